Background: an optimization exercise with open tools, aiming at small area, a short achievable clock period and few clock cycles per item. Do not read the settings as production practice.
In this exercise RTL edits were held to simulation tests only and were not proved equivalent to the original.
The runs stand in the order in which they began. Some may have run side by side, so a run need not build on the results above it, and the first need not be the original design.
Not every run is shown, and edits may drop behaviour that the tests do not exercise.
Power and IR drop assume default switching activity.

==> flow/design.v <==
module wbcomp (
    input  wire        clk,
    input  wire        rst,       
    input  wire        start,
    input  wire [1:0]  op,        
    input  wire [19:0] raw,       
    input  wire [15:0] dig_t1,    
    input  wire [15:0] dig_t2,    
    input  wire [15:0] dig_t3,    
    input  wire [7:0]  dig_h1,    
    input  wire [15:0] dig_h2,    
    input  wire [7:0]  dig_h3,    
    input  wire [11:0] dig_h4,    
    input  wire [11:0] dig_h5,    
    input  wire [7:0]  dig_h6,    
    input  wire [15:0] dig_p1,    
    input  wire [15:0] dig_p2,    
    input  wire [15:0] dig_p3,
    input  wire [15:0] dig_p4,
    input  wire [15:0] dig_p5,
    input  wire [15:0] dig_p6,
    input  wire [15:0] dig_p7,
    input  wire [15:0] dig_p8,
    input  wire [15:0] dig_p9,
    output wire        ready,
    output reg         done,
    output reg  [31:0] result,
    output reg         oor,
    output wire [31:0] fine_out
);
    localparam OP_TEMP = 2'd0, OP_HUM = 2'd1, OP_PRES = 2'd2;
    localparam A_ADD = 3'd0, A_SUB = 3'd1, A_SHL = 3'd2, A_ASR = 3'd3,
               A_MUL = 3'd4, A_DIV = 3'd5, A_END = 3'd6;
    localparam S_IDLE = 1'b0, S_RUN = 1'b1;
    wire signed [63:0] x_raw  = {44'd0, raw};
    wire signed [63:0] x_rawh = {48'd0, raw[15:0]};
    wire signed [63:0] x_t1 = {48'd0, dig_t1};
    wire signed [63:0] x_t2 = {{48{dig_t2[15]}}, dig_t2};
    wire signed [63:0] x_t3 = {{48{dig_t3[15]}}, dig_t3};
    wire signed [63:0] x_h1 = {56'd0, dig_h1};
    wire signed [63:0] x_h2 = {{48{dig_h2[15]}}, dig_h2};
    wire signed [63:0] x_h3 = {56'd0, dig_h3};
    wire signed [63:0] x_h4 = {{52{dig_h4[11]}}, dig_h4};
    wire signed [63:0] x_h5 = {{52{dig_h5[11]}}, dig_h5};
    wire signed [63:0] x_h6 = {{56{dig_h6[7]}}, dig_h6};
    wire signed [63:0] x_p1 = {48'd0, dig_p1};
    wire signed [63:0] x_p2 = {{48{dig_p2[15]}}, dig_p2};
    wire signed [63:0] x_p3 = {{48{dig_p3[15]}}, dig_p3};
    wire signed [63:0] x_p4 = {{48{dig_p4[15]}}, dig_p4};
    wire signed [63:0] x_p5 = {{48{dig_p5[15]}}, dig_p5};
    wire signed [63:0] x_p6 = {{48{dig_p6[15]}}, dig_p6};
    wire signed [63:0] x_p7 = {{48{dig_p7[15]}}, dig_p7};
    wire signed [63:0] x_p8 = {{48{dig_p8[15]}}, dig_p8};
    wire signed [63:0] x_p9 = {{48{dig_p9[15]}}, dig_p9};
    reg        state;
    reg [1:0]  cur_op;
    reg [5:0]  step;
    reg [6:0]  cnt;         
    reg        ovf_acc;     
    reg [31:0] tfine;
    reg signed [63:0] r0, r1, r2, r3;
    reg [63:0] hi, lo;      
    reg        neg;         
    assign ready    = (state == S_IDLE);
    assign fine_out = tfine;
    wire signed [63:0] fine64 = {{32{tfine[31]}}, tfine};
    reg [2:0]         u_op;
    reg signed [63:0] u_a, u_b;
    reg [5:0]         u_k;
    reg [1:0]         u_dst;
    always @* begin
        u_op = A_END; u_a = 64'sd0; u_b = 64'sd0; u_k = 6'd0; u_dst = 2'd0;
        case (cur_op)
        OP_TEMP: case (step)
            6'd0:  begin u_op = A_ASR; u_a = x_raw; u_k = 6'd3;  u_dst = 2'd0; end
            6'd1:  begin u_op = A_SHL; u_a = x_t1;  u_k = 6'd1;  u_dst = 2'd1; end
            6'd2:  begin u_op = A_SUB; u_a = r0;    u_b = r1;    u_dst = 2'd0; end  
            6'd3:  begin u_op = A_MUL; u_a = r0;    u_b = x_t2;  u_dst = 2'd0; end  
            6'd4:  begin u_op = A_ASR; u_a = r0;    u_k = 6'd11; u_dst = 2'd0; end  
            6'd5:  begin u_op = A_ASR; u_a = x_raw; u_k = 6'd4;  u_dst = 2'd1; end
            6'd6:  begin u_op = A_SUB; u_a = r1;    u_b = x_t1;  u_dst = 2'd1; end  
            6'd7:  begin u_op = A_MUL; u_a = r1;    u_b = r1;    u_dst = 2'd1; end  
            6'd8:  begin u_op = A_ASR; u_a = r1;    u_k = 6'd12; u_dst = 2'd1; end  
            6'd9:  begin u_op = A_MUL; u_a = r1;    u_b = x_t3;  u_dst = 2'd1; end  
            6'd10: begin u_op = A_ASR; u_a = r1;    u_k = 6'd14; u_dst = 2'd1; end  
            6'd11: begin u_op = A_ADD; u_a = r0;    u_b = r1;    u_dst = 2'd0; end  
            6'd12: begin u_op = A_MUL; u_a = r0;    u_b = 64'sd5;   u_dst = 2'd1; end
            6'd13: begin u_op = A_ADD; u_a = r1;    u_b = 64'sd128; u_dst = 2'd1; end  
            6'd14: begin u_op = A_ASR; u_a = r1;    u_k = 6'd8;  u_dst = 2'd1; end  
            default: ;
        endcase
        OP_HUM: case (step)
            6'd0:  begin u_op = A_SUB; u_a = fine64; u_b = 64'sd76800; u_dst = 2'd0; end  
            6'd1:  begin u_op = A_SHL; u_a = x_rawh; u_k = 6'd14; u_dst = 2'd1; end  
            6'd2:  begin u_op = A_SHL; u_a = x_h4;   u_k = 6'd20; u_dst = 2'd2; end  
            6'd3:  begin u_op = A_SUB; u_a = r1;     u_b = r2;    u_dst = 2'd1; end
            6'd4:  begin u_op = A_MUL; u_a = x_h5;   u_b = r0;    u_dst = 2'd2; end  
            6'd5:  begin u_op = A_SUB; u_a = r1;     u_b = r2;    u_dst = 2'd1; end
            6'd6:  begin u_op = A_ADD; u_a = r1;     u_b = 64'sd16384; u_dst = 2'd1; end  
            6'd7:  begin u_op = A_ASR; u_a = r1;     u_k = 6'd15; u_dst = 2'd1; end  
            6'd8:  begin u_op = A_MUL; u_a = r0;     u_b = x_h6;  u_dst = 2'd2; end
            6'd9:  begin u_op = A_ASR; u_a = r2;     u_k = 6'd10; u_dst = 2'd2; end  
            6'd10: begin u_op = A_MUL; u_a = r0;     u_b = x_h3;  u_dst = 2'd3; end
            6'd11: begin u_op = A_ASR; u_a = r3;     u_k = 6'd11; u_dst = 2'd3; end
            6'd12: begin u_op = A_ADD; u_a = r3;     u_b = 64'sd32768; u_dst = 2'd3; end  
            6'd13: begin u_op = A_MUL; u_a = r2;     u_b = r3;    u_dst = 2'd2; end
            6'd14: begin u_op = A_ASR; u_a = r2;     u_k = 6'd10; u_dst = 2'd2; end
            6'd15: begin u_op = A_ADD; u_a = r2;     u_b = 64'sd2097152; u_dst = 2'd2; end  
            6'd16: begin u_op = A_MUL; u_a = r2;     u_b = x_h2;  u_dst = 2'd2; end
            6'd17: begin u_op = A_ADD; u_a = r2;     u_b = 64'sd8192; u_dst = 2'd2; end  
            6'd18: begin u_op = A_ASR; u_a = r2;     u_k = 6'd14; u_dst = 2'd2; end  
            6'd19: begin u_op = A_MUL; u_a = r1;     u_b = r2;    u_dst = 2'd1; end  
            6'd20: begin u_op = A_ASR; u_a = r1;     u_k = 6'd15; u_dst = 2'd2; end  
            6'd21: begin u_op = A_MUL; u_a = r2;     u_b = r2;    u_dst = 2'd2; end  
            6'd22: begin u_op = A_ASR; u_a = r2;     u_k = 6'd7;  u_dst = 2'd2; end  
            6'd23: begin u_op = A_MUL; u_a = r2;     u_b = x_h1;  u_dst = 2'd2; end  
            6'd24: begin u_op = A_ASR; u_a = r2;     u_k = 6'd4;  u_dst = 2'd2; end  
            6'd25: begin u_op = A_SUB; u_a = r1;     u_b = r2;    u_dst = 2'd1; end  
            default: ;
        endcase
        OP_PRES: case (step)
            6'd0:  begin u_op = A_SUB; u_a = fine64; u_b = 64'sd128000; u_dst = 2'd0; end  
            6'd1:  begin u_op = A_MUL; u_a = r0;     u_b = r0;    u_dst = 2'd1; end  
            6'd2:  begin u_op = A_MUL; u_a = r1;     u_b = x_p6;  u_dst = 2'd2; end  
            6'd3:  begin u_op = A_MUL; u_a = r0;     u_b = x_p5;  u_dst = 2'd3; end
            6'd4:  begin u_op = A_SHL; u_a = r3;     u_k = 6'd17; u_dst = 2'd3; end  
            6'd5:  begin u_op = A_ADD; u_a = r2;     u_b = r3;    u_dst = 2'd2; end
            6'd6:  begin u_op = A_SHL; u_a = x_p4;   u_k = 6'd35; u_dst = 2'd3; end  
            6'd7:  begin u_op = A_ADD; u_a = r2;     u_b = r3;    u_dst = 2'd2; end  
            6'd8:  begin u_op = A_MUL; u_a = r1;     u_b = x_p3;  u_dst = 2'd1; end  
            6'd9:  begin u_op = A_ASR; u_a = r1;     u_k = 6'd8;  u_dst = 2'd1; end  
            6'd10: begin u_op = A_MUL; u_a = r0;     u_b = x_p2;  u_dst = 2'd3; end
            6'd11: begin u_op = A_SHL; u_a = r3;     u_k = 6'd12; u_dst = 2'd3; end  
            6'd12: begin u_op = A_ADD; u_a = r1;     u_b = r3;    u_dst = 2'd1; end  
            6'd13: begin u_op = A_ADD; u_a = 64'sh0000_8000_0000_0000; u_b = r1; u_dst = 2'd1; end  
            6'd14: begin u_op = A_MUL; u_a = r1;     u_b = x_p1;  u_dst = 2'd1; end  
            6'd15: begin u_op = A_ASR; u_a = r1;     u_k = 6'd33; u_dst = 2'd1; end  
            6'd16: begin u_op = A_SUB; u_a = 64'sd1048576; u_b = x_raw; u_dst = 2'd3; end  
            6'd17: begin u_op = A_SHL; u_a = r3;     u_k = 6'd31; u_dst = 2'd3; end
            6'd18: begin u_op = A_SUB; u_a = r3;     u_b = r2;    u_dst = 2'd3; end  
            6'd19: begin u_op = A_MUL; u_a = r3;     u_b = 64'sd3125; u_dst = 2'd3; end  
            6'd20: begin u_op = A_DIV; u_a = r3;     u_b = r1;    u_dst = 2'd3; end  
            6'd21: begin u_op = A_ASR; u_a = r3;     u_k = 6'd13; u_dst = 2'd0; end  
            6'd22: begin u_op = A_MUL; u_a = x_p9;   u_b = r0;    u_dst = 2'd2; end
            6'd23: begin u_op = A_MUL; u_a = r2;     u_b = r0;    u_dst = 2'd2; end  
            6'd24: begin u_op = A_ASR; u_a = r2;     u_k = 6'd25; u_dst = 2'd2; end  
            6'd25: begin u_op = A_MUL; u_a = x_p8;   u_b = r3;    u_dst = 2'd1; end
            6'd26: begin u_op = A_ASR; u_a = r1;     u_k = 6'd19; u_dst = 2'd1; end  
            6'd27: begin u_op = A_ADD; u_a = r3;     u_b = r2;    u_dst = 2'd3; end
            6'd28: begin u_op = A_ADD; u_a = r3;     u_b = r1;    u_dst = 2'd3; end  
            6'd29: begin u_op = A_ASR; u_a = r3;     u_k = 6'd8;  u_dst = 2'd3; end
            6'd30: begin u_op = A_SHL; u_a = x_p7;   u_k = 6'd4;  u_dst = 2'd1; end
            6'd31: begin u_op = A_ADD; u_a = r3;     u_b = r1;    u_dst = 2'd3; end  
            default: ;
        endcase
        default: ;
        endcase
    end
    wire [63:0]  sum  = u_a + u_b;
    wire [63:0]  diff = u_a - u_b;
    wire [127:0] shl_full = {{64{u_a[63]}}, u_a} << u_k;
    wire [63:0]  asr_y = u_a >>> u_k;
    reg [63:0] alu_y;
    reg        alu_ovf;
    always @* begin
        alu_y = 64'd0; alu_ovf = 1'b0;
        case (u_op)
            A_ADD: begin alu_y = sum;  alu_ovf = (u_a[63] == u_b[63]) && (sum[63]  != u_a[63]); end
            A_SUB: begin alu_y = diff; alu_ovf = (u_a[63] != u_b[63]) && (diff[63] != u_a[63]); end
            A_SHL: begin alu_y = shl_full[63:0];
                         alu_ovf = !((&shl_full[127:63]) || !(|shl_full[127:63])); end
            A_ASR: begin alu_y = asr_y; end
            default: ;
        endcase
    end
    wire [63:0] mag_a = u_a[63] ? -u_a : u_a;
    wire [63:0] mag_b = u_b[63] ? -u_b : u_b;
    wire [64:0] mul_sum = {1'b0, hi} + (lo[0] ? {1'b0, mag_a} : 65'd0);
    wire [64:0] div_t  = {hi, lo[63]};
    wire        div_ge = (div_t >= {1'b0, mag_b});
    wire [64:0] div_r  = div_ge ? (div_t - {1'b0, mag_b}) : div_t;
    wire [127:0] prod_s = neg ? -{hi, lo} : {hi, lo};
    wire [63:0]  mul_y   = prod_s[63:0];
    wire         mul_ovf = !((&prod_s[127:63]) || !(|prod_s[127:63]));
    wire [63:0]  div_y   = neg ? -lo : lo;
    wire         div_ovf = !neg && lo[63];
    wire multi = (u_op == A_MUL) || (u_op == A_DIV);
    wire        w_neg  = r1[63];
    wire        w_big  = !r1[63] && (r1 > 64'sd419430400);
    wire [63:0] w_cl   = w_neg ? 64'd0 : (w_big ? 64'd419430400 : r1);
    wire        den_zero = (r1 == 64'sd0);
    wire        p2_oor   = r3[63] || (|r3[62:32]);
    reg        wb_en;
    reg [63:0] wb_val;
    always @* begin
        wb_en = 1'b0; wb_val = alu_y;
        if (state == S_RUN && u_op != A_END) begin
            if (!multi) begin
                wb_en = 1'b1;
            end else if (cnt == 7'd65) begin
                wb_en  = 1'b1;
                wb_val = (u_op == A_MUL) ? mul_y : div_y;
            end
        end
    end
    always @(posedge clk) begin
        if (wb_en) begin
            case (u_dst)
                2'd0: r0 <= wb_val;
                2'd1: r1 <= wb_val;
                2'd2: r2 <= wb_val;
                default: r3 <= wb_val;
            endcase
        end
    end
    always @(posedge clk) begin
        if (rst) begin
            state  <= S_IDLE;
            done   <= 1'b0;
            result <= 32'd0;
            oor    <= 1'b0;
            tfine  <= 32'd0;
            cur_op <= 2'd0;
            step   <= 6'd0;
            cnt    <= 7'd0;
            ovf_acc <= 1'b0;
        end else begin
            done <= 1'b0;
            case (state)
            S_IDLE: begin
                if (start) begin
                    state   <= S_RUN;
                    cur_op  <= op;
                    step    <= 6'd0;
                    cnt     <= 7'd0;
                    ovf_acc <= 1'b0;
                end
            end
            S_RUN: begin
                if (u_op == A_END) begin
                    state <= S_IDLE;
                    done  <= 1'b1;
                    case (cur_op)
                        OP_TEMP: begin
                            result <= r1[31:0];
                            tfine  <= r0[31:0];
                            oor    <= ovf_acc;
                        end
                        OP_HUM: begin
                            result <= {12'd0, w_cl[31:12]};
                            oor    <= ovf_acc | w_neg | w_big;
                        end
                        default: begin
                            result <= r3[31:0];
                            oor    <= ovf_acc | p2_oor;
                        end
                    endcase
                end else if (cur_op == OP_PRES && step == 6'd16 && den_zero) begin
                    state  <= S_IDLE;
                    done   <= 1'b1;
                    result <= 32'd0;
                    oor    <= 1'b1;
                end else if (!multi) begin
                    ovf_acc <= ovf_acc | alu_ovf;
                    step    <= step + 6'd1;
                end else if (cnt == 7'd0) begin
                    neg <= u_a[63] ^ u_b[63];
                    hi  <= 64'd0;
                    lo  <= (u_op == A_MUL) ? mag_b : mag_a;
                    cnt <= 7'd1;
                end else if (cnt <= 7'd64) begin
                    if (u_op == A_MUL) begin
                        hi <= mul_sum[64:1];
                        lo <= {mul_sum[0], lo[63:1]};
                    end else begin
                        hi <= div_r[63:0];
                        lo <= {lo[62:0], div_ge};
                    end
                    cnt <= cnt + 7'd1;
                end else begin
                    ovf_acc <= ovf_acc | ((u_op == A_MUL) ? mul_ovf : div_ovf);
                    cnt  <= 7'd0;
                    step <= step + 6'd1;
                end
            end
            endcase
        end
    end
endmodule
==> flow/run.sh <==
#!/bin/bash
# synth_recipe.tcl (not shown) runs the flow's synth.tcl, then flattens the netlist and writes it again
# the make line also repeats each setting of config.mk as NAME=value (left out here)
make -C /OpenROAD-flow-scripts/flow DESIGN_CONFIG=/design/flow/config.mk WORK_HOME=/design/flow/orfs CLKGATE_MAP_FILE= SYNTH_SCRIPT=/design/flow/synth_recipe.tcl finish
==> flow/config.mk <==
export PLATFORM = sky130hd
export DESIGN_NAME = wbcomp
export DESIGN_NICKNAME = wbcomp
export VERILOG_FILES = /design/flow/design.v
export SDC_FILE = /design/flow/constraint.sdc
export NUM_CORES = 8
export LEC_CHECK = 0
export CAP_MARGIN = 20
export CORE_MARGIN = 2
export CORE_UTILIZATION = 25
export SLEW_MARGIN = 20
==> flow/constraint.sdc <==
create_clock -name core_clock -period 12.0 [get_ports {clk}]
set_input_delay 2.4000 -clock core_clock [delete_from_list [all_inputs] [get_ports {clk}]]
set_output_delay 2.4000 -clock core_clock [all_outputs]
set_load 0.01 [all_outputs]
==> results of run 1 <==
## worst reg2reg max path, delay by kind of cell (launching register included)
kind,cells,cell delay [ps]
muxes,1,140
DFF,1,420
xor gates and xnor gates,1,150
adders and majority gates,2,800
AOI/OAI and AO/OA,16,4080
buffers and inverters,9,1960
and+or+nand+nor,10,3190
## logic make-up after synthesis
group / count (synthesis) / share of synthesized area (%)
compound gates: 3062 / 34.1
simple gates: 2566 / 19.9
buf+inv: 917 / 5.90
flops: 468 / 21.6
mux: 429 / 7.60
xor+xnor: 383 / 5.47
fa+ha+maj: 268 / 5.52
## layout make-up
class	instances	area (µm²)
Antenna cell	20	50.0
Clock buffer	78	1770
Clock inverter	44	559
Fill cell	26123	171000
Inverter	234	878
Multi-Input combinational cell	6708	45000
Sequential cell	468	13200
Tap cell	3202	4010
Timing Repair Buffer	784	6900
## metal layers
metal	share of wire (%)	wire, µm
met1	38	156000
met2	41	169000
met3	13	54000
met4	7.0	28600
met5	0.055	225
## per-stage QoR
stage               cell area [µm²]  hold slack, ps
floorplan                     61300             487
global placement              70000             466
detailed placement            70000             467
CTS                           72400             476
global route                  72400             516
finish                        72400             470
## cell usage in the layout (no fill, tap or decap), drive strengths merged, types with 125 or more instances in the layout
master         count
a22oi            274
nand3            171
mux2i            373
xnor2            238
xor2             145
clkdlybuf4s50    346
nor3             204
edfxtp           385
a222oi           141
inv              241
buf              438
a31oi            136
a21oi            751
a21o             151
nor2             675
o21ai            470
ha               264
nand2            815
a211oi           125
## path summary, 6_finish.rpt
| check | start | cells past startpoint | slack, ps | endpoint |
|---|---|---|---|---|
| max | step[0] | 39 | 1110 | hi[62] |
| min | oor | 2 | 470 | oor |
| max reg2reg | step[0] | 39 | 1110 | hi[62] |
| min reg2reg | oor | 2 | 470 | oor |
## registers in the layout, indices dropped and copies added, names as in the netlist
| register | count |
|---|---|
| cur_op | 2 |
| neg | 1 |
| result | 32 |
| tfine | 32 |
| cnt | 7 |
| r2 | 64 |
| hi | 64 |
| oor | 1 |
| state | 1 |
| step | 6 |
| lo | 64 |
| ovf_acc | 1 |
| r1 | 64 |
| r0 | 64 |
| done | 1 |
| r3 | 64 |
## report_power, final
part | switching (W) | leakage, nW | internal [W] | total [W]
combinational | 0.00199 | 21.5 | 0.000871 | 0.00286
clock | 0.000946 | 1.12 | 0.00123 | 0.00218
sequential | 0.0000972 | 4.24 | 0.00190 | 0.00200
total | 0.00303 | 26.8 | 0.00401 | 0.00704
==> flow_summary.ini, run 1 <==
[outcome]
status = complete, no violations

[cts]
clockBufferDepth = 3
cts_sinks = 468
cts_root_buffer = clkbuf_16
cts_tree = done
ctsHoldBuffers = 0
clk_pin_slew_worst_paths_ps = 60
cts_setup_buffers = 0
clk_latency_ps = 740
cts_resized = 0
cts_buffers = 67
htree_num_levels = 3

[synthesis]
ys_types = 112
seq_area_frac_synth_pct = 21.6
ys_top_cells_by_count = nand2_1 (812), a21oi_1 (751), nor2_1 (672)
synth_edf_count = 385
ys_ff_latch = 468
synth_top_cell_by_area = edfxtp_1
avgSynthCellArea_um2 = 7.58
netlist_area_um2 = 61300
syn_inst = 8093
synth_warnings = 1
yosysMostFrequentCell = nand2_1
synthArstFlopShare_pct = 0
ys.flop_type = edfxtp_1
yosys-top-cells-area = edfxtp_1 (19%), a21oi_1 (6.1%), mux2i_1 (6.1%), ha_1 (5.4%), nand2_1 (5.0%)
netlist.area_leader.share_pct = 18.8

[die]
core-area_um2 = 244000
die_area_um2 = 249000
die_x_um = 499
initial_core_util_pct = 25.2
row_count = 181
ioPinCount = 348
die_h_um = 499

[route]
drt_iter0_drc = 15446
avgRoutedWirePerCell_um = 35.4
drt-total-wl_um = 408000
dr.pass1.iters = 20
vias = 75953
drc = 0
ant_nets = 0
vias_per_cell = 6.58

[place]
dp.cells = 11395
dp_hpwl_um = 309000
preCtsSetupSlack_ps = 925
gp_congestion = 1.12
io_buffers = 347

[finish]
fin_cells = 11538
area_delta_synth_final_pct = 18.1
num-nets-final = 8812
utilization_pct = 29.7
drive_gt1_share_pct = 10.0

[worst_setup_path]
cp_top_family = compound AO/OA/AOI/OAI gates
path_max_fanout = 59
slowest_stage = nor4_2
crit_top_cell = buf_4
crit_type = register to register
critPathRequiredTime_ps = 12550
endpoint_kind = register
max_stage_delay_ps = 1080
startpoint_type = register
path_buf_inv = 9
arrival_ps = 11440

[global_route]
gr-usage-met3_pct = 9.70
grt_pass1_wl_um = 557000
gr-usage-met1_pct = 39.2
top_usage_layer = met2
track_usage_pct = 30.9
use_met2_pct = 46.0
grt_pass1_vias = 69986
antenna_found_initial = 24
grt_max_degree = 148
grt_overflow = 0

[power_and_ir_drop]
leakagePower_nw = 26.8
finalPower_w = 0.00704
p_per_area_nw_per_um2 = 97.1
max-vdd-ir-drop_uv = 91.7

[timing]
rsz0062_at_grt = no
maxClockFrequency_mhz = 91.8
period_minus_slack_ps = 10890
finalWorstSetupSlack_ps = 1110
finalSetupViolCount = 0
final-hold-violation-count = 0
fin_crit_sh_pct = 90.7
maxSlewHeadroom_pct = 4.46
totalNegativeSetupSlack_ps = 0
worstMarginPinSlew_ps = 1420
slew_viol_final = 0
fin_skew_ps = 47.5

[flow_run]
maxCapViolCount = 0

[min_path]
hold_path.class = register to register
Testbench counts, summed over its fixed seeds: cycles 503,680, items 960.
==> run 2: too many edits to list; what changed since run 1 <==
flow/design.v: 289 -> 2300 lines; modules unchanged: 0
  wbcomp: edited, 289 -> 456 lines
  wbmac: new, 1844 lines, shown in part
==> module wbcomp as of run 2 <==
module wbcomp (
    input  wire        clk,
    input  wire        rst,       
    input  wire        start,
    input  wire [1:0]  op,        
    input  wire [19:0] raw,       
    input  wire [15:0] dig_t1,    
    input  wire [15:0] dig_t2,    
    input  wire [15:0] dig_t3,    
    input  wire [7:0]  dig_h1,    
    input  wire [15:0] dig_h2,    
    input  wire [7:0]  dig_h3,    
    input  wire [11:0] dig_h4,    
    input  wire [11:0] dig_h5,    
    input  wire [7:0]  dig_h6,    
    input  wire [15:0] dig_p1,    
    input  wire [15:0] dig_p2,    
    input  wire [15:0] dig_p3,
    input  wire [15:0] dig_p4,
    input  wire [15:0] dig_p5,
    input  wire [15:0] dig_p6,
    input  wire [15:0] dig_p7,
    input  wire [15:0] dig_p8,
    input  wire [15:0] dig_p9,
    output wire        ready,
    output wire        done,
    output reg  [31:0] result,
    output reg         oor,
    output wire [31:0] fine_out
);
    localparam K  = 16;               
    localparam W  = K + 66;           
    localparam YW = 52;               
    localparam NJ = 4;                
    localparam DR = 3;                
    localparam BF = 33;               
    localparam BL = 63;               
    localparam CW = 5;
    localparam OP_TEMP = 2'd0, OP_HUM = 2'd1, OP_PRES = 2'd2;
    localparam S_IDLE = 2'd0, S_RUN = 2'd1, S_DIV = 2'd2, S_DONE = 2'd3;
    localparam X_R1 = 0, X_R2 = 1, X_R3 = 2, X_A0 = 3, X_A4 = 4, X_A7 = 5, X_A8 = 6,
               X_A10 = 7, X_A11 = 8, X_A12 = 9, X_A13 = 10, X_A14 = 11, X_A19 = 12,
               X_R3S15 = 13, X_R2S13 = 14, X_R2Q = 15, X_A15 = 16, NX = 17;
    localparam Z_0 = 0, Z_K14 = 1, Z_R3S = 2, Z_2P26 = 4, Z_ACC = 5,
               Z_K21 = 6, Z_R3 = 7, Z_A17 = 8, Z_2P35 = 9, Z_A20 = 10, Z_A25 = 11,
               Z_K4 = 3, NZ = 12;
    localparam Y_NONE = 5'd0, Y_T2 = 5'd1, Y_R2 = 5'd2, Y_T3 = 5'd3, Y_5 = 5'd4,
               Y_H6 = 5'd6, Y_H3 = 5'd7, Y_A10 = 5'd8, Y_H2 = 5'd9,
               Y_A15 = 5'd10, Y_H1 = 5'd11, Y_M1 = 5'd12, Y_NP6 = 5'd15, Y_3125 = 5'd16,
               Y_P2 = 5'd17, Y_P3 = 5'd18, Y_P1 = 5'd19, Y_P9 = 5'd20, Y_A13 = 5'd21,
               Y_1 = 5'd22, Y_P8 = 5'd23, Y_NP5 = 5'd24, Y_R2S13 = 5'd25, Y_R2Q = 5'd26, Y_R3S15 = 5'd27;
    reg [1:0]  state;
    reg [1:0]  cur_op;
    reg [4:0]  step;
    reg [22:0] tf;           
    reg [64:0] acc;          
    reg [W-64:0] topb;       
    reg        chk_last, chk_mid;
    reg        ovf;          
    reg        zres;         
    reg [YW-1:0] y;          
    reg [1:0]    j;          
    reg          fst;        
    reg [23:0] r1;
    reg [63:0] r2, r3;
    reg [30:0] kr;           
    reg [31:0] rem;          
    reg [CW-1:0] dcnt;
    reg        qsgn;         
    reg        dsgn;         
    reg        spec;         
    reg        ovl;          
    reg        act;          
    reg [NX-1:0] c_x;        
    reg [NZ-1:0] c_z;        
    reg          c_mac, c_ovf, c_last, c_hold;
    reg [4:0]    c_y;
    assign ready    = (state == S_IDLE) || (state == S_DONE);
    assign done     = (state == S_DONE);
    assign fine_out = {{9{tf[22]}}, tf};
    function [17:0] ucode(input [1:0] o, input [4:0] s, input ov_l);
        reg mac, ov, last, hold; reg [4:0] x; reg [3:0] z; reg [4:0] yy;
        begin
            mac = 1'b1; ov = 1'b1; last = 1'b0; hold = 1'b0; x = X_R1; z = Z_0; yy = Y_NONE;
            case (o)
            OP_TEMP: case (s)
                5'd0: begin x = X_R1;  yy = Y_R2; end                  
                5'd1: begin x = X_R2;  yy = Y_T3; end                  
                default: begin x = X_A12; z = Z_R3S; last = 1'b1; end  
            endcase
            OP_HUM: case (s)
                5'd0: begin x = X_R1;  z = Z_K14;  yy = Y_H6; end      
                5'd1: begin x = X_R1;  yy = Y_H3; end                  
                5'd2: begin x = X_R1;  z = Z_2P26; yy = Y_A10; end     
                5'd3: begin x = X_A11; yy = Y_H2; hold = 1'b1; end     
                5'd4: begin x = X_A10; z = Z_K21; yy = Y_R2; end       
                5'd5: begin x = X_A14; hold = 1'b1; end                
                5'd6: begin x = X_A15; yy = Y_H1; ov = 1'b0; end       
                5'd7: begin x = X_A7;  yy = Y_M1; end                  
                5'd8: begin x = X_A4; z = Z_R3; last = 1'b1; end       
                5'd9: begin mac = 1'b0; yy = Y_R3S15; end              
                default: begin x = X_R3S15; yy = Y_H1; end             
            endcase
            default: case (s)
                5'd0: begin x = X_R1;  yy = Y_P2; end                  
                5'd1: begin x = X_R1;  z = Z_2P35; yy = Y_P3; end      
                5'd2: begin x = X_R2;  z = Z_A20;  yy = Y_P1; end      
                5'd3: begin x = X_A8;  yy = Y_NP5; end                 
                5'd4: begin x = X_R1;  z = Z_K14;  yy = Y_NP6; end     
                5'd5: begin x = X_R2;  z = Z_A17;  yy = Y_3125; end    
                5'd6: begin x = X_A0;  yy = Y_P9; end                  
                5'd7: begin mac = 1'b0; yy = Y_M1; end                 
                5'd8: begin x = X_R3;  ov = 1'b0; end                  
                5'd9: begin mac = 1'b0; end                            
                5'd10: begin x = X_R2; end                             
                5'd11: begin mac = 1'b0; yy = Y_P9; end                
                5'd12: begin x = ov_l ? X_R2Q : X_R2S13;               
                             yy = ov_l ? Y_R2Q : Y_R2S13; end
                5'd13: begin x = X_A0; yy = Y_1; hold = 1'b1; end      
                5'd14: begin x = X_R2; z = Z_A25; yy = Y_P8; end       
                5'd15: begin x = X_R2; yy = Y_1; end                   
                5'd16: begin x = X_A19; z = Z_R3; yy = Y_1; end        
                default: begin x = X_A8; z = Z_K4; last = 1'b1; end    
            endcase
            endcase
            ucode = {mac, ov, last, hold, x, z, yy};
        end
    endfunction
    function [63:0] asr64(input [63:0] v, input integer s);
        asr64 = {{64{v[63]}}, v} >> s;
    endfunction
    wire [63:0] a64 = acc[63:0];
    wire [63:0] xsrc [0:NX-1];
    assign xsrc[X_R1]  = {{40{r1[23]}}, r1};
    assign xsrc[X_R2]  = r2;
    assign xsrc[X_R3]  = r3;
    assign xsrc[X_A0]  = a64;
    assign xsrc[X_A4]  = asr64(a64, 4);
    assign xsrc[X_A7]  = asr64(a64, 7);
    assign xsrc[X_A8]  = asr64(a64, 8);
    assign xsrc[X_A10] = asr64(a64, 10);
    assign xsrc[X_A11] = asr64(a64, 11);
    assign xsrc[X_A12] = asr64(a64, 12);
    assign xsrc[X_A13] = asr64(a64, 13);
    assign xsrc[X_A14] = asr64(a64, 14);
    assign xsrc[X_A19] = asr64(a64, 19);
    assign xsrc[X_R3S15] = asr64(r3, 15);
    assign xsrc[X_R2S13] = asr64(r2, 13);
    assign xsrc[X_R2Q]  = {44'd0, r2[20:1]};
    assign xsrc[X_A15]  = asr64(a64, 15);
    wire [63:0] kr_x = {{33{kr[30]}}, kr};
    wire [63:0] zsrc [0:NZ-1];
    assign zsrc[Z_0]    = 64'd0;
    assign zsrc[Z_ACC]  = 64'd0;
    assign zsrc[Z_K14]  = kr_x << 14;
    assign zsrc[Z_R3S]  = asr64(r3, 11) << 14;
    assign zsrc[Z_2P26] = 64'd1 << 26;
        assign zsrc[Z_K21]  = (kr_x << 21) | 64'd8192;
    assign zsrc[Z_R3]   = r3;
    assign zsrc[Z_A17]  = a64 << 17;
    assign zsrc[Z_2P35] = 64'd1 << 35;
    assign zsrc[Z_A20]  = a64 << 20;
    assign zsrc[Z_A25]  = asr64(a64, 25);
    assign zsrc[Z_K4]   = kr_x << 4;
    reg [63:0] xv;
    reg [W-2:0] zv;
    integer i;
    always @* begin
        xv = 64'd0;
        for (i = 0; i < NX; i = i + 1) xv = xv | (xsrc[i] & {64{c_x[i]}});
        zv = {acc, 16'd0} & {(W-1){c_z[Z_ACC]}};
        for (i = 0; i < NZ; i = i + 1)
            if (i != Z_ACC) zv = zv | ({{(W-65){zsrc[i][63]}}, zsrc[i]} & {(W-1){c_z[i]}});
    end
    reg [8:0] b_one, b_two, b_neg;
    wire      lastdig = (j == 2'd0);
    wire [W-1:0] sum;
    wbmac mac (.X(xv), .ONE(b_one), .TWO(b_two), .NEG(b_neg), .AZ(zv), .SUM(sum));
    wire [23:0] v1   = {tf[22], tf} - 24'sd128000;
    wire [23:0] xh   = {tf[22], tf} - 24'sd76800;
    wire [17:0] ta   = {1'b0, raw[19:3]} - {1'b0, dig_t1, 1'b0};
    wire [16:0] td   = {1'b0, raw[19:4]} - {1'b0, dig_t1};
    wire [18:0] hk   = {3'b0, raw[15:0]} - {{1{dig_h4[11]}}, dig_h4, 6'd0} + 19'd1;
    wire [22:0] pk   = 23'd1048576 - {3'b0, raw} - {{3{dig_p4[15]}}, dig_p4, 4'd0};
    function [YW-1:0] sx16(input [15:0] v);
        sx16 = {{(YW-16){v[15]}}, v};
    endfunction
    function [YW-1:0] neg16(input [15:0] v);
        neg16 = -{{(YW-16){v[15]}}, v};
    endfunction
    reg [YW-1:0] yn;
    always @* begin
        case (c_y)
            Y_T2:   yn = sx16(dig_t2);
            Y_R2:   yn = r2[YW-1:0];
            Y_T3:   yn = sx16(dig_t3);
            Y_H6:   yn = {{(YW-8){dig_h6[7]}}, dig_h6};
            Y_H3:   yn = {{(YW-8){1'b0}}, dig_h3};
            Y_A10:  yn = asr64(a64, 10);
            Y_H2:   yn = sx16(dig_h2);
            Y_H1:   yn = {{(YW-8){1'b0}}, dig_h1};
            Y_M1:   yn = {YW{1'b1}};
            Y_NP5:  yn = neg16(dig_p5);
            Y_NP6:  yn = neg16(dig_p6);
            Y_3125: yn = 3125;
            Y_P2:   yn = sx16(dig_p2);
            Y_P3:   yn = sx16(dig_p3);
            Y_P1:   yn = {{(YW-16){1'b0}}, dig_p1};
            Y_P9:   yn = sx16(dig_p9);
            Y_R2S13: yn = asr64(r2, 13);
            Y_R2Q:  yn = {{(YW-20){1'b0}}, r2[20:1]};
            Y_R3S15: yn = asr64(r3, 15);
            Y_P8:   yn = sx16(dig_p8);
            default: yn = 1;
        endcase
    end
    function [1:0] topdig(input [YW-1:0] v);
        begin
            if ((&v[YW-1:K]) || !(|v[YW-1:K]))            topdig = 2'd0;
            else if ((&v[YW-1:2*K]) || !(|v[YW-1:2*K]))   topdig = 2'd1;
            else if ((&v[YW-1:3*K]) || !(|v[YW-1:3*K]))   topdig = 2'd2;
            else                                          topdig = 2'd3;
        end
    endfunction
    reg [YW-1:0] ys;
    always @* begin
        case (op)
            OP_TEMP: ys = sx16(dig_t2);
            OP_HUM:  ys = -{{(YW-12){dig_h5[11]}}, dig_h5};
            default: ys = {{(YW-24){v1[23]}}, v1};
        endcase
    end
    wire [30:0] den      = acc[63:33];
    wire        den_neg  = den[30];
    wire [30:0] den_abs  = den_neg ? -den : den;
    wire        den_zero = (den == 31'd0);
    wire [63:0] dv_n  = r3[63] ? a64 : r3;
    reg [31:0] rq;
    reg [63:0] qq;
    reg [31:0] dt;
    integer s;
    always @* begin
        rq = rem; qq = r2;
        for (s = 0; s < DR; s = s + 1) begin
            dt = {rq[30:0], qq[63]};
            rq = dt + ({1'b0, kr} ^ {32{~rq[31]}}) + {31'd0, ~rq[31]};
            qq = {qq[62:0], ~rq[31]};
        end
    end
    wire [25:0] t5 = {{3{tf[22]}}, tf} + {tf[22], tf, 2'b0} + 26'd128;
    wire ovf_pend = (chk_last && !((&topb) || !(|topb))) ||
                    (chk_mid  && !((&topb[W-64:1]) || !(|topb[W-64:1])));
    wire ovf_all  = ovf || ovf_pend;
    wire w_neg = acc[63];
    wire w_big = !acc[63] && (|acc[62:29] || (acc[28:0] > 29'd419430400));
    always @* begin
        case (cur_op)
            OP_TEMP: begin result = {{14{t5[25]}}, t5[25:8]}; oor = 1'b0; end
            OP_HUM: begin
                result = w_neg ? 32'd0 : w_big ? 32'd102400 : {12'd0, acc[31:12]};
                oor    = ovf_all | w_neg | w_big;
            end
            default: begin
                result = zres ? 32'd0 : acc[31:0];
                oor    = zres | ovf_all | acc[63] | (|acc[62:32]);
            end
        endcase
    end
    wire go      = (state == S_IDLE || state == S_DONE) && start;
    wire stepend = act && (!c_mac || lastdig);
    wire is_pres = (cur_op == OP_PRES);
    wire is_hum  = (cur_op == OP_HUM);
    wire zres_now = (state == S_RUN) && is_pres && step == 5'd4 && fst && den_zero;
    wire spec_div = (state == S_RUN) && is_pres && step == 5'd6 && stepend;
    wire chk_div  = (state == S_RUN) && is_pres && step == 5'd9;
    wire dfirst   = (state == S_DIV) && spec && (dcnt == BF / DR);
    wire spec_ok  = !a64[63] && (rem < {1'b0, kr});
    wire div_bad  = dfirst && !spec_ok;
    wire div_last = (state == S_DIV) && (dcnt == 1);
    wire ovl_go   = (state == S_DIV) && ovl && (dcnt == 5);
    wire hs_load  = act && is_hum && step == 5'd5 && lastdig;
    wire hs_fits  = (&a64[63:31]) || !(|a64[63:31]);
    wire hs_redo  = act && is_hum && step == 5'd6 && !hs_fits;
    reg [YW-1:0] n_y; reg n_yload; reg [1:0] n_j; reg n_fst;
    always @* begin
        n_y = yn; n_yload = 1'b0;
        if (go) begin
            n_y = ys; n_yload = 1'b1;
        end else if (div_last) begin
            if (!ovl) begin
                n_y = qsgn ? {YW{1'b1}} : sx16(dig_p9); n_yload = 1'b1;
            end
        end else if (stepend && c_y != Y_NONE) begin
            n_yload = 1'b1;
        end
        n_fst = fst; n_j = j;
        if (go || div_last || ovl_go || div_bad) n_fst = 1'b1;
        else if (act && c_mac && !lastdig) begin
            n_fst = 1'b0; n_j = j - 1'b1;
        end else if (stepend) n_fst = 1'b1;
        if (n_yload) n_j = topdig(n_y);
    end
    reg [1:0] n_op; reg [4:0] n_step; reg n_act; reg n_ovl;
    always @* begin
        n_op = cur_op; n_step = step; n_act = act; n_ovl = ovl;
        if (dfirst) n_ovl = spec_ok && !dsgn;
        if (go) begin
            n_op = op; n_step = 5'd0; n_act = 1'b1; n_ovl = 1'b0;
        end else if (div_bad) begin
            n_step = 5'd7; n_act = 1'b1; n_ovl = 1'b0;
        end else if (div_last) begin
            n_act = 1'b1;
            n_step = ovl ? 5'd14 : qsgn ? 5'd10 : 5'd12;
        end else if (ovl_go) begin
            n_act = 1'b1; n_step = 5'd12;
        end else if (stepend) begin
            if (zres_now || c_last || spec_div || chk_div) n_act = 1'b0;
            else if (state == S_DIV && step == 5'd13) begin
                n_act = 1'b0; n_step = 5'd14;
            end else if (hs_redo) n_step = 5'd9;
            else if (is_hum && step == 5'd10) n_step = 5'd7;
            else n_step = step + 1'b1;
        end
    end
    wire [17:0] nu = ucode(n_op, n_step, n_ovl);
    wire [YW-1:0] n_ysrc = n_yload ? n_y : y;
    wire [63:0]   n_yx   = {{(64-YW){n_ysrc[YW-1]}}, n_ysrc};
    wire [K:0]    n_dig  = hs_load ? {sum[31], sum[30:15]} : {n_fst & n_ysrc[YW-1], n_yx[n_j*K +: K]};
    wire [K+2:0]  n_de   = {n_dig[K], n_dig, 1'b0};
    reg  [8:0]    n_one, n_two, n_neg;
    reg  [2:0]    bg;
    integer g;
    always @* begin
        for (g = 0; g < 9; g = g + 1) begin
            bg = n_de[2*g +: 3];
            n_one[g] = bg[1] ^ bg[0];
            n_two[g] = (bg == 3'b011) || (bg == 3'b100);
            n_neg[g] = bg[2] & ~(bg[1] & bg[0]);
        end
    end
    always @(posedge clk) begin
        c_mac  <= nu[17] && n_act;
        c_ovf  <= nu[16];
        c_last <= nu[15];
        c_hold <= nu[14];
        c_y    <= nu[4:0];
        c_x    <= (nu[14] && !n_fst) ? (1 << X_R3) : (1 << nu[13:9]);
        c_z    <= !n_fst ? (1 << Z_ACC) : (n_j == 2'd0) ? (1 << nu[8:5]) : 1;
        if (n_yload) y <= n_y;
        b_one <= n_one;
        b_two <= n_two;
        b_neg <= n_neg;
        j   <= n_j;
        fst <= n_fst;
        step <= n_step;
        cur_op <= n_op;
        ovl <= n_ovl;
        if (go) begin
            case (op)
                OP_TEMP: begin
                    r1 <= {{6{ta[17]}}, ta};
                    r2 <= {{47{td[16]}}, td};
                end
                OP_HUM: begin
                    r1 <= xh;
                    kr <= {{12{hk[18]}}, hk};
                end
                default: begin
                    r1 <= v1;
                    kr <= {{8{pk[22]}}, pk};
                end
            endcase
        end else begin
            if (act && c_mac) begin
                acc  <= sum[64:0];
                topb <= sum[W-1:63];
            end
            if (act && c_hold && fst) r3 <= xv;
            if (act && fst) begin
                case ({cur_op, step})
                    {OP_TEMP, 5'd1}: r3 <= a64;
                    {OP_HUM, 5'd1}: begin
                        r2 <= asr64(a64, 15);
                        kr <= {{15{dig_h2[15]}}, dig_h2};
                    end
                    {OP_HUM, 5'd6}: r3 <= a64;
                    {OP_PRES, 5'd1}: r2 <= a64;
                    {OP_PRES, 5'd4}: begin
                        kr   <= den_abs;
                        dsgn <= den_neg;
                    end
                    {OP_PRES, 5'd11}: r2 <= a64;
                    {OP_PRES, 5'd14}: kr <= {{15{dig_p7[15]}}, dig_p7};
                    {OP_PRES, 5'd15}: r3 <= a64;
                    default: ;
                endcase
            end
            if (spec_div) begin
                rem  <= {1'b0, sum[63:33]};
                r2   <= {sum[32:0], 31'd0};
                dcnt <= BF / DR;
                spec <= 1'b1;
            end else if (chk_div) begin
                rem  <= 32'd0;
                r2   <= dv_n << (64 - BL);
                dcnt <= BL / DR;
                spec <= 1'b0;
            end else if (state == S_DIV) begin
                rem  <= rq;
                r2   <= qq;
                dcnt <= dcnt - 1'b1;
                if (dfirst) begin
                    r3   <= a64;
                    qsgn <= a64[63] ^ dsgn;
                    spec <= 1'b0;
                end
            end
        end
    end
    always @(posedge clk) begin
        if (rst) begin
            state    <= S_IDLE;
            tf       <= 23'd0;
            act      <= 1'b0;
            ovf      <= 1'b0;
            zres     <= 1'b0;
            chk_last <= 1'b0;
            chk_mid  <= 1'b0;
        end else begin
            act      <= n_act;
            chk_last <= act && c_mac && c_ovf && lastdig;
            chk_mid  <= act && c_mac && c_ovf && !lastdig;
            ovf      <= go ? 1'b0 : ovf_all;
            if (go) zres <= 1'b0;
            if (stepend && c_last && cur_op == OP_TEMP)
                tf <= sum[36:14];
            case (state)
            S_IDLE, S_DONE: state <= go ? S_RUN : S_IDLE;
            S_RUN: begin
                if (zres_now) begin
                    state <= S_DONE;
                    zres  <= 1'b1;
                end else if (spec_div || chk_div) begin
                    state <= S_DIV;
                end else if (stepend && c_last) begin
                    state <= S_DONE;
                end
            end
            S_DIV: begin
                if (div_bad || div_last) state <= S_RUN;
            end
            default: state <= S_IDLE;
            endcase
        end
    end
endmodule
==> module wbmac as of run 2, first 27 of 1844 lines <==
module wbmac (input [63:0] X, input [8:0] ONE, input [8:0] TWO, input [8:0] NEG, input [80:0] AZ, output [81:0] SUM);
  wire [65:0] pp0;
  assign pp0[0] = (ONE[0] & X[0]) ^ NEG[0];
  assign pp0[1] = ((ONE[0] & X[1]) | (TWO[0] & X[0])) ^ NEG[0];
  assign pp0[2] = ((ONE[0] & X[2]) | (TWO[0] & X[1])) ^ NEG[0];
  assign pp0[3] = ((ONE[0] & X[3]) | (TWO[0] & X[2])) ^ NEG[0];
  assign pp0[4] = ((ONE[0] & X[4]) | (TWO[0] & X[3])) ^ NEG[0];
  assign pp0[5] = ((ONE[0] & X[5]) | (TWO[0] & X[4])) ^ NEG[0];
  assign pp0[6] = ((ONE[0] & X[6]) | (TWO[0] & X[5])) ^ NEG[0];
  assign pp0[7] = ((ONE[0] & X[7]) | (TWO[0] & X[6])) ^ NEG[0];
  assign pp0[8] = ((ONE[0] & X[8]) | (TWO[0] & X[7])) ^ NEG[0];
  assign pp0[9] = ((ONE[0] & X[9]) | (TWO[0] & X[8])) ^ NEG[0];
  assign pp0[10] = ((ONE[0] & X[10]) | (TWO[0] & X[9])) ^ NEG[0];
  assign pp0[11] = ((ONE[0] & X[11]) | (TWO[0] & X[10])) ^ NEG[0];
  assign pp0[12] = ((ONE[0] & X[12]) | (TWO[0] & X[11])) ^ NEG[0];
  assign pp0[13] = ((ONE[0] & X[13]) | (TWO[0] & X[12])) ^ NEG[0];
  assign pp0[14] = ((ONE[0] & X[14]) | (TWO[0] & X[13])) ^ NEG[0];
  assign pp0[15] = ((ONE[0] & X[15]) | (TWO[0] & X[14])) ^ NEG[0];
  assign pp0[16] = ((ONE[0] & X[16]) | (TWO[0] & X[15])) ^ NEG[0];
  assign pp0[17] = ((ONE[0] & X[17]) | (TWO[0] & X[16])) ^ NEG[0];
  assign pp0[18] = ((ONE[0] & X[18]) | (TWO[0] & X[17])) ^ NEG[0];
  assign pp0[19] = ((ONE[0] & X[19]) | (TWO[0] & X[18])) ^ NEG[0];
  assign pp0[20] = ((ONE[0] & X[20]) | (TWO[0] & X[19])) ^ NEG[0];
  assign pp0[21] = ((ONE[0] & X[21]) | (TWO[0] & X[20])) ^ NEG[0];
  assign pp0[22] = ((ONE[0] & X[22]) | (TWO[0] & X[21])) ^ NEG[0];
  assign pp0[23] = ((ONE[0] & X[23]) | (TWO[0] & X[22])) ^ NEG[0];
  assign pp0[24] = ((ONE[0] & X[24]) | (TWO[0] & X[23])) ^ NEG[0];
--- a/flow/config.mk
+++ b/flow/config.mk
@@ -8,4 +8,6 @@
 export CAP_MARGIN = 20
 export CORE_MARGIN = 2
-export CORE_UTILIZATION = 25
+export CORE_UTILIZATION = 35
+export PLACE_DENSITY = 0.5
+export SETUP_SLACK_MARGIN = 5
 export SLEW_MARGIN = 20
==> run 2 against run 1 <==
Sequential share of layout area down 5.3 points. Die area down 13%. Synthesized area up 22%. Core utilization up 16 points. Clock-buffer cell count up 11. Synthesized cell count up 12%. Still clean. Clock skew up 24 ps. Maximum frequency up 30%. Final cell count up 8.8%. Highest routed layer unchanged. Final area up 32%. Routed wire length up 11%. Worst hold slack worse by 28 ps.
==> flow_summary.ini, run 2 <==
[min_path]
hold_path.class = register to register

[finish]
fin_area_um2 = 96000
layout_commonest_cell = a22oi_1
drive_gt1_share_pct = 20.7
multiInputGateArea_um2 = 61100
nFillCells = 20624
area_delta_synth_final_pct = 28.4
fin_cells = 12548
mostFrequentLayoutCells = a22oi_1 (809), inv_1 (798), buf_4 (687)
ff_latch_area_um2 = 12400
num-nets-final = 10886
top_regs = acc x64, r2 x64, r3 x64

[worst_setup_path]
arrival_ps = 8860
endpoint_kind = register
critPathRequiredTime_ps = 12470
crit_type = register to register
crit_top_cell = buf_6
startpoint_type = register
path_max_fanout = 8
slowest_stage = edfxtp_1
max_stage_delay_ps = 550

[synthesis]
ys_ff_latch = 461
netlist.area_leader.share_pct = 14.1
syn_inst = 9049
ys_top_cells_by_count = a22oi_1 (871), inv_1 (823), clkbuf_1 (691)
ys_types = 112
ys.flop_type = edfxtp_1
synth_edf_count = 305
yosys-top-cells-area = fa_1 (14%), edfxtp_1 (12%), a22oi_1 (8.7%), ha_1 (7.4%), xnor2_1 (7.0%)
synth_top_cell_by_area = fa_1
seq_area_frac_synth_pct = 16.4
avgSynthCellArea_um2 = 8.26
synthArstFlopShare_pct = 0
netlist_area_um2 = 74700
yosysMostFrequentCell = a22oi_1
synth_warnings = 1

[route]
ant_nets = 0
avgRoutedWirePerCell_um = 36.1
drt-total-wl_um = 453000
dr.pass1.iters = 17
drc = 0
vias = 83010
drt_iter0_drc = 13604
vias_per_cell = 6.62

[global_route]
antenna_found_initial = 40
track_usage_pct = 40.1
grt_pass1_wl_um = 624000
grt_max_degree = 92
grt_pass1_vias = 79479
grt_overflow = 0

[place]
gp_congestion = 1.07
dp.cells = 11759
io_buffers = 347
dp_hpwl_um = 319000
postPlaceCellArea_um2 = 82400

[cts]
cts_buffers = 68
clockBufferDepth = 3
cts_tree = done
cts_sinks = 461
cts_root_buffer = clkbuf_16
clk_latency_ps = 740
htree_num_levels = 3
clk_pin_slew_worst_paths_ps = 70

[timing]
rsz0062_at_grt = yes
maxSlewHeadroom_pct = 13.3
fin_crit_sh_pct = 69.9
totalNegativeSetupSlack_ps = 0
finalSetupViolCount = 0
worstMarginPinSlew_ps = 1290
fin_skew_ps = 71.2
slew_viol_final = 0
maxClockFrequency_mhz = 119
final-hold-violation-count = 0
period_minus_slack_ps = 8390

[die]
ioPinCount = 348
die_area_um2 = 217000
core-area_um2 = 212000
die_x_um = 466
initial_core_util_pct = 35.2
die_h_um = 466
row_count = 169

[flow_run]
maxCapViolCount = 0

[outcome]
status = complete, no violations
-- run 2: area by class of cell --
| cell class | count | share of cell area, % |
|---|---|---|
| Multi-Input combinational cell | 6913 | 63.7 |
| Timing Repair Buffer | 1364 | 14.0 |
| Sequential cell | 461 | 13.0 |
| Tap cell | 2821 | 3.68 |
| Inverter | 832 | 3.27 |
| Clock buffer | 89 | 1.92 |
| Clock inverter | 36 | 0.460 |
| Antenna cell | 32 | 0.0835 |
-- run 2: final timing paths --
path | startpoint | end | slack (ps) | depth (start not counted)
max | acc[32] | rem[18] | 3610 | 35
min | y[17] | y[17] | 440 | 2
max reg2reg | acc[32] | rem[18] | 3610 | 35
min reg2reg | y[17] | y[17] | 440 | 2
-- run 2: layer usage --
layer	vias to the layer above	track usage [%]	part of all wire [%]
met5	-	6.08	0.45
met4	46	23.0	6.9
met3	1580	16.9	14
met2	6086	56.3	40
met1	41462	50.6	38
li1	33836	-	-
-- run 2: critical path: cells and delay by family, from the launching register on --
family,cells,cell delay [ps]
AOI/OAI and AO/OA,14,2770
xor gates and xnor gates,2,340
adders and majority gates,6,2700
buffers and inverters,11,1360
DFF,1,550
and+or+nand+nor,2,380
-- run 2: repair_timing --
action | 4_1_cts | 5_1_grt
setup buffers | 488 | 130
resized for setup | 983 | 360
cloned | 10 | 1
hold endpoints to repair | 0 | 0
pin swaps | 378 | 206
setup endpoints to repair | 245 | 214
hold buffers | 0 | 0
-- run 2: logic make-up (layout without fill, tap and decap cells) --
group,after synthesis,in the layout,share of synthesized area (%)
and+or+nand+nor,1830,1830,11.6
DFF,461,461,16.4
other,1,33,0.00502
buffers and inverters,1675,2321,8.58
muxes,240,240,3.27
xor gates and xnor gates,982,982,11.5
adders and majority gates,965,965,21.4
AOI/OAI and AO/OA,2895,2895,27.2
-- run 2: metrics by stage --
| stage | util [%] | hold slack (ps) | setup slack [ps] |
|---|---|---|---|
| finish | 45.2 | 443 | 3610 |
| global route | 45.2 | 451 | 3350 |
| CTS | 43.9 | 438 | 3630 |
| detailed placement | 38.8 | 425 | 2030 |
| global placement | 38.8 | 414 | 1590 |
| floorplan | - | 407 | 4260 |
Testbench counts for the RTL of run 2, summed over its fixed seeds: cycles 12,002, items 960.
Power of run 2 is left out: the tool's default activity adds up to more than one toggle a clock period on the data nets, which glitch-free logic cannot reach.
==> run 3, diff against run 2 <==
--- a/flow/design.v
+++ b/flow/design.v
@@ -40,14 +40,14 @@
     localparam S_IDLE = 2'd0, S_RUN = 2'd1, S_DIV = 2'd2, S_DONE = 2'd3;
     localparam X_R1 = 0, X_R2 = 1, X_R3 = 2, X_A0 = 3, X_A4 = 4, X_A7 = 5, X_A8 = 6,
-               X_A10 = 7, X_A11 = 8, X_A12 = 9, X_A13 = 10, X_A14 = 11, X_A19 = 12,
-               X_R3S15 = 13, X_R2S13 = 14, X_R2Q = 15, X_A15 = 16, NX = 17;
+               X_A10 = 7, X_A11 = 8, X_A12 = 9, X_A14 = 10, X_A19 = 11,
+               X_R2S13 = 12, X_R2Q = 13, X_A15 = 14, X_R3S15 = 15, NX = 16;
     localparam Z_0 = 0, Z_K14 = 1, Z_R3S = 2, Z_2P26 = 4, Z_ACC = 5,
-               Z_K21 = 6, Z_R3 = 7, Z_A17 = 8, Z_2P35 = 9, Z_A20 = 10, Z_A25 = 11,
-               Z_K4 = 3, NZ = 12;
+               Z_K21 = 6, Z_R3 = 7, Z_A17 = 8, Z_2P35 = 9, Z_A20 = 10, Z_A25 = 11, Z_R2S19 = 12,
+               Z_K4 = 3, NZ = 13;
     localparam Y_NONE = 5'd0, Y_T2 = 5'd1, Y_R2 = 5'd2, Y_T3 = 5'd3, Y_5 = 5'd4,
                Y_H6 = 5'd6, Y_H3 = 5'd7, Y_A10 = 5'd8, Y_H2 = 5'd9,
-               Y_A15 = 5'd10, Y_H1 = 5'd11, Y_M1 = 5'd12, Y_NP6 = 5'd15, Y_3125 = 5'd16,
+               Y_A15 = 5'd10, Y_H1 = 5'd11, Y_M1 = 5'd12, Y_P6 = 5'd15, Y_M3125 = 5'd16,
                Y_P2 = 5'd17, Y_P3 = 5'd18, Y_P1 = 5'd19, Y_P9 = 5'd20, Y_A13 = 5'd21,
-               Y_1 = 5'd22, Y_P8 = 5'd23, Y_NP5 = 5'd24, Y_R2S13 = 5'd25, Y_R2Q = 5'd26, Y_R3S15 = 5'd27;
+               Y_1 = 5'd22, Y_P8 = 5'd23, Y_P5 = 5'd24, Y_R3S15 = 5'd27, Y_R2S13 = 5'd25, Y_R2Q = 5'd26;
     reg [1:0]  state;
     reg [1:0]  cur_op;
@@ -106,7 +106,7 @@
                 5'd1: begin x = X_R1;  z = Z_2P35; yy = Y_P3; end      
                 5'd2: begin x = X_R2;  z = Z_A20;  yy = Y_P1; end      
-                5'd3: begin x = X_A8;  yy = Y_NP5; end                 
-                5'd4: begin x = X_R1;  z = Z_K14;  yy = Y_NP6; end     
-                5'd5: begin x = X_R2;  z = Z_A17;  yy = Y_3125; end    
+                5'd3: begin x = X_A8;  yy = Y_P5; end                  
+                5'd4: begin x = X_R1;  z = Z_K14;  yy = Y_P6; end      
+                5'd5: begin x = X_R2;  z = Z_A17;  yy = Y_M3125; end   
                 5'd6: begin x = X_A0;  yy = Y_P9; end                  
                 5'd7: begin mac = 1'b0; yy = Y_M1; end                 
@@ -117,9 +117,11 @@
                 5'd12: begin x = ov_l ? X_R2Q : X_R2S13;               
                              yy = ov_l ? Y_R2Q : Y_R2S13; end
-                5'd13: begin x = X_A0; yy = Y_1; hold = 1'b1; end      
-                5'd14: begin x = X_R2; z = Z_A25; yy = Y_P8; end       
-                5'd15: begin x = X_R2; yy = Y_1; end                   
-                5'd16: begin x = X_A19; z = Z_R3; yy = Y_1; end        
-                default: begin x = X_A8; z = Z_K4; last = 1'b1; end    
+                5'd13: begin x = X_A0; yy = ov_l ? Y_P8 : Y_1; hold = 1'b1; end  
+                5'd14: begin x = X_R2; z = Z_R2S19; yy = Y_1; end      
+                5'd15: begin x = X_A19; z = Z_R3; last = 1'b1; end    
+                5'd19: begin x = X_A8; z = Z_K4; last = 1'b1; end      
+                5'd16: begin x = X_R2; z = Z_A25; yy = Y_P8; end       
+                5'd17: begin x = X_R2; yy = Y_1; end                   
+                default: begin x = X_A19; z = Z_R3; yy = Y_1; end      
             endcase
             endcase
@@ -142,11 +144,10 @@
     assign xsrc[X_A11] = asr64(a64, 11);
     assign xsrc[X_A12] = asr64(a64, 12);
-    assign xsrc[X_A13] = asr64(a64, 13);
     assign xsrc[X_A14] = asr64(a64, 14);
     assign xsrc[X_A19] = asr64(a64, 19);
-    assign xsrc[X_R3S15] = asr64(r3, 15);
     assign xsrc[X_R2S13] = asr64(r2, 13);
     assign xsrc[X_R2Q]  = {44'd0, r2[20:1]};
     assign xsrc[X_A15]  = asr64(a64, 15);
+    assign xsrc[X_R3S15] = asr64(r3, 15);
     wire [63:0] kr_x = {{33{kr[30]}}, kr};
     wire [63:0] zsrc [0:NZ-1];
@@ -162,4 +163,5 @@
     assign zsrc[Z_A20]  = a64 << 20;
     assign zsrc[Z_A25]  = asr64(a64, 25);
+    assign zsrc[Z_R2S19] = r2 << 19;
     assign zsrc[Z_K4]   = kr_x << 4;
     reg [63:0] xv;
@@ -177,16 +179,13 @@
     wire [W-1:0] sum;
     wbmac mac (.X(xv), .ONE(b_one), .TWO(b_two), .NEG(b_neg), .AZ(zv), .SUM(sum));
-    wire [23:0] v1   = {tf[22], tf} - 24'sd128000;
-    wire [23:0] xh   = {tf[22], tf} - 24'sd76800;
+    wire [23:0] v1   = {tf[22], tf} - ((op == OP_HUM) ? 24'd76800 : 24'd128000);
+    wire [23:0] xh   = v1;
     wire [17:0] ta   = {1'b0, raw[19:3]} - {1'b0, dig_t1, 1'b0};
     wire [16:0] td   = {1'b0, raw[19:4]} - {1'b0, dig_t1};
     wire [18:0] hk   = {3'b0, raw[15:0]} - {{1{dig_h4[11]}}, dig_h4, 6'd0} + 19'd1;
-    wire [22:0] pk   = 23'd1048576 - {3'b0, raw} - {{3{dig_p4[15]}}, dig_p4, 4'd0};
+    wire [22:0] pk   = {3'b0, raw} + {{3{dig_p4[15]}}, dig_p4, 4'd0} - 23'd1048576;
     function [YW-1:0] sx16(input [15:0] v);
         sx16 = {{(YW-16){v[15]}}, v};
     endfunction
-    function [YW-1:0] neg16(input [15:0] v);
-        neg16 = -{{(YW-16){v[15]}}, v};
-    endfunction
     reg [YW-1:0] yn;
     always @* begin
@@ -201,7 +200,7 @@
             Y_H1:   yn = {{(YW-8){1'b0}}, dig_h1};
             Y_M1:   yn = {YW{1'b1}};
-            Y_NP5:  yn = neg16(dig_p5);
-            Y_NP6:  yn = neg16(dig_p6);
-            Y_3125: yn = 3125;
+            Y_P5:   yn = sx16(dig_p5);
+            Y_P6:   yn = sx16(dig_p6);
+            Y_M3125: yn = -3125;
             Y_P2:   yn = sx16(dig_p2);
             Y_P3:   yn = sx16(dig_p3);
@@ -252,6 +251,6 @@
                     (chk_mid  && !((&topb[W-64:1]) || !(|topb[W-64:1])));
     wire ovf_all  = ovf || ovf_pend;
-    wire w_neg = acc[63];
-    wire w_big = !acc[63] && (|acc[62:29] || (acc[28:0] > 29'd419430400));
+    wire        w_neg = acc[63];
+    wire        w_big = !acc[63] && (|acc[62:29] || (acc[28:0] > 29'd419430400));
     always @* begin
         case (cur_op)
@@ -262,6 +261,6 @@
             end
             default: begin
-                result = zres ? 32'd0 : acc[31:0];
-                oor    = zres | ovf_all | acc[63] | (|acc[62:32]);
+                result = zres ? 32'd0 : ovl ? acc[39:8] : acc[31:0];
+                oor    = zres | ovf_all | acc[63] | (ovl ? (|acc[62:40]) : (|acc[62:32]));
             end
         endcase
@@ -318,5 +317,7 @@
             else if (state == S_DIV && step == 5'd13) begin
                 n_act = 1'b0; n_step = 5'd14;
-            end else if (hs_redo) n_step = 5'd9;
+            end else if (is_pres && step == 5'd13) n_step = 5'd16;
+            else if (hs_redo) n_step = 5'd9;
+            else if (is_pres && step == 5'd18) n_step = 5'd19;
             else if (is_hum && step == 5'd10) n_step = 5'd7;
             else n_step = step + 1'b1;
@@ -391,6 +392,10 @@
                     end
                     {OP_PRES, 5'd11}: r2 <= a64;
-                    {OP_PRES, 5'd14}: kr <= {{15{dig_p7[15]}}, dig_p7};
-                    {OP_PRES, 5'd15}: r3 <= a64;
+                    {OP_PRES, 5'd14}: begin
+                        kr <= {{15{dig_p7[15]}}, dig_p7};
+                        r3 <= asr64(a64, 25) + {{36{dig_p7[15]}}, dig_p7, 12'd0};
+                    end
+                    {OP_PRES, 5'd16}: kr <= {{15{dig_p7[15]}}, dig_p7};
+                    {OP_PRES, 5'd17}: r3 <= a64;
                     default: ;
                 endcase
--- a/flow/config.mk
+++ b/flow/config.mk
@@ -7,4 +7,6 @@
 export LEC_CHECK = 0
 export CAP_MARGIN = 20
+export CELL_PAD_IN_SITES_DETAIL_PLACEMENT = 1
+export CELL_PAD_IN_SITES_GLOBAL_PLACEMENT = 1
 export CORE_MARGIN = 2
 export CORE_UTILIZATION = 35
@@ -12,2 +14,3 @@
 export SETUP_SLACK_MARGIN = 5
 export SLEW_MARGIN = 20
+export TNS_END_PERCENT = 0
==> run 3 against run 2 <==
First-iteration DRC count down 3.6%. Clock-buffer cell count did not move. Die area increased by 0.99%. Synthesized cell count grew 1.2%. Final cell count down 0.36%. Worst setup slack worse by 160 ps. Via count up 3.3%. Still clean.
==> flow_summary.ini, run 3 <==
[outcome]
status = complete, no violations

[worst_setup_path]
startpoint_type = register
endpoint_kind = register
worst-path-stages = 26
r2r-start = r2[13]
slowest_stage = xnor2_1
crit_type = register to register
cp_top_family = compound AO/OA/AOI/OAI gates
crit_top_cell = fa_1
path_buf_inv = 4
arrival_ps = 9100
r2r_setup_slack_ps = 3450
reg2regPathDepth = 26
max_stage_delay_ps = 1070
critPathRequiredTime_ps = 12550
worstSetupEndpoint = r2[63]
reg2reg_to = r2[63]
path_max_fanout = 9
cp-startpoint = r2[13]

[cts]
cts_buffers = 69
cts_tree = done
clk_pin_slew_worst_paths_ps = 70
cts_sinks = 461
clk_latency_ps = 760
clockBufferDepth = 3
cts_root_buffer = clkbuf_16
htree_num_levels = 3
ctsHoldBuffers = 0

[synthesis]
yosysMostFrequentCell = inv_1
ys_types = 107
seq_area_frac_synth_pct = 16.3
ys.flop_type = edfxtp_1
netlist.area_leader.share_pct = 14.0
netlist_area_um2 = 75500
ys_ff_latch = 461
ys_top_cells_by_count = inv_1 (833), a22oi_1 (798), clkbuf_1 (711)
synth_warnings = 1
synth_top_cell_by_area = fa_1
avgSynthCellArea_um2 = 8.24
synth_edf_count = 305
yosys-top-cells-area = fa_1 (14%), edfxtp_1 (12%), a22oi_1 (7.9%), ha_1 (7.6%), xnor2_1 (6.8%)
synthArstFlopShare_pct = 0
syn_inst = 9161

[finish]
layout_commonest_cell = inv_1
drive_gt1_share_pct = 15.1
top_regs = r2 x64, r3 x64, acc x63
utilization_pct = 42.7
area_delta_synth_final_pct = 21.3
mostFrequentLayoutCells = inv_1 (823), a22oi_1 (751), buf_4 (705)
num-nets-final = 10823
fin_cells = 12503

[global_route]
grt_pass1_wl_um = 687000
track_usage_pct = 44.4
antenna_found_initial = 50
grt_overflow = 0
grt_pass1_vias = 84042
grt_max_degree = 116

[route]
avgRoutedWirePerCell_um = 40.3
ant_nets = 0
drt-total-wl_um = 504000
vias = 85774
drc = 0
vias_per_cell = 6.86
drt_iter0_drc = 13110
dr.pass1.iters = 17

[timing]
maxClockFrequency_mhz = 117
finalSetupViolCount = 0
rsz0062_at_grt = yes
period_minus_slack_ps = 8550
fin_crit_sh_pct = 71.2
slew_viol_final = 0
totalNegativeSetupSlack_ps = 0
finalWorstSetupSlack_ps = 3450
fin_skew_ps = 48.5
worstMarginPinSlew_ps = 1380
final-hold-violation-count = 0
maxSlewHeadroom_pct = 7.33

[min_path]
hold_path.class = register to register

[die]
die_area_um2 = 219000
die_x_um = 468
ioPinCount = 348
initial_core_util_pct = 35.2
row_count = 170
die_h_um = 468
core-area_um2 = 214000

[place]
preCtsSetupSlack_ps = 1160
io_buffers = 347
dp_hpwl_um = 363000
dp.cells = 11948
gp_congestion = 1.01

[flow_run]
maxCapViolCount = 0
==> run 3: changes by cell type after synthesis, sizes merged, moves of 52 or more <==
| cell | change |
|---|---|
| a22oi | -76 |
| o21ai | -123 |
| a211oi | +52 |
| a21oi | +59 |
| mux2i | -86 |
| a22o | +56 |
==> run 3: cell type report <==
class	count	area, µm²
well taps	2838	3550
flip-flops and latches	461	12400
diodes	55	138
clock buffers	89	1920
clock inverters	33	320
multi-input cells	6993	59200
repair buffers	1194	10900
inverters	840	3160
fillers	24875	123000
==> run 3: stage by stage <==
step / hold slack (ps) / area [µm²]
after floorplan: 411 / 75700
after CTS: 446 / 90200
after detailed placement: 434 / 83200
final: 444 / 91500
after global placement: 421 / 83200
after global routing: 457 / 91400
==> run 3: worst reg2reg max path, cell delays in order (launching register included) <==
cell and delay [ps]:
edfxtp_1 470, buf_4 280, a22o_1 250, a221oi_1 480
nand4_1 470, buf_4 370, a22oi_1 250, xnor2_1 120
fa_1 610, fa_1 450, fa_1 500, inv_1 60
fa_1 520, inv_1 50, ha_2 300, a21oi_2 200
o221ai_1 160, a31oi_1 240, nor2_1 70, o21bai_4 220
o21ai_1 230, o21bai_2 150, a31oi_2 320, o21ai_2 160
xnor2_1 1070, a21oi_1 150, a21oi_1 190
==> run 3: worst min-delay path by stage <==
| stage | from | end | depth (start not counted) |
|---|---|---|---|
| global route | y[25] | y[25] | 2 |
| CTS | y[49] | y[49] | 2 |
| global placement | y[48] | y[48] | 2 |
| finish | y[25] | y[25] | 2 |
| detailed placement | y[36] | y[36] | 2 |
| floorplan | y[32] | y[32] | 2 |
==> run 3: layer usage <==
metal	global-route usage (%)	share of wire (%)	wire (µm)
met4	25.8	7.3	36600
met2	62.3	40	202000
met5	1.30	0.17	874
met3	19.3	13	66800
met1	56.1	39	197000
==> run 3: logic make-up (layout without fill, tap and decap cells) <==
family / Yosys count / in the layout / share of synthesized area, %
compound gates: 2962 / 2962 / 28.0
xor+xnor: 968 / 969 / 11.3
fa+ha+maj: 983 / 983 / 21.5
buf+inv: 1708 / 2156 / 8.61
flops: 461 / 461 / 16.3
mux: 160 / 160 / 2.23
other cells: 0 / 55 / 0
simple gates: 1919 / 1919 / 12.1
==> run 3: repair_timing <==
| item | in CTS | in global routing |
|---|---|---|
| setup buffers | 322 | 50 |
| hold endpoints to repair | 0 | 0 |
| pin swaps | 216 | 138 |
| cloned | 2 | 0 |
| resized for setup | 456 | 136 |
| setup endpoints to repair | 233 | 229 |
Testbench counts for the RTL of run 3, summed over its fixed seeds: cycles 11,362, items 960.
Power of run 3 is left out for the same reason.
==> run 4, diff against run 3 <==
--- a/flow/design.v
+++ b/flow/design.v
@@ -235,16 +235,19 @@
     wire        den_zero = (den == 31'd0);
     wire [63:0] dv_n  = r3[63] ? a64 : r3;
-    reg [31:0] rq;
-    reg [63:0] qq;
-    reg [31:0] dt;
-    integer s;
-    always @* begin
-        rq = rem; qq = r2;
-        for (s = 0; s < DR; s = s + 1) begin
-            dt = {rq[30:0], qq[63]};
-            rq = dt + ({1'b0, kr} ^ {32{~rq[31]}}) + {31'd0, ~rq[31]};
-            qq = {qq[62:0], ~rq[31]};
+    wire [31:0] dv_t [0:DR];
+    wire [63:0] dv_q [0:DR];
+    assign dv_t[0] = rem;
+    assign dv_q[0] = r2;
+    genvar gs;
+    generate
+        for (gs = 0; gs < DR; gs = gs + 1) begin : dstage
+            wire        sgn = dv_t[gs][31];
+            wire [31:0] sh  = {dv_t[gs][30:0], dv_q[gs][63]};
+            wbadd #(.N(32)) add (.a(sh), .b({1'b0, kr} ^ {32{~sgn}}), .ci(~sgn), .s(dv_t[gs+1]));
+            assign dv_q[gs+1] = {dv_q[gs][62:0], ~dv_t[gs+1][31]};
         end
-    end
+    endgenerate
+    wire [31:0] rq = dv_t[DR];
+    wire [63:0] qq = dv_q[DR];
     wire [25:0] t5 = {{3{tf[22]}}, tf} + {tf[22], tf, 2'b0} + 26'd128;
     wire ovf_pend = (chk_last && !((&topb) || !(|topb))) ||
@@ -460,4 +463,24 @@
     end
 endmodule
+module wbadd #(parameter N = 32) (input [N-1:0] a, input [N-1:0] b, input ci, output [N-1:0] s);
+    wire [N-1:0] p0 = a ^ b;
+    wire [N-1:0] g0 = (a & b) | {{(N-1){1'b0}}, p0[0] & ci};
+    wire [N-1:0] g [0:6];
+    wire [N-1:0] p [0:6];
+    assign g[0] = g0;
+    assign p[0] = p0;
+    genvar l;
+    generate
+        for (l = 0; l < 6; l = l + 1) begin : lv
+            if ((1 << l) < N) begin : on
+                wbks #(.N(N), .L(1 << l)) ks (.gi(g[l]), .pi(p[l]), .go(g[l+1]), .po(p[l+1]));
+            end else begin : off
+                assign g[l+1] = g[l];
+                assign p[l+1] = p[l];
+            end
+        end
+    endgenerate
+    assign s = p0 ^ {g[6][N-2:0], ci};
+endmodule
 module wbmac (input [63:0] X, input [8:0] ONE, input [8:0] TWO, input [8:0] NEG, input [80:0] AZ, output [81:0] SUM);
   wire [65:0] pp0;
@@ -2268,38 +2291,37 @@
   wire [81:0] g0 = ra & rb, p0 = ra ^ rb;
   wire [81:0] g1, p1;
-  assign g1[0:0] = g0[0:0];
-  assign p1[0:0] = p0[0:0];
-  assign g1[81:1] = g0[81:1] | (p0[81:1] & g0[80:0]);
-  assign p1[81:1] = p0[81:1] & p0[80:0];
+  wbks #(.N(82), .L(1)) pf1 (.gi(g0), .pi(p0), .go(g1), .po(p1));
   wire [81:0] g2, p2;
-  assign g2[1:0] = g1[1:0];
-  assign p2[1:0] = p1[1:0];
-  assign g2[81:2] = g1[81:2] | (p1[81:2] & g1[79:0]);
-  assign p2[81:2] = p1[81:2] & p1[79:0];
+  wbks #(.N(82), .L(2)) pf2 (.gi(g1), .pi(p1), .go(g2), .po(p2));
   wire [81:0] g3, p3;
-  assign g3[3:0] = g2[3:0];
-  assign p3[3:0] = p2[3:0];
-  assign g3[81:4] = g2[81:4] | (p2[81:4] & g2[77:0]);
-  assign p3[81:4] = p2[81:4] & p2[77:0];
+  wbks #(.N(82), .L(4)) pf3 (.gi(g2), .pi(p2), .go(g3), .po(p3));
   wire [81:0] g4, p4;
-  assign g4[7:0] = g3[7:0];
-  assign p4[7:0] = p3[7:0];
-  assign g4[81:8] = g3[81:8] | (p3[81:8] & g3[73:0]);
-  assign p4[81:8] = p3[81:8] & p3[73:0];
+  wbks #(.N(82), .L(8)) pf4 (.gi(g3), .pi(p3), .go(g4), .po(p4));
   wire [81:0] g5, p5;
-  assign g5[15:0] = g4[15:0];
-  assign p5[15:0] = p4[15:0];
-  assign g5[81:16] = g4[81:16] | (p4[81:16] & g4[65:0]);
-  assign p5[81:16] = p4[81:16] & p4[65:0];
+  wbks #(.N(82), .L(16)) pf5 (.gi(g4), .pi(p4), .go(g5), .po(p5));
   wire [81:0] g6, p6;
-  assign g6[31:0] = g5[31:0];
-  assign p6[31:0] = p5[31:0];
-  assign g6[81:32] = g5[81:32] | (p5[81:32] & g5[49:0]);
-  assign p6[81:32] = p5[81:32] & p5[49:0];
+  wbks #(.N(82), .L(32)) pf6 (.gi(g5), .pi(p5), .go(g6), .po(p6));
   wire [81:0] g7, p7;
-  assign g7[63:0] = g6[63:0];
-  assign p7[63:0] = p6[63:0];
-  assign g7[81:64] = g6[81:64] | (p6[81:64] & g6[17:0]);
-  assign p7[81:64] = p6[81:64] & p6[17:0];
+  wbks #(.N(82), .L(64)) pf7 (.gi(g6), .pi(p6), .go(g7), .po(p7));
   assign SUM = p0 ^ {g7[80:0], 1'b0};
 endmodule
+module wbks #(parameter N = 82, parameter L = 1) (input [N-1:0] gi, input [N-1:0] pi, output [N-1:0] go, output [N-1:0] po);
+  assign go[L-1:0] = gi[L-1:0];
+  assign po[L-1:0] = pi[L-1:0];
+  assign go[N-1:L] = gi[N-1:L] | (pi[N-1:L] & gi[N-1-L:0]);
+  assign po[N-1:L] = pi[N-1:L] & pi[N-1-L:0];
+endmodule
+module wbsk #(parameter N = 82, parameter L = 1) (input [N-1:0] gi, input [N-1:0] pi, output [N-1:0] go, output [N-1:0] po);
+  genvar i;
+  generate
+    for (i = 0; i < N; i = i + 1) begin : b
+      if ((i / L) % 2 == 1) begin : t
+        assign go[i] = gi[i] | (pi[i] & gi[(i / L) * L - 1]);
+        assign po[i] = pi[i] & pi[(i / L) * L - 1];
+      end else begin : f
+        assign go[i] = gi[i];
+        assign po[i] = pi[i];
+      end
+    end
+  endgenerate
+endmodule
--- a/flow/config.mk
+++ b/flow/config.mk
@@ -14,3 +14,5 @@
 export SETUP_SLACK_MARGIN = 5
 export SLEW_MARGIN = 20
+export SYNTH_HIERARCHICAL = 1
+export SYNTH_MINIMUM_KEEP_SIZE = 0
 export TNS_END_PERCENT = 0
==> run 4 against run 3 <==
Sequential share of layout area fell by 1.0 points. Synthesized cell count rose by 12%. Sequential cell count did not move. Non-clock buffer count fell by 131. Global-route usage rose by 0.55 points. Final area rose by 8.0%. Critical endpoint is now result[13].
==> flow_summary.ini, run 4 <==
[outcome]
status = complete, no violations

[worst_setup_path]
worstSetupEndpoint = result[13]
reg2reg_to = rem[18]
crit_type = register to output pin
critPathRequiredTime_ps = 9600
path_buf_inv = 2
slowest_stage = o21ai_0
path_max_fanout = 6
reg2regPathDepth = 24
cp_top_family = compound AO/OA/AOI/OAI gates
worstPathCellList = buf_4 > ha_1 > ha_1 > a41o_1 > a21o_1 > a21oi_2 > o211a_1 > o31ai_2 > a211o_1 > and3_1 > o21a_1 > o21ai_0 > clkdlybuf4s50_1
r2r_setup_slack_ps = 4370
r2r-start = r3[48]
startpoint_type = register
endpoint_kind = output pin
arrival_ps = 5230
worst-path-stages = 13
max_stage_delay_ps = 890
crit_top_cell = ha_1
cp-startpoint = tf[2]

[die]
ioPinCount = 348
initial_core_util_pct = 35.2
row_count = 180
die_x_um = 496
die_area_um2 = 246000
core-area_um2 = 241000
die_h_um = 496

[synthesis]
syn_inst = 10298
avgSynthCellArea_um2 = 8.23
synth_warnings = 8
netlist_area_um2 = 84700

[min_path]
worst_hold_path.num_cells = 2
hold_path.class = register to register
min_from = y[31]

[route]
dr.pass1.iters = 15
vias = 93490
ant_nets = 0
drt_iter0_drc = 14965
drc = 0
vias_per_cell = 6.89
drt-total-wl_um = 574000
avgRoutedWirePerCell_um = 42.3

[global_route]
track_usage_pct = 45.0
grt_pass1_wl_um = 773000
grt_pass1_vias = 91296
grt_overflow = 0
grt_max_degree = 67
antenna_found_initial = 78

[timing]
period_minus_slack_ps = 7630
rsz0062_at_grt = yes
finalSetupViolCount = 0
fin_crit_sh_pct = 63.6
final-hold-violation-count = 0
fin_skew_ps = 61.1
worstMarginPinSlew_ps = 1260
maxClockFrequency_mhz = 131
maxSlewHeadroom_pct = 15.9
slew_viol_final = 0
totalNegativeSetupSlack_ps = 0

[place]
dp_hpwl_um = 413000
gp_congestion = 1.02
io_buffers = 347
postPlaceCellArea_um2 = 90300

[cts]
cts_sinks = 461
cts_root_buffer = clkbuf_16
cts_tree = done
ctsHoldBuffers = 0
clockBufferDepth = 3
htree_num_levels = 3
cts_buffers = 67
clk_latency_ps = 780
clk_pin_slew_worst_paths_ps = 60

[finish]
area_delta_synth_final_pct = 16.7
top_regs = r2 x64, r3 x64, acc x63
mostFrequentLayoutCells = a22oi_1 (933), a21o_1 (819), inv_1 (817)
layout_commonest_cell = a22oi_1
drive_gt1_share_pct = 12.5
num-nets-final = 11542
nFillCells = 27896
fin_area_um2 = 98900

[flow_run]
maxCapViolCount = 0
==> run 4: worst min path at each step <==
stage               endpoint  slack [ps]
finish                 y[31]         460
CTS                     zres         470
global placement        zres         440
detailed placement     y[31]         450
global route            zres         480
floorplan              y[16]         410
==> run 4: repair_timing <==
action,4_1_cts,5_1_grt
cloned,28,3
gates resized for setup,453,160
endpoints found under the setup margin,218,226
pin swaps,95,89
setup buffers,230,45
==> run 4: stage by stage <==
stage	setup slack (ps)	std cells	util, %	hold WS, ps
floorplan	4020	10298	-	407
global placement	2330	13085	37.5	440
detailed placement	2250	13088	37.5	454
CTS	4560	13467	40.5	467
global route	4340	13523	41.0	481
finish	4370	13569	41.1	460
==> run 4: worst reg2reg max path, cell delays in order (launching register included) <==
cell,delay (ps)
edfxtp_1,900
a22oi_1,150
and3_1,250
nand4_1,80
buf_4,440
a22oi_1,290
xnor2_1,250
fa_1,470
fa_1,530
inv_1,60
fa_1,480
fa_1,500
inv_1,50
fa_1,600
inv_1,80
ha_2,410
and2_1,190
and2_1,290
and2_1,210
and2_1,160
and2_1,130
a21o_1,270
xor2_4,290
nand2_1,180
nand2_1,180
==> run 4: layout make-up <==
class / instances / area (µm²) / share of cell area, %
multi-input combinational: 7849 / 66100 / 66.8
sequential: 461 / 12400 / 12.5
tap: 3185 / 3990 / 4.03
clock inverter: 36 / 450 / 0.456
timing repair buffer: 1063 / 10800 / 10.9
inverter: 837 / 3160 / 3.20
antenna: 53 / 133 / 0.134
clock buffer: 85 / 1870 / 1.89
==> run 4: layer usage <==
layer / track usage [%] / share of wire [%] / vias to the layer above
met1: 56.9 / 39 / 47720
met2: 62.6 / 40 / 6963
li1: - / - / 36649
met5: 2.16 / 0.21 / -
met4: 26.2 / 7.4 / 73
met3: 19.6 / 13 / 2085
Testbench counts for the RTL of run 4, summed over its fixed seeds: cycles 11,362, items 960.
Power of run 4 is left out for the same reason.
==> run 5, diff against run 4 <==
--- a/flow/design.v
+++ b/flow/design.v
@@ -62,5 +62,4 @@
     reg [1:0]    j;          
     reg          fst;        
-    reg [23:0] r1;
     reg [63:0] r2, r3;
     reg [30:0] kr;           
@@ -78,19 +77,21 @@
     assign ready    = (state == S_IDLE) || (state == S_DONE);
     assign done     = (state == S_DONE);
-    assign fine_out = {{9{tf[22]}}, tf};
+    wire        t_done = (state == S_DONE) && (cur_op == OP_TEMP);
+    wire [22:0] tfv    = t_done ? acc[36:14] : tf;
+    assign fine_out = {{9{tfv[22]}}, tfv};
     function [17:0] ucode(input [1:0] o, input [4:0] s, input ov_l);
         reg mac, ov, last, hold; reg [4:0] x; reg [3:0] z; reg [4:0] yy;
         begin
-            mac = 1'b1; ov = 1'b1; last = 1'b0; hold = 1'b0; x = X_R1; z = Z_0; yy = Y_NONE;
+            mac = 1'b1; ov = 1'b1; last = 1'b0; hold = 1'b0; x = X_R3; z = Z_0; yy = Y_NONE;
             case (o)
             OP_TEMP: case (s)
-                5'd0: begin x = X_R1;  yy = Y_R2; end                  
+                5'd0: begin x = X_R3;  yy = Y_R2; end                  
                 5'd1: begin x = X_R2;  yy = Y_T3; end                  
                 default: begin x = X_A12; z = Z_R3S; last = 1'b1; end  
             endcase
             OP_HUM: case (s)
-                5'd0: begin x = X_R1;  z = Z_K14;  yy = Y_H6; end      
-                5'd1: begin x = X_R1;  yy = Y_H3; end                  
-                5'd2: begin x = X_R1;  z = Z_2P26; yy = Y_A10; end     
+                5'd0: begin x = X_R3;  z = Z_K14;  yy = Y_H6; end      
+                5'd1: begin x = X_R3;  yy = Y_H3; end                  
+                5'd2: begin x = X_R3;  z = Z_2P26; yy = Y_A10; end     
                 5'd3: begin x = X_A11; yy = Y_H2; hold = 1'b1; end     
                 5'd4: begin x = X_A10; z = Z_K21; yy = Y_R2; end       
@@ -103,9 +104,9 @@
             endcase
             default: case (s)
-                5'd0: begin x = X_R1;  yy = Y_P2; end                  
-                5'd1: begin x = X_R1;  z = Z_2P35; yy = Y_P3; end      
+                5'd0: begin x = X_R3;  yy = Y_P2; end                  
+                5'd1: begin x = X_R3;  z = Z_2P35; yy = Y_P3; end      
                 5'd2: begin x = X_R2;  z = Z_A20;  yy = Y_P1; end      
                 5'd3: begin x = X_A8;  yy = Y_P5; end                  
-                5'd4: begin x = X_R1;  z = Z_K14;  yy = Y_P6; end      
+                5'd4: begin x = X_R3;  z = Z_K14;  yy = Y_P6; end      
                 5'd5: begin x = X_R2;  z = Z_A17;  yy = Y_M3125; end   
                 5'd6: begin x = X_A0;  yy = Y_P9; end                  
@@ -134,5 +135,5 @@
     wire [63:0] a64 = acc[63:0];
     wire [63:0] xsrc [0:NX-1];
-    assign xsrc[X_R1]  = {{40{r1[23]}}, r1};
+    assign xsrc[X_R1]  = 64'd0;
     assign xsrc[X_R2]  = r2;
     assign xsrc[X_R3]  = r3;
@@ -177,7 +178,21 @@
     reg [8:0] b_one, b_two, b_neg;
     wire      lastdig = (j == 2'd0);
+    reg        c_hs;
+    wire [18:0] hs_de = {acc[31], acc[31:15], 1'b0};
+    reg  [8:0] hs_one, hs_two, hs_neg;
+    reg  [2:0] hb;
+    integer hg;
+    always @* begin
+        for (hg = 0; hg < 9; hg = hg + 1) begin
+            hb = hs_de[2*hg +: 3];
+            hs_one[hg] = hb[1] ^ hb[0];
+            hs_two[hg] = (hb == 3'b011) || (hb == 3'b100);
+            hs_neg[hg] = hb[2] & ~(hb[1] & hb[0]);
+        end
+    end
     wire [W-1:0] sum;
-    wbmac mac (.X(xv), .ONE(b_one), .TWO(b_two), .NEG(b_neg), .AZ(zv), .SUM(sum));
-    wire [23:0] v1   = {tf[22], tf} - ((op == OP_HUM) ? 24'd76800 : 24'd128000);
+    wbmac mac (.X(xv), .ONE(c_hs ? hs_one : b_one), .TWO(c_hs ? hs_two : b_two),
+               .NEG(c_hs ? hs_neg : b_neg), .AZ(zv), .SUM(sum));
+    wire [23:0] v1   = {tfv[22], tfv} - ((op == OP_HUM) ? 24'd76800 : 24'd128000);
     wire [23:0] xh   = v1;
     wire [17:0] ta   = {1'b0, raw[19:3]} - {1'b0, dig_t1, 1'b0};
@@ -250,5 +265,10 @@
     wire [31:0] rq = dv_t[DR];
     wire [63:0] qq = dv_q[DR];
-    wire [25:0] t5 = {{3{tf[22]}}, tf} + {tf[22], tf, 2'b0} + 26'd128;
+    wire [25:0] t5a = {acc[36], acc[36:14], 2'b0};
+    wire [25:0] t5b = {{3{acc[36]}}, acc[36:14]};
+    wire [25:0] t5s = t5a ^ t5b ^ 26'd128;
+    wire [25:0] t5c = (t5a & t5b) | ((t5a | t5b) & 26'd128);
+    wire [25:0] t5;
+    wbadd #(.N(26)) t5add (.a(t5s), .b({t5c[24:0], 1'b0}), .ci(1'b0), .s(t5));
     wire ovf_pend = (chk_last && !((&topb) || !(|topb))) ||
                     (chk_mid  && !((&topb[W-64:1]) || !(|topb[W-64:1])));
@@ -281,5 +301,4 @@
     wire div_last = (state == S_DIV) && (dcnt == 1);
     wire ovl_go   = (state == S_DIV) && ovl && (dcnt == 5);
-    wire hs_load  = act && is_hum && step == 5'd5 && lastdig;
     wire hs_fits  = (&a64[63:31]) || !(|a64[63:31]);
     wire hs_redo  = act && is_hum && step == 5'd6 && !hs_fits;
@@ -330,5 +349,5 @@
     wire [YW-1:0] n_ysrc = n_yload ? n_y : y;
     wire [63:0]   n_yx   = {{(64-YW){n_ysrc[YW-1]}}, n_ysrc};
-    wire [K:0]    n_dig  = hs_load ? {sum[31], sum[30:15]} : {n_fst & n_ysrc[YW-1], n_yx[n_j*K +: K]};
+    wire [K:0]    n_dig  = {n_fst & n_ysrc[YW-1], n_yx[n_j*K +: K]};
     wire [K+2:0]  n_de   = {n_dig[K], n_dig, 1'b0};
     reg  [8:0]    n_one, n_two, n_neg;
@@ -348,7 +367,8 @@
         c_last <= nu[15];
         c_hold <= nu[14];
+        c_hs   <= n_act && (n_op == OP_HUM) && (n_step == 5'd6);
         c_y    <= nu[4:0];
         c_x    <= (nu[14] && !n_fst) ? (1 << X_R3) : (1 << nu[13:9]);
-        c_z    <= !n_fst ? (1 << Z_ACC) : (n_j == 2'd0) ? (1 << nu[8:5]) : 1;
+        c_z    <= !n_fst ? (1 << Z_ACC) : (1 << nu[8:5]);
         if (n_yload) y <= n_y;
         b_one <= n_one;
@@ -363,13 +383,13 @@
             case (op)
                 OP_TEMP: begin
-                    r1 <= {{6{ta[17]}}, ta};
+                    r3 <= {{46{ta[17]}}, ta};
                     r2 <= {{47{td[16]}}, td};
                 end
                 OP_HUM: begin
-                    r1 <= xh;
+                    r3 <= {{40{xh[23]}}, xh};
                     kr <= {{12{hk[18]}}, hk};
                 end
                 default: begin
-                    r1 <= v1;
+                    r3 <= {{40{v1[23]}}, v1};
                     kr <= {{8{pk[22]}}, pk};
                 end
@@ -441,6 +461,6 @@
             ovf      <= go ? 1'b0 : ovf_all;
             if (go) zres <= 1'b0;
-            if (stepend && c_last && cur_op == OP_TEMP)
-                tf <= sum[36:14];
+            if (t_done)
+                tf <= acc[36:14];
             case (state)
             S_IDLE, S_DONE: state <= go ? S_RUN : S_IDLE;
==> run 5 against run 4 <==
Final area rose by 1.3%. Synthesized cell count increased by 0.29%. Routed wire length is 2.7% higher. Worst hold slack lost 13 ps. Synthesized area fell by 0.54%. Global-route usage rose by 1.7 points. Sequential share of layout area down 1.6 points. Core utilization up 0.62 points. Non-clock buffer count grew 26. Critical path type is now register to register. Critical endpoint is now topb[2]. Highest routed layer unchanged.
==> flow_summary.ini, run 5 <==
[finish]
num-nets-final = 11628
layout_commonest_cell = a22oi_1
mostFrequentLayoutCells = a22oi_1 (919), a21o_1 (912), inv_1 (827)
nFillCells = 27814
area_delta_synth_final_pct = 18.8
top_regs = r2 x64, r3 x64, acc x63
multiInputGateArea_um2 = 68000
fin_cells = 13623
ff_latch_area_um2 = 11000
drive_gt1_share_pct = 14.2

[die]
core-area_um2 = 240000
initial_core_util_pct = 35.1
ioPinCount = 348
die_h_um = 495
die_area_um2 = 245000
die_x_um = 495
row_count = 180

[global_route]
grt_max_degree = 72
grt_overflow = 0
antenna_found_initial = 64
grt_pass1_vias = 91760
grt_pass1_wl_um = 796000
track_usage_pct = 46.6

[route]
vias_per_cell = 6.83
vias = 92989
drc = 0
drt-total-wl_um = 589000
ant_nets = 0
dr.pass1.iters = 17
avgRoutedWirePerCell_um = 43.3
drt_iter0_drc = 13200

[timing]
fin_crit_sh_pct = 61.7
slew_viol_final = 0
finalSetupViolCount = 0
maxClockFrequency_mhz = 135
totalNegativeSetupSlack_ps = 0
rsz0062_at_grt = yes
maxSlewHeadroom_pct = 6.00
worstMarginPinSlew_ps = 1410
period_minus_slack_ps = 7400
final-hold-violation-count = 0
fin_skew_ps = 96.9
finalWorstSetupSlack_ps = 4600

[worst_setup_path]
max_stage_delay_ps = 680
slowest_stage = fa_1
path_max_fanout = 42
arrival_ps = 7830
cp_top_family = adder cells
crit_top_cell = a21o_1
crit_type = register to register
path_buf_inv = 7
endpoint_kind = register
startpoint_type = register
worstPathCellList = buf_4 > buf_6 > buf_4 > nand2_1 > o22ai_4 > buf_6 > buf_8 > xnor2_1 > fa_1 > fa_1 > fa_1 > inv_1 > fa_1 > inv_1 > ha_1 > a21o_1 > a21o_1 > a21o_1 > a21o_1 > a21o_1 > a21o_1 > a21o_4 > xor2_1
critPathRequiredTime_ps = 12430

[cts]
cts_buffers = 66
clockBufferDepth = 3
cts_sinks = 437
ctsHoldBuffers = 0
cts_root_buffer = clkbuf_16
cts_tree = done
htree_num_levels = 3
clk_latency_ps = 780
clk_pin_slew_worst_paths_ps = 70

[place]
dp_hpwl_um = 415000
io_buffers = 347
preCtsSetupSlack_ps = 2650
dp.cells = 13097
gp_congestion = 1.01

[outcome]
status = complete, no violations

[synthesis]
syn_inst = 10328
avgSynthCellArea_um2 = 8.16
netlist_area_um2 = 84300
synth_warnings = 9

[min_path]
hold_path.class = register to register

[flow_run]
maxCapViolCount = 0
[run 5: path summary, 6_finish.rpt]
check	cells past startpoint	slack, ps	startpoint	end
worst min register to register	2	450	y[46]	y[46]
worst max register to register	23	4600	acc[28]	topb[2]
worst min-delay path	2	450	y[46]	y[46]
worst max-delay path	23	4600	acc[28]	topb[2]
[run 5: metrics by stage]
step	area, µm²	hold WS (ps)	utilization, %
after CTS	97600	444	40.7
final	100000	447	41.7
after floorplan	84300	407	-
after global routing	100000	467	41.7
after global placement	89600	418	37.3
after detailed placement	89700	431	37.4
[run 5: timing repair]
action | 4_1_cts | 5_1_grt
setup buffers | 226 | 102
gates resized for setup | 619 | 273
setup endpoints to repair | 234 | 209
pin swaps | 87 | 133
hold endpoints to repair | 0 | 0
cloned | 22 | 5
[run 5: tightest hold or removal path, stage by stage (launching register included)]
cell and delay (ps):
dfxtp_1 310, nand2_1 40, nand2_1 70
[run 5: area by class of cell]
class                           count  share of cell area, %
Sequential cell                   437                   11.0
Clock inverter                     37                  0.442
Inverter                          857                   3.26
Multi-Input combinational cell   7891                   67.9
Tap cell                         3185                   3.98
Antenna cell                       42                  0.105
Clock buffer                       85                   1.88
Timing Repair Buffer             1089                   11.5
[run 5: per-layer routing]
metal  GRT usage, %  vias to the layer above  wire, µm
met3           18.9                     2400     70400
met2           66.8                     6809    240000
li1               -                    36627         -
met4           35.1                       50     57500
met1           55.3                    47103    221000
met5           2.29                        -       970
Testbench counts for the RTL of run 5, summed over its fixed seeds: cycles 11,362, items 960.
Power of run 5 is left out for the same reason.

[static timing again, ports no longer ideal]
Ports are ideal in the flow. The routed layouts listed here were re-timed in OpenROAD.
Step 1 (the two cells are an assumption about what drives the block):
set clk [get_ports {clk}]
set_driving_cell -lib_cell sky130_fd_sc_hd__clkbuf_16 $clk
set_driving_cell -lib_cell sky130_fd_sc_hd__buf_2 [delete_from_list [all_inputs] $clk]
Step 2 moves the port delays by t, midway between the first and last clock arrival at a register: inputs arrive t later, outputs are due t later. That takes back most of the time a late clock gives input paths.
Slacks: no drivers / after step 1 / after step 2; pairs: no drivers / after step 1.
run | t (ns) | setup slack, ns | hold WS [ns] | worst data-port slew with drivers (ns) | pins driven straight from the clock port
run 1 | 0.815 | 1.110 / 1.110 / 0.669 | 0.470 / 0.470 / 0.470 | 0.16 | 1
run 2 | 0.794 | 3.610 / 3.610 / 3.610 | 0.443 / 0.443 / 0.443 | 0.11 | 1
run 3 | 0.823 | 3.453 / 3.453 / 3.084 | 0.444 / 0.444 / 0.444 | 0.08 | 1
run 4 | 0.820 | 4.368 / 4.294 / 3.723 | 0.460 / 0.460 / 0.460 | 0.09 | 1
run 5 | 0.845 | 4.599 / 4.599 / 3.955 | 0.447 / 0.447 / 0.447 | 0.14 | 1
After both steps every run listed still meets setup and hold. For run 4, which loses most, drivers alone change the setup slack by -0.074 ns; drivers and shift together by -0.645 ns.
